From an optimization exercise on the open Yosys and OpenROAD flow, aimed at a short achievable clock period and few clock cycles; shortcuts taken in it are not production practice.
RTL that was checked went through simulation tests only; none was proved equivalent to the original.
Order is by start time. A run may have started before the one above it ended, and the first run may already hold edits.
The series may have gaps, and a smaller design here may also do less where the tests do not look.
For run 1, only the layout was checked, not whether the RTL still works.
The clock cells of runs 8 and 9 come from the design's own scripts or RTL, not from TritonCTS.
No driver is modelled on the clock port, so clock power and skew are understated where the tree is cut down; a real chip needs a root buffer or a tree.
No activity file was given, so power comes from the tool's default toggle rates.

[run.sh]
#!/bin/bash
# synth_recipe.tcl (not shown) runs the flow's synth.tcl, then flattens the netlist and writes it again
# the make line also repeats each setting of config.mk as NAME=value (left out here)
make -C /OpenROAD-flow-scripts/flow DESIGN_CONFIG=/design/flow/config.mk WORK_HOME=/design/flow/orfs CLKGATE_MAP_FILE= SYNTH_SCRIPT=/design/flow/synth_recipe.tcl finish
[config.mk]
export PLATFORM = sky130hd
export DESIGN_NAME = reel_compositor
export DESIGN_NICKNAME = reel_compositor
export VERILOG_FILES = /design/flow/design.v
export SDC_FILE = /design/flow/constraint.sdc
export NUM_CORES = 4
export LEC_CHECK = 0
export CAP_MARGIN = 20
export CORE_MARGIN = 2
export CORE_UTILIZATION = 40
export PLACE_DENSITY = 0.6
export SLEW_MARGIN = 20
[constraint.sdc]
create_clock -name core_clock -period 6.5 [get_ports {clk}]
set_input_delay 1.3000 -clock core_clock [delete_from_list [all_inputs] [get_ports {clk}]]
set_output_delay 1.3000 -clock core_clock [all_outputs]
set_load 0.01 [all_outputs]
[design.v]
module reel_compositor (
    input  wire        clk,
    input  wire        rst,
    input  wire        gscr_we,
    input  wire [2:0]  gscr_addr,
    input  wire [7:0]  gscr_wdata,
    input  wire        start,
    output wire        busy,
    output reg  [13:0] vram_addr,
    input  wire [15:0] vram_rdata,
    output reg  [16:0] fgrom_addr,
    input  wire [63:0] fgrom_rdata,
    output reg  [18:0] reelrom_addr,
    input  wire [63:0] reelrom_rdata,
    output reg         pix_we,
    output reg  [17:0] pix_addr,
    output reg  [7:0]  pix_data
);
    reg [7:0] gscr [0:7];
    always @(posedge clk) begin
        if (gscr_we)
            gscr[gscr_addr] <= gscr_wdata;
    end
    wire [15:0] global_x       = {gscr[1], gscr[0]};
    wire [15:0] global_y       = {gscr[3], gscr[2]};
    wire [15:0] global_x_reels = {gscr[5], gscr[4]};
    wire [15:0] global_y_reels = {gscr[7], gscr[6]};
    localparam [3:0] S_IDLE   = 4'd0,
                     S_LSEL   = 4'd1,    
                     S_HROW   = 4'd2,    
                     S_FGROW  = 4'd3,    
                     S_FGH    = 4'd4,    
                     S_VCOL   = 4'd5,    
                     S_RCELL  = 4'd6,    
                     S_RROM   = 4'd7,    
                     S_FCELL  = 4'd8,    
                     S_FROM   = 4'd9,    
                     S_PIXEL  = 4'd10;   
    reg [3:0] state;
    reg [8:0] zz;           
    reg [8:0] xpos;         
    reg [1:0] reel_sel;     
    reg [8:0] reel_h;       
    reg [9:0] fg_h;         
    reg [4:0] reel_py;
    reg [2:0] reel_col;     
    reg       reel_prio;
    reg [7:0] reel_pen;
    reg [2:0] fg_col;       
    reg       fg_code_nz;
    wire [8:0] line      = zz + global_y_reels[8:0] + 9'd8;
    wire [8:0] fg_src_y  = zz + global_y[8:0];
    wire [5:0] fg_row    = fg_src_y[8:3];
    wire [2:0] fg_py     = fg_src_y[2:0];
    wire [7:0] sel_byte  = line[0] ? vram_rdata[15:8] : vram_rdata[7:0];
    wire [1:0] row_sel   = sel_byte[1:0];
    wire [1:0] row_sel2  = sel_byte[3:2];
    wire [8:0] reel_src_x = xpos + reel_h;
    wire [5:0] reel_c     = reel_src_x[8:3];
    wire [2:0] reel_px    = reel_src_x[2:0];
    wire [8:0] reel_src_y = line + vram_rdata[8:0];    
    wire [3:0] reel_r     = reel_src_y[8:5];
    wire [9:0] fg_src_x = {1'b0, xpos} + fg_h;
    wire [6:0] fg_c     = fg_src_x[9:3];
    wire [2:0] fg_px    = fg_src_x[2:0];
    wire [7:0] reel_pen_now = reelrom_rdata[reel_col*8 +: 8];
    wire [7:0] fg_pen_now   = fgrom_rdata[fg_col*8 +: 8];
    wire       fg_opaque    = fg_code_nz && (fg_pen_now != 8'd0);
    wire [7:0] final_pen    = (reel_prio || !fg_opaque) ? reel_pen : fg_pen_now;
    wire last_x    = (xpos == 9'd511);
    wire last_line = (zz == 9'd287);
    assign busy = (state != S_IDLE) || pix_we;
    always @(*) begin
        vram_addr    = 14'd0;
        fgrom_addr   = 17'd0;
        reelrom_addr = 19'd0;
        case (state)
            S_LSEL:  vram_addr = {6'h33, line[8:1]};
            S_HROW:  vram_addr = {6'h32, row_sel, zz[8:3]};
            S_FGROW: vram_addr = {8'hC4, fg_row};
            S_VCOL:  vram_addr = {6'h30, reel_sel, reel_c};
            S_RCELL: vram_addr = {2'b10, reel_sel, reel_r, reel_c};
            S_RROM:  reelrom_addr = {vram_rdata[13:0], reel_py};
            S_FCELL: vram_addr = {1'b0, fg_row, fg_c};
            S_FROM:  fgrom_addr = {vram_rdata[13:0],
                                   vram_rdata[14] ? ~fg_py : fg_py};
            default: ;
        endcase
    end
    always @(posedge clk) begin
        if (rst) begin
            state  <= S_IDLE;
            pix_we <= 1'b0;
        end else begin
            pix_we <= 1'b0;
            case (state)
                S_IDLE: begin
                    if (start && !pix_we) begin
                        zz    <= 9'd0;
                        state <= S_LSEL;
                    end
                end
                S_LSEL: begin
                    state <= S_HROW;
                end
                S_HROW: begin
                    reel_sel <= (row_sel > row_sel2) ? row_sel : row_sel2;
                    state    <= S_FGROW;
                end
                S_FGROW: begin
                    reel_h <= global_x_reels[8:0] + 9'd8 + vram_rdata[8:0];
                    state  <= S_FGH;
                end
                S_FGH: begin
                    fg_h  <= global_x[9:0] + vram_rdata[9:0];
                    xpos  <= 9'd0;
                    state <= S_VCOL;
                end
                S_VCOL: begin
                    state <= S_RCELL;
                end
                S_RCELL: begin
                    reel_py <= reel_src_y[4:0];
                    state   <= S_RROM;
                end
                S_RROM: begin
                    reel_col  <= vram_rdata[15] ? ~reel_px : reel_px;
                    reel_prio <= vram_rdata[14];
                    state     <= S_FCELL;
                end
                S_FCELL: begin
                    reel_pen <= reel_pen_now;
                    state    <= S_FROM;
                end
                S_FROM: begin
                    fg_col     <= vram_rdata[15] ? ~fg_px : fg_px;
                    fg_code_nz <= (vram_rdata[13:0] != 14'd0);
                    state      <= S_PIXEL;
                end
                S_PIXEL: begin
                    pix_we   <= 1'b1;
                    pix_addr <= {zz, xpos};
                    pix_data <= final_pen;
                    xpos     <= xpos + 9'd1;
                    if (!last_x)
                        state <= S_VCOL;
                    else if (!last_line) begin
                        zz    <= zz + 9'd1;
                        state <= S_LSEL;
                    end else
                        state <= S_IDLE;
                end
                default: state <= S_IDLE;
            endcase
        end
    end
endmodule
==> summary.txt, run 1 <==
status timing/DRC/antenna clean; full die area 22,900 sq um; Yosys cell types 58; Yosys Warn Count 1; RSZ-0062 raised after global routing no; Final min period 5.70 ns; Arr. time, crit path 4.40 ns; post-CTS setup buffers 0; Max-slew headroom 29.7%; post-synthesis cell area 8690 sq um; critical-path cell list ha_1, ha_1, inv_1, fa_1, nor2b_1, o21ai_1, nand2b_1, xor2_1, ha_1, nand4_1, and4b_1, o21bai_1, a21oi_1, xor3_1, o2bb2ai_1, clkdlybuf4s50_1; row cnt 53; die width 151 microns; ANT nets after route 0; grt total ovfl 0; vias in the first global route 6,723; first-pass GRT wire length 38.5 mm; Main synth FF type edfxtp_1; n_diodes 0; initial antenna violation count 0; data required time at the worst endpoint 5.20 ns; DR pass1 iterations 5; flip-flop and latch area 3790 sq um; Clock Latency Late Sink 0.42 ns; f_max 0.175 GHz; Starting Density 41.1%; cts bufs inserted 17; Remaining DRCs 0; CP top delay family adder cells; Post-CTS Hold Buffers 0; clock buffer depth 2; synthesized flop and latch total 128; CTS tree done; Root Buffer clkbuf_16; Vias 6,743; Area Overhead vs Synth 37.6%; Period Utilization, post-route 87.7%; Post-synth EDFFs 123; Seq/Total Area, Yosys 43.6%; Critical Path Start Type flop; Pwr Total 2.72 mW; Mapped Nets 981; 1st-iter DRT viols 431; Max-cap violations 0; Sum Neg Setup Slack 0 ns; H-tree levels 4; core area 21,200 sq um; area of the multi-input gates 4700 sq um; worst setup path class flop to output pin; Async S/R FF share, synth 0%; DP HPWL 21.2 mm; Worst VDD drop 0.000178 V; Sink Count 128; clock slew seen by the registers of the worst setup and hold paths 0.06 ns; worst hold path class flop to flop; most used cell, CP ha_1; max-slew violations 0; largest family of logic cells by synthesized area adder cells; XOR/XNOR Fraction of Synth Area 7.83%; Fillers 1,804; CP endpoint kind output pin; slowest stage delay, CP 0.52 ns; area fraction in compound gates after synthesis 9.28%; # IOs 237; hold path cells 2; CP max-delay cell edfxtp_1; DIE HEIGHT 151 microns; Synth Area per Inst 11.8 sq um; # resized after CTS 0; R2R depth 6; mux contribution to synthesized area 11.4%; GP Congestion 0.900; worst-margin pin slew 1.05 ns; Nets 1,220; Simple-Gate Fraction of Synth Area 12.4%; post-synthesis adder-cell area fraction 12.8%; Worst Path Buf+Inv 2; Mapped Cells 737; final WL 26.4 mm; pin count of the biggest net entering global routing 24; share of cells above drive strength 1 7.28%; Clock Skews 0.00608 ns; CP max FO 7; Via-to-Cell Ratio 5.33; final hold violations 0; PwrDens 227 nW/um^2; PortBufs 236; drt wl/cell 20.9 microns; Final Core Density 56.6%; Leakage Power 4.51 nW; Worst path depth 16; global-route usage over all layers 23.1%; # setup viols final 0
-- cell usage after synthesis, types with 4 or more instances --
cell type | instances | share of area (%)
edfxtp_1 | 123 | 42
ha_1 | 78 | 11
nor2_1 | 69 | 3.0
xnor2_1 | 51 | 5.1
a21oi_1 | 37 | 2.1
nand2_1 | 36 | 1.6
and2_1 | 31 | 2.2
inv_1 | 30 | 1.3
xor2_1 | 24 | 2.4
mux4_2 | 21 | 5.4
o21ai_1 | 19 | 1.1
nor3_1 | 18 | 1.0
nand2b_1 | 15 | 1.1
clkbuf_1 | 14 | 0.60
a21o_1 | 13 | 1.1
mux2i_1 | 13 | 1.5
nand3_1 | 13 | 0.75
mux4_1 | 11 | 3.3
mux2_2 | 9 | 1.2
nor4_1 | 9 | 0.65
o21ai_0 | 9 | 0.52
and3_1 | 7 | 0.50
fa_1 | 7 | 1.6
nor2b_1 | 7 | 0.50
a22oi_1 | 6 | 0.52
dfxtp_1 | 5 | 1.2
o21bai_1 | 5 | 0.43
a211oi_1 | 4 | 0.35
a222oi_1 | 4 | 0.46
-- layout make-up --
cell class,count,area share [%]
multi-input combinational,557,39.2
inverter,31,0.972
clock inverter,14,1.57
tap,275,2.88
clock buffer,18,3.59
timing repair buffer,241,20.1
sequential,128,31.7
-- flip-flops by register name, summed over array words and instances, names as in the netlist --
signal and count:
fg_code_nz 1, pix_we 1, reel_pen 8, pix_addr 18
reel_sel 2, fg_h 10, reel_py 5, reel_h 9
reel_col 3, state 4, fg_col 3, pix_data 8
reel_prio 1, gscr 37, zz 9, xpos 9
-- tightest hold or removal path, cell delays in order (launching register included) --
cell and delay [ns]:
edfxtp_1 0.32, nand2_1 0.04, o21ai_1 0.06
-- layout by cell type, fill, tap and decap left out, drive strengths merged, types with 31 or more instances in the layout --
cell type / instances
a21oi: 37
and2: 31
clkdlybuf4s50: 236
edfxtp: 123
ha: 78
inv: 33
mux4: 32
nand2: 36
nor2: 69
xnor2: 51
-- kinds of logic after synthesis --
kind of cell               count (synthesis)
and+or+nand+nor                          218
DFF                                      128
AOI/OAI and AO/OA                        124
adders and majority gates                 85
xor gates and xnor gates                  76
muxes                                     54
buffers and inverters                     52
-- worst paths after layout --
kind | start | end | slack, ns
min reg2reg | reel_pen[4] | pix_data[4] | 0.53
max reg2reg | state[3] | xpos[7] | 2.81
min | reel_pen[4] | pix_data[4] | 0.53
max | zz[1] | vram_addr[9] | 0.80
-- layer usage --
layer / track usage, % / share of wire, %
met5: 0 / 0
met1: 28.2 / 41
met4: 7.52 / 2.3
met2: 39.5 / 47
met3: 6.23 / 9.7
-- metrics by stage --
| step | std cells | worst slack [ns] | cell area (sq um) | hold slack [ns] |
|---|---|---|---|---|
| 2_1_floorplan | 737 | 2.18 | 8690 | 0.503 |
| 3_3_place_gp | 1232 | 0.985 | 11300 | 0.514 |
| 3_5_place_dp | 1232 | 0.896 | 11300 | 0.514 |
| 4_1_cts | 1264 | 0.821 | 12000 | 0.532 |
| 5_1_grt | 1264 | 0.539 | 12000 | 0.561 |
| 6_report | 1264 | 0.798 | 12000 | 0.531 |
-- power by group --
group	internal (mW)	switching (mW)	total (mW)
clock network	0.641	0.363	1.00
logic	0.365	0.359	0.724
registers	0.946	0.0469	0.993
total	1.95	0.769	2.72
==> run 2, diff against run 1 <==
==> design.v (replaced) <==
module reel_compositor (
    input  wire        clk,
    input  wire        rst,
    input  wire        gscr_we,
    input  wire [2:0]  gscr_addr,
    input  wire [7:0]  gscr_wdata,
    input  wire        start,
    output wire        busy,
    output reg  [13:0] vram_addr,
    input  wire [15:0] vram_rdata,
    output reg  [16:0] fgrom_addr,
    input  wire [63:0] fgrom_rdata,
    output reg  [18:0] reelrom_addr,
    input  wire [63:0] reelrom_rdata,
    output reg         pix_we,
    output reg  [17:0] pix_addr,
    output reg  [7:0]  pix_data
);
    reg [7:0] gscr [0:7];
    always @(posedge clk) begin
        if (gscr_we)
            gscr[gscr_addr] <= gscr_wdata;
    end
    wire [15:0] global_x       = {gscr[1], gscr[0]};
    wire [15:0] global_y       = {gscr[3], gscr[2]};
    wire [15:0] global_x_reels = {gscr[5], gscr[4]};
    wire [15:0] global_y_reels = {gscr[7], gscr[6]};
    function [63:0] rev8;
        input [63:0] v;
        integer k;
        begin
            for (k = 0; k < 8; k = k + 1)
                rev8[8*k +: 8] = v[8*(7-k) +: 8];
        end
    endfunction
    reg busy_r;
    reg go;             
    reg lastB;          
    assign busy = busy_r;
    always @(posedge clk) begin
        if (rst) begin
            busy_r <= 1'b0;
            go     <= 1'b0;
        end else begin
            go <= start && !busy_r;
            if (start && !busy_r)
                busy_r <= 1'b1;
            else if (pix_we && lastB)
                busy_r <= 1'b0;
        end
    end
    reg [15:0] vq;
    reg [63:0] rq;
    reg [63:0] fq;
    always @(posedge clk) begin
        vq <= vram_rdata;
        rq <= reelrom_rdata;
        fq <= fgrom_rdata;
    end
    reg [2:0] slot;
    reg [5:0] grp;
    reg       fvalid;       
    reg [8:0] yf;           
    reg [8:0] lineR;        
    reg [1:0] mR;           
    reg [5:0] fr;           
    reg [2:0] fpy;          
    reg [2:0] hR, hF;       
    reg [5:0] c0, c1;       
    reg [6:0] fc0, fc1;     
    reg [8:0] lineN;
    reg [8:0] fyN;
    reg [8:0] yN;
    reg [1:0] aN, mN;
    reg [8:0] HN;
    reg [9:0] fhN;
    reg [8:0] gxr8;
    reg [8:0] sy0, sy1;
    reg [16:0] fa0, fa1;
    reg       nzF0, nzF1, flipF0, flipF1;
    reg       prR0, prR1, flipR0, flipR1;
    wire [7:0] sel_byte = lineN[0] ? vq[15:8] : vq[7:0];
    wire       line_end = (slot == 3'd7) && (grp == 6'd63);
    always @(posedge clk) begin
        if (go) begin
            slot   <= 3'd6;
            grp    <= 6'd60;
            fvalid <= 1'b0;
            lineN  <= global_y_reels[8:0] + 9'd8;
            fyN    <= global_y[8:0];
            yN     <= 9'd0;
            gxr8   <= global_x_reels[8:0] + 9'd8;
        end else begin
            slot <= slot + 3'd1;
            if (slot == 3'd7)
                grp <= grp + 6'd1;
            if (line_end) begin
                fvalid <= (yN != 9'd288);
                yf     <= yN;
                lineR  <= lineN;
                mR     <= mN;
                fr     <= fyN[8:3];
                fpy    <= fyN[2:0];
                hR     <= HN[2:0];
                hF     <= fhN[2:0];
                c0     <= HN[8:3];
                c1     <= HN[8:3] + {5'd0, |HN[2:0]};
                fc0    <= fhN[9:3];
                fc1    <= fhN[9:3] + {6'd0, |fhN[2:0]};
                lineN  <= lineN + 9'd1;
                fyN    <= fyN + 9'd1;
                yN     <= yN + 9'd1;
            end else if (slot == 3'd7) begin
                c0  <= c0 + 6'd1;
                c1  <= c1 + 6'd1;
                fc0 <= fc0 + 7'd1;
                fc1 <= fc1 + 7'd1;
            end
        end
        case (slot)
            3'd0: vram_addr <= {6'h30, mR, c0};
            3'd1: vram_addr <= {6'h30, mR, c1};
            3'd2: vram_addr <= {1'b0, fr, fc0};
            3'd3: vram_addr <= {1'b0, fr, fc1};
            3'd4: vram_addr <= {2'b10, mR, sy0[8:5], c0};
            3'd5: vram_addr <= {2'b10, mR, sy1[8:5], c1};
            3'd6: vram_addr <= (grp == 6'd61) ? {6'h32, aN, yN[8:3]}
                                              : {6'h33, lineN[8:1]};
            3'd7: vram_addr <= {8'hC4, fyN[8:3]};
        endcase
        if (slot == 3'd3)
            sy0 <= lineR + vq[8:0];
        if (slot == 3'd4)
            sy1 <= lineR + vq[8:0];
        if (slot == 3'd5) begin
            fa0    <= {vq[13:0], fpy ^ {3{vq[14]}}};
            nzF0   <= |vq[13:0];
            flipF0 <= vq[15];
        end
        if (slot == 3'd6) begin
            fa1    <= {vq[13:0], fpy ^ {3{vq[14]}}};
            nzF1   <= |vq[13:0];
            flipF1 <= vq[15];
        end
        if (slot == 3'd7) begin
            reelrom_addr <= {vq[13:0], sy0[4:0]};
            prR0         <= vq[14];
            flipR0       <= vq[15];
            fgrom_addr   <= fa0;
        end
        if (slot == 3'd0) begin
            reelrom_addr <= {vq[13:0], sy1[4:0]};
            prR1         <= vq[14];
            flipR1       <= vq[15];
            fgrom_addr   <= fa1;
        end
        if (slot == 3'd1 && grp == 6'd61) begin
            aN <= sel_byte[1:0];
            mN <= (sel_byte[1:0] > sel_byte[3:2]) ? sel_byte[1:0] : sel_byte[3:2];
        end
        if (slot == 3'd2 && grp == 6'd61)
            fhN <= global_x[9:0] + vq[9:0];
        if (slot == 3'd1 && grp == 6'd62)
            HN <= gxr8 + vq[8:0];
    end
    reg [63:0]  capR, capF;
    reg [119:0] srR, srF;        
    reg [14:0]  prS, nzS;        
    reg        t1_v, t1_last;
    reg [8:0]  t1_y;
    reg [5:0]  t1_g;
    reg [2:0]  t1_hR, t1_hF;
    reg        o_v, o_last;
    reg [8:0]  o_y;
    reg [5:0]  o_g;
    reg [2:0]  o_hR, o_hF;
    reg        vA, lastA;
    reg [8:0]  yA, xA;
    reg [7:0]  rpenA, fpenA;
    reg        prA, nzA;
    wire [2:0] pix_i = slot ^ 3'd4;
    always @(posedge clk) begin
        if (slot == 3'd2) begin
            capR <= flipR0 ? rev8(rq) : rq;
            capF <= flipF0 ? rev8(fq) : fq;
        end
        if (slot == 3'd3) begin
            srR <= {(flipR1 ? rev8(rq) : rq), capR} ;
            srF <= {(flipF1 ? rev8(fq) : fq), capF} ;
            prS <= {{7{prR1}}, {8{prR0}}};
            nzS <= {{7{nzF1}}, {8{nzF0}}};
            t1_v    <= fvalid;
            t1_last <= (yf == 9'd287) && (grp == 6'd63);
            t1_y    <= yf;
            t1_g    <= grp;
            t1_hR   <= hR;
            t1_hF   <= hF;
            o_v     <= t1_v;
            o_last  <= t1_last;
            o_y     <= t1_y;
            o_g     <= t1_g;
            o_hR    <= t1_hR;
            o_hF    <= t1_hF;
        end else begin
            srR <= {8'd0, srR[119:8]};
            srF <= {8'd0, srF[119:8]};
            prS <= {1'b0, prS[14:1]};
            nzS <= {1'b0, nzS[14:1]};
        end
        rpenA <= srR[8*o_hR +: 8];
        fpenA <= srF[8*o_hF +: 8];
        prA   <= prS[o_hR];
        nzA   <= nzS[o_hF];
        vA    <= o_v;
        lastA <= o_last && (pix_i == 3'd7);
        yA    <= o_y;
        xA    <= {o_g, pix_i};
        pix_addr <= {yA, xA};
        pix_data <= (prA || !(nzA && (fpenA != 8'd0))) ? rpenA : fpenA;
        lastB    <= lastA;
        if (go) begin
            t1_v <= 1'b0;
            o_v  <= 1'b0;
            vA   <= 1'b0;
        end
    end
    always @(posedge clk) begin
        if (rst)
            pix_we <= 1'b0;
        else
            pix_we <= vA && busy_r && !go;
    end
endmodule
==> run 2 against run 1 <==
Critical path depth is 11 lower; flip-flop and latch count is 805 higher; core utilization is 8.1 points lower; global-route usage is 7.0 points lower; final area grew to 3.4 times the previous value; wire length grew to 2.6 times the previous value; worst hold slack worse by 0.22 ns; synthesized cell count grew to 3.1 times the previous value.
==> summary.txt, run 2 <==
Fillers 7,125; data required time at the worst endpoint 6.75 ns; row cnt 106; Final Core Density 48.5%; GP Congestion 0.852; n_diodes 0; RSZ-0062 raised after global routing no; Leakage Power 15.0 nW; worst-margin pin slew 1.17 ns; ANT nets after route 0; DP HPWL 46.6 mm; global-route usage over all layers 16.1%; post-CTS setup buffers 0; Main synth FF type dfxtp_1; Clock Skews 0.0249 ns; most common cell after layout, fill and taps aside dfxtp_1; 1st-iter DRT viols 1,070; Worst VDD drop 0.000244 V; Synth area leaders edfxtp_1 (37%), dfxtp_1 (31%), mux2_2 (10%), mux2i_1 (3.7%), mux4_2 (2.4%); hold path start lastA; vias in the first global route 19,000; worst reg2reg startpoint slot[0]; Yosys cell types 57; Area Overhead vs Synth 20.4%; Placed Instance Area 37,000 sq um; Max-cap violations 0; # resized after CTS 0; cts bufs inserted 99; CTS tree done; hold_ws 0.310 ns; synthesized flop and latch total 933; PortBufs 236; Async S/R FF share, synth 0%; Pwr Total 17.5 mW; clock buffer depth 3; Synth Area per Inst 14.6 sq um; flip-flop and latch area 22,800 sq um; full die area 86,200 sq um; Max-slew headroom 22.1%; # IOs 237; Sum Neg Setup Slack 0 ns; Mapped Cells 2,293; area share of the leading cell type in the synthesized netlist 37.3%; PwrDens 434 nW/um^2; final WL 69.9 mm; Sink Count 933; Via-to-Cell Ratio 4.94; share of cells above drive strength 1 20.9%; clock slew seen by the registers of the worst setup and hold paths 0.06 ns; Largest regs srF: 120 flops, srR: 120 flops; pin count of the biggest net entering global routing 233; Mapped Nets 2,506; Starting Density 40.3%; CP endpoint kind flop; hold path cells 0; Post-CTS Hold Buffers 0; Post-synth EDFFs 416; Arr. time, crit path 3.35 ns; first-pass GRT wire length 107 mm; most frequent cells in the layout dfxtp_1 (516), edfxtp_1 (416), mux2_2 (312), clkdlybuf4s50_1 (236), nor2_1 (147); worst r2r dst capR[16]; Seq/Total Area, Yosys 68.1%; # setup viols final 0; worst hold path class flop to flop; core area 83,300 sq um; initial antenna violation count 5; die width 294 microns; Final min period 3.10 ns; Period Utilization, post-route 47.8%; Yosys top cell by area edfxtp_1; Yosys Warn Count 1; drt wl/cell 18.8 microns; Nets 2,761; DR pass1 iterations 5; Root Buffer clkbuf_16; top-count cell post-synth dfxtp_1; Remaining DRCs 0; commonest cells in the netlist dfxtp_1 (517), edfxtp_1 (416), mux2_2 (312), nor2_1 (147), mux2i_1 (125); DIE HEIGHT 294 microns; H-tree levels 3; Post-Layout Inst Area 40,400 sq um; Vias 18,300; CP max FO 66; post-synthesis cell area 33,500 sq um; Reg2Reg Setup Slack 3.40 ns; status timing/DRC/antenna clean; final hold violations 0; R2R depth 5; Clock Latency Late Sink 0.64 ns; Hold Path Sink lastB; area of the multi-input gates 10,100 sq um; Critical Path Start Type flop; grt total ovfl 0; f_max 0.322 GHz; max-slew violations 0; worst setup path class flop to flop
-- run 2: cell count changes after synthesis, sizes merged, moves of 40 or more --
cell | previous run | this run
a21oi | 37 | 121
clkbuf | 14 | 63
dfxtp | 5 | 517
edfxtp | 123 | 416
mux2 | 9 | 312
mux2i | 13 | 125
nand2 | 36 | 79
nor2 | 69 | 148
o21ai | 28 | 68
-- run 2: logic make-up (layout without fill, tap and decap cells) --
group	count (synthesis)	in the layout	synth area share [%]
DFF	933	933	68.1
and+or+nand+nor	355	355	4.96
xor gates and xnor gates	87	87	2.27
muxes	473	473	16.6
AOI/OAI and AO/OA	237	237	4.11
adders and majority gates	54	54	2.08
buffers and inverters	154	492	1.83
-- run 2: worst max path at each step --
stage	start	endpoint	slack, ns	depth (start not counted)
after global placement	gscr_we	gscr[4][0]	3.44	3
after global routing	slot[0]	capR[16]	3.14	5
final	slot[0]	capR[16]	3.40	5
after detailed placement	gscr_we	gscr[4][2]	3.38	3
after floorplan	slot[0]	fhN[0]	0.96	5
after CTS	slot[0]	capR[48]	3.38	5
-- run 2: critical path, cell delays in order (launching register included) --
cell	delay (ns)
dfxtp_1	0.35
inv_1	0.09
ha_1	0.28
nor2b_4	0.31
buf_4	0.69
buf_4	0.79
-- run 2: routing by layer --
metal	GRT usage (%)	share of wire [%]	up-vias
li1	-	-	8851
met1	19.1	41	8959
met2	28.9	52	361
met3	3.17	4.2	140
met4	5.75	3.1	4
met5	0	0.034	-
-- run 2: power by group --
group	leakage, nW	internal, mW	switching [mW]	total, mW
Sequential	8.14	7.80	0.692	8.49
Clock	1.65	3.36	2.30	5.66
Combinational	5.17	1.76	1.59	3.35
Total	15.0	12.9	4.59	17.5
-- run 2: area by class of cell --
cell class                      count  area share, %
Clock inverter                     54           1.36
Tap cell                         1080           3.35
Multi-Input combinational cell   1206           25.1
Inverter                           54          0.502
Timing Repair Buffer              254           6.24
Sequential cell                   933           56.6
Clock buffer                      130           6.91
-- run 2: stage by stage --
step           setup slack (ns)  instances
2_1_floorplan             0.958       2293
3_3_place_gp               3.44       3526
3_5_place_dp               3.38       3526
4_1_cts                    3.38       3710
5_1_grt                    3.14       3711
6_report                   3.40       3711
Testbench counts for the RTL of run 2, summed over its fixed seeds: cycles 589,992.
==> run 3, diff against run 2 <==
--- a/config.mk
+++ b/config.mk
@@ -6,7 +6,10 @@
 export NUM_CORES = 4
 export LEC_CHECK = 0
+export ABC_CLOCK_PERIOD_IN_PS = 2000
 export CAP_MARGIN = 20
 export CORE_MARGIN = 2
 export CORE_UTILIZATION = 40
 export PLACE_DENSITY = 0.6
+export SETUP_SLACK_MARGIN = 4.5
 export SLEW_MARGIN = 20
+export TNS_END_PERCENT = 100
==> run 3 against run 2 <==
Still clean on timing, DRC and antenna; sequential power about the same; clock power barely moved; setup slack better by 0.60 ns; sequential share of layout area is 0.90 points lower; critical endpoint is now fgrom_addr[2]; highest routed layer unchanged.
==> summary.txt, run 3 <==
status timing/DRC/antenna clean; n_diodes 0; slowest stage delay, CP 0.39 ns; DP HPWL 46.2 mm; Critical Path Start Type flop; post-synthesis cell area 33,500 sq um; worst hold path class flop to flop; PwrDens 431 nW/um^2; Synth area leaders edfxtp_1 (37%), dfxtp_1 (31%), mux2_2 (10%), mux2i_1 (3.7%), mux4_2 (2.4%); Via-to-Cell Ratio 4.96; Sink Count 933; Max-cap violations 0; most frequent cells in the layout dfxtp_1 (481), edfxtp_1 (416), mux2_2 (312), clkdlybuf4s50_1 (155), nor2_1 (143); Largest regs srF: 120 flops, srR: 120 flops; data required time at the worst endpoint 5.20 ns; Period Utilization, post-route 38.5%; Mapped Nets 2,506; PortBufs 236; row cnt 106; clock slew seen by the registers of the worst setup and hold paths 0.06 ns; full die area 86,200 sq um; clock buffer depth 3; Clock Latency Late Sink 0.66 ns; Yosys Warn Count 1; max-slew violations 0; 1st-iter DRT viols 1,057; global-route usage over all layers 16.8%; worst setup path class flop to output pin; # setup viols final 0; final hold violations 0; Final min period 2.50 ns; CP max-delay cell edfxtp_1; hold_ws 0.324 ns; top-count cell post-synth dfxtp_1; H-tree levels 3; # IOs 237; Area Overhead vs Synth 22.7%; critical-path cell list buf_2; R2R depth 7; Starting Density 40.3%; Arr. time, crit path 1.20 ns; CP max FO 1; Vias 18,700; Nets 2,809; first-pass GRT wire length 110 mm; Yosys cell types 57; initial antenna violation count 2; pin count of the biggest net entering global routing 110; commonest cells in the netlist dfxtp_1 (517), edfxtp_1 (416), mux2_2 (312), nor2_1 (147), mux2i_1 (125); Worst Path Buf+Inv 1; Worst VDD drop 0.000221 V; CTS tree done; synthesized flop and latch total 933; Worst path depth 1; drt wl/cell 19.6 microns; DIE HEIGHT 294 microns; vias in the first global route 19,200; Seq/Total Area, Yosys 68.1%; Synth Area per Inst 14.6 sq um; die width 294 microns; final WL 73.7 mm; Yosys top cell by area edfxtp_1; RSZ-0062 raised after global routing yes; worst-margin pin slew 1.07 ns; cts bufs inserted 99; Leakage Power 15.4 nW; Remaining DRCs 0; Mapped Cells 2,293; worst reg2reg startpoint vq[0]; hold path start yA[1]; Max-slew headroom 28.6%; share of cells above drive strength 1 28.1%; Post-synth EDFFs 416; Async S/R FF share, synth 0%; GP Congestion 0.837; Clock Skews 0.0210 ns; CP endpoint kind output pin; ANT nets after route 0; grt total ovfl 0; Sum Neg Setup Slack 0 ns; Root Buffer clkbuf_16; f_max 0.399 GHz; area share of the leading cell type in the synthesized netlist 37.3%; most common cell after layout, fill and taps aside dfxtp_1; CP top delay family flip-flops; core area 83,300 sq um; launch point of the critical path fgrom_addr[2]; DR pass1 iterations 6; Main synth FF type dfxtp_1; hold path cells 0
-- run 3: changes by cell type in the layout (fill, tap and decap cells not counted), moves of 14 or more --
| cell | change |
|---|---|
| buf_4 | +27 |
| ha_1 | -14 |
| buf_6 | +28 |
| buf_2 | +53 |
| clkdlybuf4s50_1 | -81 |
| dfxtp_1 | -35 |
| dfxtp_2 | +27 |
-- run 3: final timing paths --
path	to	slack, ns
max	fgrom_addr[2]	4.00
min	pix_addr[10]	0.32
max reg2reg	sy0[8]	4.40
min reg2reg	pix_addr[10]	0.32
-- run 3: final cells by class --
class | instances | area, sq um
clock buffers | 135 | 2870
multi-input cells | 1210 | 10500
flip-flops and latches | 933 | 22900
inverters | 54 | 214
well taps | 1080 | 1350
clock inverters | 52 | 475
fillers | 7050 | 42200
repair buffers | 298 | 2860
-- run 3: per-stage QoR --
stage / power [mW] / cells / setup WS, ns / instance area, sq um / util [%]
after floorplan: 10.8 / 2293 / 4.34 / 33900 / -
after global placement: 12.0 / 3524 / 3.42 / 37100 / 44.6
after detailed placement: 12.1 / 3524 / 3.34 / 37100 / 44.6
after CTS: 17.9 / 3746 / 3.95 / 40800 / 49.0
after global routing: 18.6 / 3762 / 3.94 / 41100 / 49.4
final: 17.7 / 3762 / 4.00 / 41100 / 49.4
-- run 3: kinds of logic after synthesis --
logic type	Yosys count	share of synthesized area, %
flops	933	68.1
mux	473	16.6
simple gates	355	4.96
compound gates	237	4.11
buf+inv	154	1.83
xor+xnor	87	2.27
fa+ha+maj	54	2.08
-- run 3: routing by layer --
metal | wire, microns | part of all wire (%) | global-route usage [%] | up-vias
met1 | 30000 | 41 | 19.5 | 9189
met4 | 2850 | 3.9 | 7.12 | 4
met2 | 38000 | 51 | 30.3 | 367
met5 | 20 | 0.027 | 0 | -
met3 | 2880 | 3.9 | 2.97 | 158
li1 | - | - | - | 8943
-- run 3: power by group --
| group | switching (mW) | leakage, nW | internal [mW] |
|---|---|---|---|
| Sequential | 0.666 | 8.15 | 7.80 |
| Clock | 2.33 | 1.62 | 3.32 |
| Combinational | 1.78 | 5.60 | 1.83 |
| Total | 4.78 | 15.4 | 12.9 |
-- run 3: repair_timing --
item / CTS / global route
resized for setup: 398 / 46
hold buffers: 0 / 0
setup endpoints to repair: 732 / 334
cloned: 6 / 2
setup buffers: 29 / 14
pin swaps: 23 / 22
-- run 3: worst reg2reg max path, cell delays in order, from the launching register on --
cell and delay (ns):
dfxtp_4 0.37, ha_2 0.20, fa_2 0.34, a21o_1 0.20
a2111oi_4 0.33, o21bai_1 0.10, a21oi_1 0.18, xnor2_1 0.11
==> run 4, diff against run 3 <==
--- a/design.v
+++ b/design.v
@@ -51,11 +51,6 @@
     end
     reg [15:0] vq;
-    reg [63:0] rq;
-    reg [63:0] fq;
-    always @(posedge clk) begin
+    always @(posedge clk)
         vq <= vram_rdata;
-        rq <= reelrom_rdata;
-        fq <= fgrom_rdata;
-    end
     reg [2:0] slot;
     reg [5:0] grp;
@@ -143,15 +138,13 @@
             flipF1 <= vq[15];
         end
+        reelrom_addr <= {vq[13:0], (slot == 3'd7) ? sy0[4:0] : sy1[4:0]};
+        fgrom_addr   <= (slot == 3'd7) ? fa0 : fa1;
         if (slot == 3'd7) begin
-            reelrom_addr <= {vq[13:0], sy0[4:0]};
-            prR0         <= vq[14];
-            flipR0       <= vq[15];
-            fgrom_addr   <= fa0;
+            prR0   <= vq[14];
+            flipR0 <= vq[15];
         end
         if (slot == 3'd0) begin
-            reelrom_addr <= {vq[13:0], sy1[4:0]};
-            prR1         <= vq[14];
-            flipR1       <= vq[15];
-            fgrom_addr   <= fa1;
+            prR1   <= vq[14];
+            flipR1 <= vq[15];
         end
         if (slot == 3'd1 && grp == 6'd61) begin
@@ -179,13 +172,13 @@
     reg [7:0]  rpenA, fpenA;
     reg        prA, nzA;
-    wire [2:0] pix_i = slot ^ 3'd4;
-    always @(posedge clk) begin
+    wire [2:0] pix_i = slot + 3'd5;
+    always @(posedge clk) begin
+        if (slot == 3'd1) begin
+            capR <= flipR0 ? rev8(reelrom_rdata) : reelrom_rdata;
+            capF <= flipF0 ? rev8(fgrom_rdata) : fgrom_rdata;
+        end
         if (slot == 3'd2) begin
-            capR <= flipR0 ? rev8(rq) : rq;
-            capF <= flipF0 ? rev8(fq) : fq;
-        end
-        if (slot == 3'd3) begin
-            srR <= {(flipR1 ? rev8(rq) : rq), capR} ;
-            srF <= {(flipF1 ? rev8(fq) : fq), capF} ;
+            srR <= {(flipR1 ? rev8(reelrom_rdata) : reelrom_rdata), capR};
+            srF <= {(flipF1 ? rev8(fgrom_rdata) : fgrom_rdata), capF};
             prS <= {{7{prR1}}, {8{prR0}}};
             nzS <= {{7{nzF1}}, {8{nzF0}}};
--- a/config.mk
+++ b/config.mk
@@ -9,6 +9,6 @@
 export CAP_MARGIN = 20
 export CORE_MARGIN = 2
-export CORE_UTILIZATION = 40
-export PLACE_DENSITY = 0.6
+export CORE_UTILIZATION = 60
+export PLACE_DENSITY = 0.7
 export SETUP_SLACK_MARGIN = 4.5
 export SLEW_MARGIN = 20
==> run 4 against run 3 <==
Non-clock buffer count is 2 lower; setup slack gained 0.12 ns; wire length down 3.3%; critical path depth unchanged; global-route usage is 9.9 points higher; final cell count is 8.5% lower; register-to-register slack about the same; final area fell by 9.1%; highest routed layer is now met4.
==> summary.txt, run 4 <==
Final min period 2.39 ns; CP max-delay cell dfxtp_4; non-filler cells, final 3,442; clock buffer depth 3; # IOs 237; Placement Setup Slack 3.06 ns; Simple-Gate Fraction of Synth Area 10.8%; Largest regs srF: 120 flops, srR: 120 flops; CP top delay family flip-flops; final hold violations 0; Yosys cell types 64; Mapped Nets 2,647; Nets 2,916; Period Utilization, post-route 36.7%; largest family of logic cells by synthesized area multiplexers; most common cell after layout, fill and taps aside nand2_1; Arr. time, crit path 1.09 ns; area fraction in compound gates after synthesis 3.94%; ANT nets after route 0; Seq pwr share 47.5%; post-synthesis adder-cell area fraction 2.27%; Clock Power Share 29.9%; Clock Latency Late Sink 0.62 ns; max-slew violations 0; Max-slew headroom 31.9%; Leakage Power 14.7 nW; Yosys Warn Count 1; final WL 71.2 mm; synthesized flop and latch total 805; area share of the leading cell type in the synthesized netlist 37.1%; PwrDens 412 nW/um^2; CTS tree done; Comb pwr share 22.6%; status timing/DRC/antenna clean; RSZ-0062 raised after global routing yes; critical-path cell list buf_6; top-count cell post-synth nand2_1; commonest cells in the netlist nand2_1 (605), dfxtp_1 (425), edfxtp_1 (380), mux2_2 (184), o21ai_0 (133); most frequent cells in the layout nand2_1 (601), edfxtp_1 (380), dfxtp_1 (356), mux2_2 (184), clkdlybuf4s50_1 (154); core area 50,400 sq um; Power Internal 11.1 mW; f_max 0.419 GHz; Synth Area per Inst 12.6 sq um; Area Overhead vs Synth 21.8%; first-pass GRT wire length 109 mm; Sum Neg Setup Slack 0 ns; Switching Share 28.1%; worst setup path class flop to output pin; Via-to-Cell Ratio 5.57; worst reg2reg startpoint vq[0]; Max-cap violations 0; switching pwr 4.33 mW; Final Core Density 74.3%; GP Congestion 0.856; # setup viols final 0; Cells after DPL 3,246; Clock Skews 0.0233 ns; mux contribution to synthesized area 13.8%; full die area 53,000 sq um; Post-CTS Hold Buffers 0; H-tree levels 3; CP endpoint kind output pin; PortBufs 236; DIE HEIGHT 230 microns; worst-margin pin slew 1.02 ns; DP HPWL 44.7 mm; initial antenna violation count 0; 1st-iter DRT viols 1,278; XOR/XNOR Fraction of Synth Area 2.45%; post-synthesis cell area 30,700 sq um; Sink Count 805; worst hold path class flop to flop; share of cells above drive strength 1 22.8%; Worst VDD drop 0.000283 V; Critical Path Start Type flop; Starting Density 61.0%; slowest stage delay, CP 0.36 ns; vias in the first global route 19,200; final setup margin 4.11 ns; Worst Path Buf+Inv 1; drt wl/cell 20.7 microns; cts bufs inserted 81; Post-synth EDFFs 380; hold_ws 0.320 ns; n_diodes 0; Root Buffer clkbuf_16; grt total ovfl 0; Vias 19,200; Seq/Total Area, Yosys 64.8%; CP max FO 1; die width 230 microns; Remaining DRCs 0; row cnt 82; Yosys top cell by area edfxtp_1; global-route usage over all layers 26.7%; launch point of the critical path vram_addr[9]; Synth area leaders edfxtp_1 (37%), dfxtp_1 (28%), nand2_1 (7.4%), mux2_2 (6.7%), mux2i_1 (4.0%); Main synth FF type dfxtp_1; hold path start lastA; pin count of the biggest net entering global routing 104; Mapped Cells 2,434; DR pass1 iterations 6; Async S/R FF share, synth 0%; clock slew seen by the registers of the worst setup and hold paths 0.06 ns; data required time at the worst endpoint 5.20 ns
## run 4: final cells by class
type | instances | area [sq um]
timing repair buffer | 296 | 3120
fill | 3334 | 13000
tap | 672 | 841
timing repair inverter | 1 | 8.76
inverter | 20 | 101
sequential | 805 | 20000
clock buffer | 122 | 2440
clock inverter | 28 | 221
multi-input combinational | 1498 | 10600
## run 4: cells by family (layout without fill, tap and decap cells)
logic type | after synthesis | in the layout
DFF | 805 | 805
and+or+nand+nor | 797 | 801
muxes | 351 | 351
AOI/OAI and AO/OA | 206 | 206
buffers and inverters | 135 | 467
xor gates and xnor gates | 86 | 86
adders and majority gates | 54 | 54
## run 4: per-layer routing
metal | wire length [microns] | vias to the layer above | global-route usage, %
met5 | 0 | - | 0
met4 | 1850 | 0 | 8.25
met3 | 2850 | 137 | 4.03
met2 | 37000 | 442 | 47.5
met1 | 29600 | 9470 | 33.5
li1 | - | 9121 | -
## run 4: power by group through the flow
stage          Sequential, mW  Combinational [mW]  Clock, mW
6_report                 7.33                3.49       4.61
5_1_grt                  7.45                3.84       4.87
4_1_cts                  7.32                3.41       4.68
3_5_place_dp             7.37                3.21          0
3_3_place_gp             7.34                3.12          0
2_1_floorplan            7.22                2.19          0
## run 4: metrics by stage
step / cell area, sq um / total power, mW
after global routing: 37400 / 16.2
after global placement: 33700 / 10.5
after floorplan: 30900 / 9.41
after CTS: 37000 / 15.4
final: 37400 / 15.4
after detailed placement: 33700 / 10.6
## run 4: worst paths after layout
check | depth (start not counted) | slack, ns | end
worst max-delay path | 1 | 4.11 | vram_addr[9]
worst min-delay path | 0 | 0.32 | lastB
worst max register to register | 7 | 4.39 | sy1[8]
worst min register to register | 0 | 0.32 | lastB
## run 4: timing repair
item / 4_1_cts / 5_1_grt
pin swaps: 17 / 23
setup buffers: 24 / 9
setup endpoints to repair: 635 / 410
endpoints found under the hold margin: 0 / 0
gates resized for setup: 469 / 68
cloned: 10 / 3
Testbench counts for the RTL of run 4, summed over its fixed seeds: cycles 589,988.
==> run 5, diff against run 4 <==
==> flow/run.sh (new file) <==
#!/bin/bash
set -euo pipefail
export CTS_ARGS="-sink_clustering_enable -repair_clock_nets -sink_clustering_size 25 -sink_clustering_max_diameter 100"
export POST_CTS_TCL="$PWD/flow/post_cts.tcl"
bash standard.sh > standard_flow.log 2>&1
==> flow/post_cts.tcl (new file) <==
set block [ord::get_db_block]
set root [$block findInst clkbuf_0_clk]
if {$root != "NULL"} {
  set in_net [[$root findITerm A] getNet]
  set out_net [[$root findITerm X] getNet]
  set sinks {}
  foreach it [$out_net getITerms] {
    if {[$it getInst] != $root} { lappend sinks $it }
  }
  puts "post_cts: root buffer feeds [llength $sinks] pins"
  if {[llength $sinks] <= 4} {
    foreach it $sinks { $it disconnect }
    [$root findITerm A] disconnect
    [$root findITerm X] disconnect
    odb::dbInst_destroy $root
    odb::dbNet_destroy $out_net
    foreach it $sinks { $it connect $in_net }
    puts "post_cts: removed root buffer"
    estimate_parasitics -placement
    report_clock_latency
    repair_timing_helper
    detailed_placement
    check_placement -verbose
  }
}
==> standard.sh (new file) <==
#!/bin/bash
# synth_recipe.tcl (not shown) runs the flow's synth.tcl, then flattens the netlist and writes it again
# the make line also repeats each setting of config.mk as NAME=value (left out here)
make -C /OpenROAD-flow-scripts/flow DESIGN_CONFIG=/design/flow/config.mk WORK_HOME=/design/flow/orfs CLKGATE_MAP_FILE= SYNTH_SCRIPT=/design/flow/synth_recipe.tcl "${@:-finish}"
removed: run.sh
==> run 5 against run 4 <==
Flip-flop and latch count unchanged; clock skew increased by 0.0011 ns; die area unchanged; critical path depth did not move; final area decreased by 4.4%; register-to-register slack got worse by 0.02 ns; sequential share of layout area grew 2.5 points; fmax grew 8.7%; setup slack improved by 0.19 ns; final cell count fell by 2.5%; non-clock buffer count decreased by 1; largest power group unchanged; highest routed layer is now met5.
==> summary.txt, run 5 <==
Mapped Nets 2,647; worst hold path class flop to flop; switching pwr 3.92 mW; worst-margin pin slew 1.04 ns; Sink Count 805; CP max FO 1; Placement Setup Slack 3.06 ns; Starting Density 61.0%; die width 230 microns; Clock Latency Late Sink 0.40 ns; Synth Area per Inst 12.6 sq um; PortBufs 236; Synth area leaders edfxtp_1 (37%), dfxtp_1 (28%), nand2_1 (7.4%), mux2_2 (6.7%), mux2i_1 (4.0%); Clock Power Share 19.6%; Switching Share 29.2%; n_diodes 0; clock slew seen by the registers of the worst setup and hold paths 0.10 ns; area share of the leading cell type in the synthesized netlist 37.1%; Yosys cell types 64; Leakage Power 13.9 nW; grt total ovfl 0; critical-path cell list buf_6; row cnt 82; slowest stage delay, CP 0.38 ns; Post-Layout Inst Area 35,800 sq um; Power Internal 9.48 mW; commonest cells in the netlist nand2_1 (605), dfxtp_1 (425), edfxtp_1 (380), mux2_2 (184), o21ai_0 (133); Clock Skews 0.0245 ns; Sum Neg Setup Slack 0 ns; RSZ-0062 raised after global routing yes; CP top delay family flip-flops; hold_ws 0.331 ns; Seq/Total Area, Yosys 64.8%; max-slew violations 0; ANT nets after route 0; data required time at the worst endpoint 5.20 ns; Critical Path Start Type flop; Area Overhead vs Synth 16.4%; most common cell after layout, fill and taps aside nand2_1; # setup viols final 0; Arr. time, crit path 0.90 ns; final setup margin 4.30 ns; drt wl/cell 20.6 microns; Comb pwr share 25.8%; Nets 2,871; Main synth FF type dfxtp_1; GP Congestion 0.856; synthesized flop and latch total 805; Worst VDD drop 0.000351 V; CP endpoint kind output pin; f_max 0.455 GHz; full die area 53,000 sq um; worst setup path class flop to output pin; Final min period 2.20 ns; Yosys Warn Count 1; status timing/DRC/antenna clean; Period Utilization, post-route 33.8%; Yosys top cell by area edfxtp_1; DR pass1 iterations 7; Worst Path Buf+Inv 1; global-route usage over all layers 25.8%; top-count cell post-synth nand2_1; Mapped Cells 2,434; initial antenna violation count 1; post-synthesis cell area 30,700 sq um; Via-to-Cell Ratio 5.54; Placed Instance Area 33,700 sq um; PwrDens 375 nW/um^2; Vias 18,600; CTS tree done; pin count of the biggest net entering global routing 104; DP HPWL 44.7 mm; Max-cap violations 0; core area 50,400 sq um; vias in the first global route 18,700; most frequent cells in the layout nand2_1 (603), edfxtp_1 (380), dfxtp_1 (357), mux2_2 (184), clkdlybuf4s50_1 (141); final hold violations 0; final WL 69.0 mm; 1st-iter DRT viols 1,160; first-pass GRT wire length 105 mm; share of cells above drive strength 1 20.3%; Seq pwr share 54.6%; Post-synth EDFFs 380; CP max-delay cell dfxtp_2; Remaining DRCs 0; # IOs 237; Largest regs srF: 120 flops, srR: 120 flops; Max-slew headroom 30.9%; Async S/R FF share, synth 0%; DIE HEIGHT 230 microns
[run 5: cell counts after synthesis]
No cell type changed its count.
[run 5: logic make-up (layout without fill, tap and decap cells)]
group	after synthesis	after routing	synth area share, %
xor gates and xnor gates	86	86	2.45
muxes	351	351	13.8
buffers and inverters	135	383	1.90
and+or+nand+nor	797	800	10.8
AOI/OAI and AO/OA	206	206	3.94
DFF	805	805	64.8
adders and majority gates	54	54	2.27
[run 5: per-layer routing]
layer  GRT usage (%)  vias to the layer above  share of wire, %
li1                -                     8965                 -
met3            3.25                      131               4.0
met1            32.6                     9100                42
met5               0                        -             0.019
met4            10.1                        2               3.7
met2            45.2                      387                51
[run 5: final cells by class]
| class | instances | area (sq um) |
|---|---|---|
| clock buffers | 64 | 1050 |
| well taps | 672 | 841 |
| repair buffers | 295 | 3080 |
| clock inverters | 2 | 28.8 |
| inverters | 20 | 93.8 |
| flip-flops and latches | 805 | 20000 |
| fillers | 3516 | 14600 |
| multi-input cells | 1497 | 10600 |
| repair inverters | 2 | 17.5 |
[run 5: path summary, 6_finish.rpt]
| path | start | endpoint | slack [ns] | cells past startpoint |
|---|---|---|---|---|
| hold / removal | xA[1] | pix_addr[1] | 0.33 | 0 |
| hold reg to reg | xA[1] | pix_addr[1] | 0.33 | 0 |
| setup reg to reg | vq[5] | HN[8] | 4.37 | 5 |
| setup / recovery | vram_addr[10] | vram_addr[10] | 4.30 | 1 |
[run 5: worst reg2reg max path: stages (launching register included)]
cell	delay [ns]
dfxtp_2	0.49
ha_1	0.36
and3_1	0.24
a2111oi_4	0.46
a21oi_2	0.13
xnor2_2	0.19
[run 5: power by group through the flow]
| stage | registers [mW] | logic (mW) | clock network, mW |
|---|---|---|---|
| floorplan | 7.22 | 2.19 | 0 |
| global placement | 7.34 | 3.12 | 0 |
| detailed placement | 7.37 | 3.21 | 0 |
| global route | 7.43 | 3.81 | 2.85 |
| finish | 7.32 | 3.46 | 2.62 |
[run 5: per-stage QoR]
step	std cells	utilization [%]	power, mW
after floorplan	2434	-	9.41
final	3357	71.0	13.4
after global routing	3357	71.0	14.1
after global placement	3246	66.9	10.5
after detailed placement	3246	66.9	10.6
==> run 6, diff against run 5 <==
--- a/design.v
+++ b/design.v
@@ -53,6 +53,7 @@
     always @(posedge clk)
         vq <= vram_rdata;
-    reg [2:0] slot;
+    reg [7:0] ph;           
     reg [5:0] grp;
+    reg       g60, g61, g62, g63;    
     reg       fvalid;       
     reg [8:0] yf;           
@@ -68,17 +69,30 @@
     reg [8:0] yN;
     reg [1:0] aN, mN;
+    reg [5:0] hlo;          
+    reg [3:0] hhi;
     reg [8:0] HN;
+    reg [5:0] flo;          
+    reg [4:0] fhi;
     reg [9:0] fhN;
+    reg [5:0] c1N;
+    reg [6:0] fc1N;
     reg [8:0] gxr8;
-    reg [8:0] sy0, sy1;
+    reg [5:0] s0lo, s1lo;   
+    reg [3:0] s0hi, s1hi;   
     reg [16:0] fa0, fa1;
     reg       nzF0, nzF1, flipF0, flipF1;
     reg       prR0, prR1, flipR0, flipR1;
     wire [7:0] sel_byte = lineN[0] ? vq[15:8] : vq[7:0];
-    wire       line_end = (slot == 3'd7) && (grp == 6'd63);
+    wire       line_end = ph[7] && g63;
+    wire [3:0] r0 = lineR[8:5] + s0hi + {3'd0, s0lo[5]};
+    wire [3:0] r1 = lineR[8:5] + s1hi + {3'd0, s1lo[5]};
     always @(posedge clk) begin
         if (go) begin
-            slot   <= 3'd6;
+            ph     <= 8'b0100_0000;
             grp    <= 6'd60;
+            g60    <= 1'b1;
+            g61    <= 1'b0;
+            g62    <= 1'b0;
+            g63    <= 1'b0;
             fvalid <= 1'b0;
             lineN  <= global_y_reels[8:0] + 9'd8;
@@ -87,7 +101,12 @@
             gxr8   <= global_x_reels[8:0] + 9'd8;
         end else begin
-            slot <= slot + 3'd1;
-            if (slot == 3'd7)
+            ph <= {ph[6:0], ph[7]};
+            if (ph[7]) begin
                 grp <= grp + 6'd1;
+                g60 <= (grp == 6'd59);
+                g61 <= (grp == 6'd60);
+                g62 <= (grp == 6'd61);
+                g63 <= (grp == 6'd62);
+            end
             if (line_end) begin
                 fvalid <= (yN != 9'd288);
@@ -100,11 +119,11 @@
                 hF     <= fhN[2:0];
                 c0     <= HN[8:3];
-                c1     <= HN[8:3] + {5'd0, |HN[2:0]};
+                c1     <= c1N;
                 fc0    <= fhN[9:3];
-                fc1    <= fhN[9:3] + {6'd0, |fhN[2:0]};
+                fc1    <= fc1N;
                 lineN  <= lineN + 9'd1;
                 fyN    <= fyN + 9'd1;
                 yN     <= yN + 9'd1;
-            end else if (slot == 3'd7) begin
+            end else if (ph[7]) begin
                 c0  <= c0 + 6'd1;
                 c1  <= c1 + 6'd1;
@@ -113,47 +132,61 @@
             end
         end
-        case (slot)
-            3'd0: vram_addr <= {6'h30, mR, c0};
-            3'd1: vram_addr <= {6'h30, mR, c1};
-            3'd2: vram_addr <= {1'b0, fr, fc0};
-            3'd3: vram_addr <= {1'b0, fr, fc1};
-            3'd4: vram_addr <= {2'b10, mR, sy0[8:5], c0};
-            3'd5: vram_addr <= {2'b10, mR, sy1[8:5], c1};
-            3'd6: vram_addr <= (grp == 6'd61) ? {6'h32, aN, yN[8:3]}
-                                              : {6'h33, lineN[8:1]};
-            3'd7: vram_addr <= {8'hC4, fyN[8:3]};
-        endcase
-        if (slot == 3'd3)
-            sy0 <= lineR + vq[8:0];
-        if (slot == 3'd4)
-            sy1 <= lineR + vq[8:0];
-        if (slot == 3'd5) begin
+        vram_addr <= ({14{ph[0]}} & {6'h30, mR, c0})
+                   | ({14{ph[1]}} & {6'h30, mR, c1})
+                   | ({14{ph[2]}} & {1'b0, fr, fc0})
+                   | ({14{ph[3]}} & {1'b0, fr, fc1})
+                   | ({14{ph[4]}} & {2'b10, mR, r0, c0})
+                   | ({14{ph[5]}} & {2'b10, mR, r1, c1})
+                   | ({14{ph[6]}} & (g61 ? {6'h32, aN, yN[8:3]}
+                                         : {6'h33, lineN[8:1]}))
+                   | ({14{ph[7]}} & {8'hC4, fyN[8:3]});
+        if (ph[3]) begin
+            s0lo <= {1'b0, lineR[4:0]} + {1'b0, vq[4:0]};
+            s0hi <= vq[8:5];
+        end
+        if (ph[4]) begin
+            s1lo <= {1'b0, lineR[4:0]} + {1'b0, vq[4:0]};
+            s1hi <= vq[8:5];
+        end
+        if (ph[5]) begin
             fa0    <= {vq[13:0], fpy ^ {3{vq[14]}}};
             nzF0   <= |vq[13:0];
             flipF0 <= vq[15];
         end
-        if (slot == 3'd6) begin
+        if (ph[6]) begin
             fa1    <= {vq[13:0], fpy ^ {3{vq[14]}}};
             nzF1   <= |vq[13:0];
             flipF1 <= vq[15];
         end
-        reelrom_addr <= {vq[13:0], (slot == 3'd7) ? sy0[4:0] : sy1[4:0]};
-        fgrom_addr   <= (slot == 3'd7) ? fa0 : fa1;
-        if (slot == 3'd7) begin
+        reelrom_addr <= {vq[13:0], ph[7] ? s0lo[4:0] : s1lo[4:0]};
+        fgrom_addr   <= ph[7] ? fa0 : fa1;
+        if (ph[7]) begin
             prR0   <= vq[14];
             flipR0 <= vq[15];
         end
-        if (slot == 3'd0) begin
+        if (ph[0]) begin
             prR1   <= vq[14];
             flipR1 <= vq[15];
         end
-        if (slot == 3'd1 && grp == 6'd61) begin
+        if (ph[1] && g61) begin
             aN <= sel_byte[1:0];
             mN <= (sel_byte[1:0] > sel_byte[3:2]) ? sel_byte[1:0] : sel_byte[3:2];
         end
-        if (slot == 3'd2 && grp == 6'd61)
-            fhN <= global_x[9:0] + vq[9:0];
-        if (slot == 3'd1 && grp == 6'd62)
-            HN <= gxr8 + vq[8:0];
+        if (ph[2] && g61) begin
+            flo <= {1'b0, global_x[4:0]} + {1'b0, vq[4:0]};
+            fhi <= vq[9:5];
+        end
+        if (ph[3] && g61)
+            fhN <= {global_x[9:5] + fhi + {4'd0, flo[5]}, flo[4:0]};
+        if (ph[1] && g62) begin
+            hlo <= {1'b0, gxr8[4:0]} + {1'b0, vq[4:0]};
+            hhi <= vq[8:5];
+        end
+        if (ph[2] && g62)
+            HN <= {gxr8[8:5] + hhi + {3'd0, hlo[5]}, hlo[4:0]};
+        if (ph[0] && g63) begin
+            c1N  <= HN[8:3] + {5'd0, |HN[2:0]};
+            fc1N <= fhN[9:3] + {6'd0, |fhN[2:0]};
+        end
     end
     reg [63:0]  capR, capF;
@@ -168,15 +201,15 @@
     reg [5:0]  o_g;
     reg [2:0]  o_hR, o_hF;
+    reg [2:0]  pix_i;            
     reg        vA, lastA;
     reg [8:0]  yA, xA;
     reg [7:0]  rpenA, fpenA;
     reg        prA, nzA;
-    wire [2:0] pix_i = slot + 3'd5;
-    always @(posedge clk) begin
-        if (slot == 3'd1) begin
+    always @(posedge clk) begin
+        if (ph[1]) begin
             capR <= flipR0 ? rev8(reelrom_rdata) : reelrom_rdata;
             capF <= flipF0 ? rev8(fgrom_rdata) : fgrom_rdata;
         end
-        if (slot == 3'd2) begin
+        if (ph[2]) begin
             srR <= {(flipR1 ? rev8(reelrom_rdata) : reelrom_rdata), capR};
             srF <= {(flipF1 ? rev8(fgrom_rdata) : fgrom_rdata), capF};
@@ -184,5 +217,5 @@
             nzS <= {{7{nzF1}}, {8{nzF0}}};
             t1_v    <= fvalid;
-            t1_last <= (yf == 9'd287) && (grp == 6'd63);
+            t1_last <= (yf == 9'd287) && g63;
             t1_y    <= yf;
             t1_g    <= grp;
@@ -201,4 +234,5 @@
             nzS <= {1'b0, nzS[14:1]};
         end
+        pix_i <= go ? 3'd3 : pix_i + 3'd1;
         rpenA <= srR[8*o_hR +: 8];
         fpenA <= srF[8*o_hF +: 8];
==> run 6 against run 5 <==
Still clean on timing, DRC and antenna; final area increased by 2.1%; setup slack better by 0.029 ns; fmax rose by 1.3%; sequential power is 7.8% lower; via count down 6.6%; flip-flop and latch count is 47 higher; core utilization down 1.8 points; first-iteration DRC count decreased by 0.60%; die area increased by 4.4%.
==> summary.txt, run 6 <==
CP max FO 1; ANT nets after route 0; Yosys top cell by area edfxtp_1; core area 52,800 sq um; Max-cap violations 0; DR pass1 iterations 7; PortBufs 236; hold path cells 0; commonest cells in the netlist dfxtp_1 (436), edfxtp_1 (416), mux2_2 (319), nor2_1 (128), mux2i_1 (118); Clock Latency Late Sink 0.41 ns; final hold violations 0; Worst VDD drop 0.000256 V; busiest grt layer met2; Sum Neg Setup Slack 0 ns; Synth area leaders edfxtp_1 (39%), dfxtp_1 (27%), mux2_2 (11%), mux2i_1 (3.7%), mux4_1 (2.9%); Yosys Warn Count 1; slowest stage delay, CP 0.32 ns; Vias 17,400; global-route usage over all layers 22.7%; Area Overhead vs Synth 13.8%; DP HPWL 41.6 mm; pin count of the biggest net entering global routing 112; synthesized flop and latch total 852; Global Route met3 Usage 2.87%; hold_ws 0.325 ns; R2R depth 4; Largest regs srF: 120 flops, srR: 120 flops; Mapped Cells 2,200; Main synth FF type dfxtp_1; full die area 55,300 sq um; DIE HEIGHT 235 microns; Placed Instance Area 35,000 sq um; most common cell after layout, fill and taps aside edfxtp_1; Max-slew headroom 32.1%; final WL 64.1 mm; CP endpoint kind output pin; CTS tree done; max-slew violations 0; Clock Skews 0.0290 ns; CP top delay family flip-flops; Starting Density 60.8%; Worst Path Buf+Inv 1; worst hold path class flop to flop; clock slew seen by the registers of the worst setup and hold paths 0.10 ns; # IOs 237; most frequent cells in the layout edfxtp_1 (416), dfxtp_1 (377), mux2_2 (319), clkdlybuf4s50_1 (153), nor2_1 (126); share of cells above drive strength 1 22.6%; Worst path depth 1; worst-margin pin slew 1.02 ns; Seq/Total Area, Yosys 66.1%; drt wl/cell 20.5 microns; Mapped Nets 2,417; worst setup path class flop to output pin; Async S/R FF share, synth 0%; Pwr Total 11.1 mW; Sink Count 852; Post-synth EDFFs 416; row cnt 84; RSZ-0062 raised after global routing yes; 1st-iter DRT viols 1,153; post-synthesis cell area 32,100 sq um; Nets 2,623; Leakage Power 13.7 nW; f_max 0.461 GHz; Post-Layout Inst Area 36,500 sq um; met2 usage 41.8%; Via-to-Cell Ratio 5.55; vias in the first global route 17,700; status timing/DRC/antenna clean; Arr. time, crit path 0.87 ns; Final min period 2.17 ns; grt total ovfl 0; Period Utilization, post-route 33.3%; met1 usage 28.3%; die width 235 microns; Remaining DRCs 0; critical-path cell list buf_2; area share of the leading cell type in the synthesized netlist 38.9%; Final Core Density 69.2%; Synth Area per Inst 14.6 sq um; initial antenna violation count 1; top-count cell post-synth dfxtp_1; # setup viols final 0; PwrDens 303 nW/um^2; data required time at the worst endpoint 5.20 ns; GP Congestion 0.814; Critical Path Start Type flop; Yosys cell types 50; CP max-delay cell dfxtp_2; first-pass GRT wire length 98.4 mm
==> run 6: worst paths after layout <==
path | startpoint | endpoint | slack (ns)
max | vram_addr[9] | vram_addr[9] | 4.33
max reg2reg | ph[7] | c0[1] | 4.61
min reg2reg | yA[5] | pix_addr[14] | 0.32
min | yA[5] | pix_addr[14] | 0.32
==> run 6: area by class of cell <==
class,count,area (sq um)
Sequential cell,852,21300
Fill cell,3731,16300
Multi-Input combinational cell,1173,10200
Timing Repair Buffer,266,2690
Clock buffer,70,1130
Tap cell,688,861
Inverter,73,282
Clock inverter,3,41.3
Timing Repair inverter,1,7.51
Antenna cell,1,2.50
==> run 6: cells by family (layout without fill, tap and decap cells) <==
logic type / count (synthesis) / count (layout) / synth area share (%)
compound gates: 232 / 232 / 4.07
xor+xnor: 83 / 83 / 2.27
fa+ha+maj: 58 / 58 / 2.52
buf+inv: 176 / 413 / 2.43
flops: 852 / 852 / 66.1
mux: 473 / 473 / 17.8
other cells: 0 / 1 / 0
simple gates: 326 / 327 / 4.76
==> run 6: per-stage QoR <==
step | std cells | setup WS [ns]
2_1_floorplan | 2200 | 4.39
3_3_place_gp | 3034 | 3.65
3_5_place_dp | 3034 | 3.59
5_1_grt | 3127 | 4.29
6_report | 3127 | 4.33
==> run 6: where the power goes <==
group / switching (mW) / internal [mW]
clock: 1.58 / 1.21
sequential: 0.363 / 6.39
combinational: 0.653 / 0.861
==> run 6: routing by layer <==
layer | up-vias | wire, microns
li1 | 8386 | -
met1 | 8540 | 26700
met2 | 340 | 33500
met3 | 87 | 2420
met4 | 0 | 1490
met5 | - | 0
Testbench counts for the RTL of run 6, summed over its fixed seeds: cycles 589,988.
==> run 7, diff against run 6 <==
--- a/design.v
+++ b/design.v
@@ -57,5 +57,4 @@
     reg       g60, g61, g62, g63;    
     reg       fvalid;       
-    reg [8:0] yf;           
     reg [8:0] lineR;        
     reg [1:0] mR;           
@@ -111,5 +110,4 @@
             if (line_end) begin
                 fvalid <= (yN != 9'd288);
-                yf     <= yN;
                 lineR  <= lineN;
                 mR     <= mN;
@@ -190,60 +188,57 @@
         end
     end
-    reg [63:0]  capR, capF;
-    reg [119:0] srR, srF;        
-    reg [14:0]  prS, nzS;        
-    reg        t1_v, t1_last;
-    reg [8:0]  t1_y;
-    reg [5:0]  t1_g;
+    reg [63:0] loR, hiR, loF, hiF;
+    reg [7:0]  lo7R, lo7F;
+    reg [3:0]  kR, kF;           
+    reg        last_i;           
+    reg        t1_v;
     reg [2:0]  t1_hR, t1_hF;
-    reg        o_v, o_last;
-    reg [8:0]  o_y;
-    reg [5:0]  o_g;
-    reg [2:0]  o_hR, o_hF;
-    reg [2:0]  pix_i;            
-    reg        vA, lastA;
-    reg [8:0]  yA, xA;
+    reg        o_v;
+    reg        o_pr0, o_pr1, o_nz0, o_nz1;
+    reg        vA;
     reg [7:0]  rpenA, fpenA;
     reg        prA, nzA;
+    reg [17:0] cnt;              
+    wire [7:0] lo7R_now = last_i ? lo7R : loR[63:56];
+    wire [7:0] lo7F_now = last_i ? lo7F : loF[63:56];
+    wire [127:0] rowsR = {hiR, lo7R_now, loR[55:0]};
+    wire [127:0] rowsF = {hiF, lo7F_now, loF[55:0]};
     always @(posedge clk) begin
         if (ph[1]) begin
-            capR <= flipR0 ? rev8(reelrom_rdata) : reelrom_rdata;
-            capF <= flipF0 ? rev8(fgrom_rdata) : fgrom_rdata;
+            loR  <= flipR0 ? rev8(reelrom_rdata) : reelrom_rdata;
+            loF  <= flipF0 ? rev8(fgrom_rdata) : fgrom_rdata;
+            lo7R <= loR[63:56];
+            lo7F <= loF[63:56];
         end
         if (ph[2]) begin
-            srR <= {(flipR1 ? rev8(reelrom_rdata) : reelrom_rdata), capR};
-            srF <= {(flipF1 ? rev8(fgrom_rdata) : fgrom_rdata), capF};
-            prS <= {{7{prR1}}, {8{prR0}}};
-            nzS <= {{7{nzF1}}, {8{nzF0}}};
-            t1_v    <= fvalid;
-            t1_last <= (yf == 9'd287) && g63;
-            t1_y    <= yf;
-            t1_g    <= grp;
-            t1_hR   <= hR;
-            t1_hF   <= hF;
-            o_v     <= t1_v;
-            o_last  <= t1_last;
-            o_y     <= t1_y;
-            o_g     <= t1_g;
-            o_hR    <= t1_hR;
-            o_hF    <= t1_hF;
+            hiR   <= flipR1 ? rev8(reelrom_rdata) : reelrom_rdata;
+            hiF   <= flipF1 ? rev8(fgrom_rdata) : fgrom_rdata;
+            o_pr0 <= prR0;
+            o_pr1 <= prR1;
+            o_nz0 <= nzF0;
+            o_nz1 <= nzF1;
+            t1_v  <= fvalid;
+            t1_hR <= hR;
+            t1_hF <= hF;
+            o_v   <= t1_v;
+            kR    <= {1'b0, t1_hR};
+            kF    <= {1'b0, t1_hF};
         end else begin
-            srR <= {8'd0, srR[119:8]};
-            srF <= {8'd0, srF[119:8]};
-            prS <= {1'b0, prS[14:1]};
-            nzS <= {1'b0, nzS[14:1]};
-        end
-        pix_i <= go ? 3'd3 : pix_i + 3'd1;
-        rpenA <= srR[8*o_hR +: 8];
-        fpenA <= srF[8*o_hF +: 8];
-        prA   <= prS[o_hR];
-        nzA   <= nzS[o_hF];
+            kR <= kR + 4'd1;
+            kF <= kF + 4'd1;
+        end
+        last_i <= ph[1];
+        rpenA <= rowsR[8*kR +: 8];
+        fpenA <= rowsF[8*kF +: 8];
+        prA   <= kR[3] ? o_pr1 : o_pr0;
+        nzA   <= kF[3] ? o_nz1 : o_nz0;
         vA    <= o_v;
-        lastA <= o_last && (pix_i == 3'd7);
-        yA    <= o_y;
-        xA    <= {o_g, pix_i};
-        pix_addr <= {yA, xA};
         pix_data <= (prA || !(nzA && (fpenA != 8'd0))) ? rpenA : fpenA;
-        lastB    <= lastA;
+        pix_addr <= cnt;
+        lastB    <= (cnt == {9'd287, 9'd511});
+        if (go)
+            cnt <= 18'd0;
+        else if (vA)
+            cnt <= cnt + 18'd1;
         if (go) begin
             t1_v <= 1'b0;
==> flow/run.sh (replaced) <==
#!/bin/bash
set -euo pipefail
export CTS_ARGS="-sink_clustering_enable -repair_clock_nets -sink_clustering_size 22 -sink_clustering_max_diameter 100"
export POST_CTS_TCL="$PWD/flow/post_cts.tcl"
bash standard.sh > standard_flow.log 2>&1
==> run 7 against run 6 <==
Via count shrank 6.3%; clock power down 13%; first-iteration DRC count grew 15%; worst hold slack improved by 0.059 ns; final area down 9.3%; sequential share of layout area shrank 0.85 points; core utilization increased by 0.28 points; sequential power shrank 19%; clock skew fell by 0.0061 ns; fmax up 0.49%.
==> summary.txt, run 7 <==
share of cells above drive strength 1 26.6%; RSZ-0062 raised after global routing yes; # setup viols final 0; drt wl/cell 22.1 microns; row cnt 80; Clock Latency Late Sink 0.39 ns; Final min period 2.16 ns; data required time at the worst endpoint 5.20 ns; post-synthesis cell area 28,900 sq um; Yosys cell types 54; Clock Skews 0.0228 ns; final WL 61.6 mm; grt total ovfl 0; Yosys Warn Count 1; area share of the leading cell type in the synthesized netlist 53.7%; switching pwr 2.56 mW; Nets 2,357; commonest cells in the netlist edfxtp_1 (517), mux2_2 (304), dfxtp_1 (171), nand2_1 (94), nand3_1 (77); CTS tree done; Post-Layout Inst Area 33,100 sq um; CP max-delay cell dfxtp_4; Remaining DRCs 0; Max-slew headroom 37.0%; core area 47,600 sq um; Sink Count 688; DR pass1 iterations 5; Power Internal 7.12 mW; DIE HEIGHT 223 microns; Clock Power Share 25.1%; Sum Neg Setup Slack 0 ns; Arr. time, crit path 0.86 ns; status timing/DRC/antenna clean; worst hold path class flop to flop; Seq/Total Area, Yosys 65.6%; synthesized flop and latch total 688; vias in the first global route 16,400; Worst VDD drop 0.000306 V; CP endpoint kind output pin; Critical Path Start Type flop; Period Utilization, post-route 33.2%; Switching Share 26.5%; first-pass GRT wire length 94.5 mm; most common cell after layout, fill and taps aside edfxtp_1; CP top delay family flip-flops; GP Congestion 0.842; worst-margin pin slew 0.941 ns; Placed Instance Area 31,800 sq um; critical-path cell list buf_6; # IOs 237; PortBufs 236; slowest stage delay, CP 0.36 ns; full die area 49,900 sq um; Via-to-Cell Ratio 5.84; Starting Density 60.6%; most frequent cells in the layout edfxtp_1 (517), mux2_2 (303), clkdlybuf4s50_1 (154), dfxtp_1 (114), nand2_1 (93); Max-cap violations 0; Synth Area per Inst 14.9 sq um; PwrDens 292 nW/um^2; initial antenna violation count 2; Post-synth EDFFs 517; die width 223 microns; max-slew violations 0; final hold violations 0; Placement Setup Slack 3.67 ns; Leakage Power 11.6 nW; Vias 16,300; ANT nets after route 0; Mapped Cells 1,933; Synth area leaders edfxtp_1 (54%), dfxtp_1 (12%), mux2_2 (12%), mux2i_1 (2.5%), mux4_2 (2.5%); f_max 0.464 GHz; top-count cell post-synth edfxtp_1; Seq pwr share 56.5%; Area Overhead vs Synth 14.6%; Mapped Nets 2,151; Yosys top cell by area edfxtp_1; hold_ws 0.384 ns; final setup margin 4.34 ns; clock slew seen by the registers of the worst setup and hold paths 0.08 ns; Main synth FF type edfxtp_1; CP max FO 1; Comb pwr share 18.4%; Pwr Total 9.68 mW; Worst Path Buf+Inv 1; DP HPWL 40.8 mm; global-route usage over all layers 24.5%; Async S/R FF share, synth 0%; 1st-iter DRT viols 1,323; worst setup path class flop to output pin; pin count of the biggest net entering global routing 88
==> run 7: cell count changes after synthesis, moves of 41 or more <==
cell      delta
edfxtp_1   +101
a21oi_1     -73
nor2_1      -58
nand3_1     +41
mux2i_1     -45
dfxtp_1    -265
==> run 7: area by class of cell <==
class | instances | area, sq um
antenna | 1 | 2.50
clock inverter | 2 | 25.0
clock buffer | 64 | 1050
timing repair buffer | 263 | 2530
timing repair inverter | 1 | 7.51
tap | 615 | 769
multi-input combinational | 1103 | 9500
fill | 3357 | 14500
sequential | 688 | 19000
inverter | 46 | 180
==> run 7: power groups by stage <==
stage          sequential (mW)  clock, mW  combinational [mW]
2_1_floorplan             5.38          0                1.22
3_3_place_gp              5.55          0                1.72
3_5_place_dp              5.56          0                1.76
5_1_grt                   5.50       2.62                1.95
6_report                  5.47       2.43                1.78
==> run 7: kinds of logic after synthesis <==
kind of cell / Yosys count / synth area share [%]
flip-flops: 688 / 65.6
multiplexers: 409 / 16.9
AND/OR/NAND/NOR: 347 / 5.80
AO/OA/AOI/OAI: 191 / 4.00
buffers and inverters: 143 / 1.98
XOR/XNOR: 96 / 2.91
adder cells (fa/ha/maj): 59 / 2.84
==> run 7: worst paths after layout <==
check        cells past startpoint  slack [ns]          start       endpoint
max reg2reg                      6        4.56       lineN[0]          mN[0]
min reg2reg                      0        0.38         cnt[1]    pix_addr[1]
max                              1        4.34  fgrom_addr[0]  fgrom_addr[0]
min                              0        0.38         cnt[1]    pix_addr[1]
==> run 7: metal layers <==
metal / global-route usage [%] / wire length, microns / share of wire, %
met4: 5.27 / 1340 / 2.2
met3: 3.09 / 2520 / 4.1
met1: 32.1 / 25600 / 42
met2: 44.1 / 32200 / 52
met5: 0 / 11 / 0.018
==> run 7: stage by stage <==
stage | cells | util [%]
after detailed placement | 2705 | 66.8
after global placement | 2705 | 66.8
after floorplan | 1933 | -
final | 2783 | 69.5
after global routing | 2783 | 69.5
Testbench counts for the RTL of run 7, summed over its fixed seeds: cycles 589,988.
==> run 8, diff against run 7 <==
==> flow/run.sh (replaced) <==
#!/bin/bash
# Own layout flow: the standard flow (standard.sh) with two hooks
# around clock tree synthesis:
#  - pre_cts.tcl puts each output port's flip-flop next to the port's
#    output buffer (dfxtp_1 flip-flop, buf_6 port buffer);
#  - my_cts.tcl replaces TritonCTS's tree by a two-level tree: the clock
#    port feeds four clkbuf_16, one per quadrant of the flip-flops, each
#    feeding clkbuf_16 leaves of at most 26 flip-flops.
# Each tool's output is in orfs/logs/ (ORFS) and standard_flow.log (make).
set -euo pipefail
export PRE_CTS_TCL="$PWD/flow/pre_cts.tcl"
export POST_CTS_TCL="$PWD/flow/my_cts.tcl"
export OSIZE=dfxtp_1
export BSIZE=buf_6
export LEAF_MAX=26
bash standard.sh > standard_flow.log 2>&1
==> flow/my_cts.tcl (new file) <==
# Rebuild the clock tree: the clock port feeds four clkbuf_16 (one per
# quadrant of the flip-flops, split into equal counts), each of which feeds
# leaf clkbuf_16 buffers that each drive at most LEAF_MAX flip-flop clock
# pins, found by recursive bisection of the flip-flops' positions.
set db [ord::get_db]
set block [ord::get_db_block]
set bufm [$db findMaster sky130_fd_sc_hd__clkbuf_16]
set leaf_max 24
if {[info exists ::env(LEAF_MAX)]} { set leaf_max $::env(LEAF_MAX) }

set clk_net [$block findNet clk]

# walk the existing tree from the clock port: flip-flop clock pins are the
# sinks, every other cell on the tree (buffers, dummy loads) is removed
set tree_insts {}
set tree_nets {}
set ffs {}
set todo [list $clk_net]
while {[llength $todo]} {
  set net [lindex $todo 0]
  set todo [lrange $todo 1 end]
  foreach it [$net getITerms] {
    if {[$it isOutputSignal]} { continue }
    set inst [$it getInst]
    if {[[$inst getMaster] isSequential]} {
      lappend ffs $it
    } else {
      lappend tree_insts $inst
      foreach ot [$inst getITerms] {
        if {[$ot isOutputSignal] && [$ot getNet] != "NULL"} {
          lappend tree_nets [$ot getNet]
          lappend todo [$ot getNet]
        }
      }
    }
  }
}
puts "my_cts: [llength $tree_insts] tree cells, [llength $ffs] flip-flop clock pins"

foreach it $ffs { $it disconnect }
foreach inst $tree_insts {
  foreach it [$inst getITerms] {
    if {[$it getNet] != "NULL" && [[$it getNet] getSigType] != "POWER" && [[$it getNet] getSigType] != "GROUND"} {
      $it disconnect
    }
  }
  odb::dbInst_destroy $inst
}
foreach net $tree_nets { odb::dbNet_destroy $net }

proc pin_xy {it} {
  set b [[$it getInst] getBBox]
  return [list [expr {([$b xMin] + [$b xMax]) / 2}] [expr {([$b yMin] + [$b yMax]) / 2}]]
}
set items {}
foreach it $ffs { lappend items [concat [list $it] [pin_xy $it]] }

# split a list of {it x y} into two halves of equal count along an axis
proc split2 {items axis {h -1}} {
  set idx [expr {$axis == "x" ? 1 : 2}]
  set s [lsort -integer -index $idx $items]
  if {$h < 0} { set h [expr {[llength $s] / 2}] }
  return [list [lrange $s 0 [expr {$h - 1}]] [lrange $s $h end]]
}
proc spread {items idx} {
  set v [lsort -integer [lmap i $items {lindex $i $idx}]]
  return [expr {[lindex $v end] - [lindex $v 0]}]
}
proc bisect {items maxn} {
  set n [llength $items]
  set k [expr {($n + $maxn - 1) / $maxn}]
  if {$k <= 1} { return [list $items] }
  set k1 [expr {$k / 2}]
  set h [expr {($n * $k1 + $k / 2) / $k}]
  set axis [expr {[spread $items 1] >= [spread $items 2] ? "x" : "y"}]
  lassign [split2 $items $axis $h] a b
  return [concat [bisect $a $maxn] [bisect $b $maxn]]
}
proc centroid {items} {
  set sx 0; set sy 0
  foreach i $items { incr sx [lindex $i 1]; incr sy [lindex $i 2] }
  set n [llength $items]
  return [list [expr {$sx / $n}] [expr {$sy / $n}]]
}

lassign [split2 $items x] left right
set quads [concat [split2 $left y] [split2 $right y]]

set nb 0
set qi 0
foreach q $quads {
  set leaves [bisect $q $leaf_max]
  set mid [odb::dbInst_create $block $bufm "ctsmid_$qi"]
  set mnet [odb::dbNet_create $block "ctsmid_net_$qi"]
  $mnet setSigType CLOCK
  [$mid findITerm A] connect $clk_net
  [$mid findITerm X] connect $mnet
  set lpos {}
  set li 0
  foreach l $leaves {
    set lb [odb::dbInst_create $block $bufm "ctsleaf_${qi}_$li"]
    set lnet [odb::dbNet_create $block "ctsleaf_net_${qi}_$li"]
    $lnet setSigType CLOCK
    [$lb findITerm A] connect $mnet
    [$lb findITerm X] connect $lnet
    foreach i $l { [lindex $i 0] connect $lnet }
    lassign [centroid $l] cx cy
    $lb setLocation [expr {$cx - 2000}] $cy
    $lb setPlacementStatus PLACED
    lappend lpos [list $lb $cx $cy]
    incr li
    incr nb
  }
  lassign [centroid $lpos] mx my
  $mid setLocation [expr {$mx - 2000}] $my
  $mid setPlacementStatus PLACED
  puts "my_cts: quadrant $qi: [llength $q] pins, [llength $leaves] leaves"
  incr qi
}
puts "my_cts: built 4 + $nb buffers"
detailed_placement
estimate_parasitics -placement
report_clock_latency
repair_timing_helper
detailed_placement
check_placement -verbose
==> flow/pre_cts.tcl (new file) <==
# Put each output port's flip-flop next to the port's output buffer, so that
# the clock-to-output path is a short wire; then legalise.
set db [ord::get_db]
set block [ord::get_db_block]
set moved 0
foreach bt [$block getBTerms] {
  if {[$bt getIoType] != "OUTPUT"} { continue }
  set net [$bt getNet]
  set buf ""
  foreach it [$net getITerms] { if {[$it isOutputSignal]} { set buf [$it getInst] } }
  if {$buf == ""} { continue }
  set in_net ""
  foreach it [$buf getITerms] { if {[$it isInputSignal]} { set in_net [$it getNet] } }
  if {$in_net == "" || $in_net == "NULL"} { continue }
  set drv ""
  set nload 0
  foreach it [$in_net getITerms] {
    if {[$it isOutputSignal]} { set drv [$it getInst] } else { incr nload }
  }
  if {$drv == "" || $nload != 1} { continue }
  set m [[$drv getMaster] getName]
  if {![string match "sky130_fd_sc_hd__dfxtp_*" $m]} { continue }
  set loc [$buf getLocation]
  $drv setLocation [lindex $loc 0] [lindex $loc 1]
  if {[info exists ::env(OSIZE)]} {
    $drv swapMaster [$db findMaster sky130_fd_sc_hd__$::env(OSIZE)]
  }
  if {[info exists ::env(BSIZE)]} {
    $buf swapMaster [$db findMaster sky130_fd_sc_hd__$::env(BSIZE)]
  }
  incr moved
}
puts "pre_cts: moved $moved output flip-flops"
detailed_placement
check_placement -verbose
removed: flow/post_cts.tcl
==> run 8 against run 7 <==
Area after synthesis is the same; synthesized cell count unchanged; fmax rose by 1.0%; critical path type unchanged; die area stayed put; clock power decreased by 12%; sequential share of layout area is 0.099 points higher; worst hold slack improved by 0.0023 ns; setup slack improved by 0.022 ns.
==> summary.txt, run 8 <==
area share of the leading cell type in the synthesized netlist 53.7%; Clock Skews 0.0239 ns; top-count cell post-synth edfxtp_1; Global Route met3 Usage 2.79%; Yosys Warn Count 1; CP top delay family flip-flops; Period Utilization, post-route 32.8%; met1 usage 32.6%; final WL 62.8 mm; data required time at the worst endpoint 5.20 ns; Leakage Power 11.5 nW; Worst Path Buf+Inv 1; Starting Density 60.6%; RSZ-0062 raised after global routing yes; Post-synth EDFFs 517; share of cells above drive strength 1 28.1%; drt wl/cell 22.8 microns; final hold violations 0; vias in the first global route 16,800; Yosys top cell by area edfxtp_1; CP endpoint kind output pin; most common cell after layout, fill and taps aside edfxtp_1; full die area 49,900 sq um; worst-margin pin slew 0.947 ns; Arr. time, crit path 0.83 ns; DR pass1 iterations 6; Main synth FF type edfxtp_1; Synth Area per Inst 14.9 sq um; critical-path cell list buf_6; core area 47,600 sq um; Seq/Total Area, Yosys 65.6%; hold_ws 0.386 ns; Async S/R FF share, synth 0%; Clock Latency Late Sink 0.38 ns; # IOs 237; DIE HEIGHT 223 microns; f_max 0.468 GHz; clock slew seen by the registers of the worst setup and hold paths 0.09 ns; Pwr Total 9.44 mW; # setup viols final 0; pin count of the biggest net entering global routing 88; Yosys cell types 54; met2 usage 44.4%; busiest grt layer met2; commonest cells in the netlist edfxtp_1 (517), mux2_2 (304), dfxtp_1 (171), nand2_1 (94), nand3_1 (77); Max-cap violations 0; Fillers 3,297; max-slew violations 0; die width 223 microns; GP Congestion 0.842; slowest stage delay, CP 0.34 ns; worst setup path class flop to output pin; initial antenna violation count 8; global-route usage over all layers 25.1%; Sum Neg Setup Slack 0 ns; first-pass GRT wire length 96.8 mm; CP max FO 1; status timing/DRC/antenna clean; Synth area leaders edfxtp_1 (54%), dfxtp_1 (12%), mux2_2 (12%), mux2i_1 (2.5%), mux4_2 (2.5%); grt total ovfl 0; Via-to-Cell Ratio 5.94; Critical Path Start Type flop; Sink Count 688; most frequent cells in the layout edfxtp_1 (517), mux2_2 (303), clkdlybuf4s50_1 (154), nand2_1 (93), dfxtp_2 (85); Worst VDD drop 0.000268 V; area of the multi-input gates 9500 sq um; DP HPWL 40.8 mm; Remaining DRCs 0; Max-slew headroom 36.6%; worst hold path class flop to flop; Mapped Cells 1,933; Nets 2,354; post-synthesis cell area 28,900 sq um; synthesized flop and latch total 688; Area Overhead vs Synth 14.6%; ANT nets after route 0; flip-flop and latch area 19,100 sq um; Final min period 2.13 ns; CP max-delay cell dfxtp_2; row cnt 80; Mapped Nets 2,151; 1st-iter DRT viols 1,359; Vias 16,400; PortBufs 236; PwrDens 285 nW/um^2
[run 8: cell counts after synthesis]
No cell type changed its count.
[run 8: metrics by stage]
step                      util (%)  setup WS, ns  instances  area [sq um]
final                         69.5          4.37       2757         33100
after global routing          69.5          4.34       2755         33100
after detailed placement      66.8          3.67       2705         31800
after global placement        66.8          3.73       2705         31800
after floorplan                  -          4.28       1933         29000
[run 8: metal layers]
layer | wire [microns] | vias up
li1 | - | 7607
met1 | 25400 | 8196
met2 | 32500 | 474
met3 | 3060 | 97
met4 | 1830 | 2
met5 | 12 | -
[run 8: kinds of logic (layout without fill, tap and decap cells)]
logic type,after synthesis,count (layout),synth area share (%)
flops,688,688,65.6
mux,409,409,16.9
simple gates,347,348,5.80
compound gates,191,191,4.00
buf+inv,143,343,1.98
xor+xnor,96,96,2.91
fa+ha+maj,59,59,2.84
other cells,0,8,0
[run 8: power by group]
group          internal (mW)  total (mW)  switching [mW]
sequential              5.12        5.48           0.355
clock                  0.890        2.13            1.24
combinational          0.911        1.83           0.917
[run 8: final cells by class]
| cell class | instances | share of cell area, % |
|---|---|---|
| Timing Repair inverter | 1 | 0.0227 |
| Inverter | 46 | 0.544 |
| Tap cell | 615 | 2.32 |
| Sequential cell | 688 | 57.6 |
| Antenna cell | 8 | 0.0605 |
| Timing Repair Buffer | 264 | 8.35 |
| Multi-Input combinational cell | 1103 | 28.7 |
| Buffer | 32 | 2.42 |
[run 8: worst paths after layout]
| kind | slack, ns | end | cells past startpoint | startpoint |
|---|---|---|---|---|
| worst min-delay path | 0.39 | reelrom_addr[17] | 0 | vq[12] |
| worst max-delay path | 4.37 | fgrom_addr[1] | 1 | fgrom_addr[1] |
| worst max register to register | 4.49 | mN[0] | 6 | lineN[0] |
| worst min register to register | 0.39 | reelrom_addr[17] | 0 | vq[12] |
==> run 9, diff against run 8 <==
--- a/design.v
+++ b/design.v
@@ -18,7 +18,13 @@
 );
     reg [7:0] gscr [0:7];
-    always @(posedge clk) begin
-        if (gscr_we)
-            gscr[gscr_addr] <= gscr_wdata;
+    reg       gwe_q;
+    reg [2:0] gaddr_q;
+    reg [7:0] gdata_q;
+    always @(posedge clk) begin
+        gwe_q   <= gscr_we;
+        gaddr_q <= gscr_addr;
+        gdata_q <= gscr_wdata;
+        if (gwe_q)
+            gscr[gaddr_q] <= gdata_q;
     end
     wire [15:0] global_x       = {gscr[1], gscr[0]};
@@ -35,4 +41,5 @@
     endfunction
     reg busy_r;
+    reg go0;            
     reg go;             
     reg lastB;          
@@ -41,7 +48,9 @@
         if (rst) begin
             busy_r <= 1'b0;
+            go0    <= 1'b0;
             go     <= 1'b0;
         end else begin
-            go <= start && !busy_r;
+            go0 <= start && !busy_r;
+            go  <= go0;
             if (start && !busy_r)
                 busy_r <= 1'b1;
@@ -68,4 +77,5 @@
     reg [8:0] yN;
     reg [1:0] aN, mN;
+    reg [3:0] selq;         
     reg [5:0] hlo;          
     reg [3:0] hhi;
@@ -78,15 +88,16 @@
     reg [8:0] gxr8;
     reg [5:0] s0lo, s1lo;   
-    reg [3:0] s0hi, s1hi;   
+    reg [3:0] r0a, r0b, r1a, r1b;   
     reg [16:0] fa0, fa1;
     reg       nzF0, nzF1, flipF0, flipF1;
     reg       prR0, prR1, flipR0, flipR1;
     wire [7:0] sel_byte = lineN[0] ? vq[15:8] : vq[7:0];
-    wire       line_end = ph[7] && g63;
-    wire [3:0] r0 = lineR[8:5] + s0hi + {3'd0, s0lo[5]};
-    wire [3:0] r1 = lineR[8:5] + s1hi + {3'd0, s1lo[5]};
+    reg        line_end;    
+    wire [3:0] r0 = s0lo[5] ? r0b : r0a;
+    wire [3:0] r1 = s1lo[5] ? r1b : r1a;
     always @(posedge clk) begin
         if (go) begin
             ph     <= 8'b0100_0000;
+            line_end <= 1'b0;
             grp    <= 6'd60;
             g60    <= 1'b1;
@@ -101,4 +112,5 @@
         end else begin
             ph <= {ph[6:0], ph[7]};
+            line_end <= ph[6] && g63;
             if (ph[7]) begin
                 grp <= grp + 6'd1;
@@ -141,9 +153,11 @@
         if (ph[3]) begin
             s0lo <= {1'b0, lineR[4:0]} + {1'b0, vq[4:0]};
-            s0hi <= vq[8:5];
+            r0a  <= lineR[8:5] + vq[8:5];
+            r0b  <= lineR[8:5] + vq[8:5] + 4'd1;
         end
         if (ph[4]) begin
             s1lo <= {1'b0, lineR[4:0]} + {1'b0, vq[4:0]};
-            s1hi <= vq[8:5];
+            r1a  <= lineR[8:5] + vq[8:5];
+            r1b  <= lineR[8:5] + vq[8:5] + 4'd1;
         end
         if (ph[5]) begin
@@ -167,7 +181,9 @@
             flipR1 <= vq[15];
         end
-        if (ph[1] && g61) begin
-            aN <= sel_byte[1:0];
-            mN <= (sel_byte[1:0] > sel_byte[3:2]) ? sel_byte[1:0] : sel_byte[3:2];
+        if (ph[1] && g61)
+            selq <= sel_byte[3:0];
+        if (ph[2] && g61) begin
+            aN <= selq[1:0];
+            mN <= (selq[1:0] > selq[3:2]) ? selq[1:0] : selq[3:2];
         end
         if (ph[2] && g61) begin
@@ -197,11 +213,14 @@
     reg        o_pr0, o_pr1, o_nz0, o_nz1;
     reg        vA;
-    reg [7:0]  rpenA, fpenA;
+    reg [7:0]  rloA, rhiA, floA, fhiA;
+    reg        rselA, fselA;
     reg        prA, nzA;
+    wire [7:0] rpenA = rselA ? rhiA : rloA;
+    wire [7:0] fpenA = fselA ? fhiA : floA;
     reg [17:0] cnt;              
     wire [7:0] lo7R_now = last_i ? lo7R : loR[63:56];
     wire [7:0] lo7F_now = last_i ? lo7F : loF[63:56];
-    wire [127:0] rowsR = {hiR, lo7R_now, loR[55:0]};
-    wire [127:0] rowsF = {hiF, lo7F_now, loF[55:0]};
+    wire [63:0] loR_now = {lo7R_now, loR[55:0]};
+    wire [63:0] loF_now = {lo7F_now, loF[55:0]};
     always @(posedge clk) begin
         if (ph[1]) begin
@@ -229,6 +248,10 @@
         end
         last_i <= ph[1];
-        rpenA <= rowsR[8*kR +: 8];
-        fpenA <= rowsF[8*kF +: 8];
+        rloA  <= loR_now[8*kR[2:0] +: 8];
+        rhiA  <= hiR[8*kR[2:0] +: 8];
+        rselA <= kR[3];
+        floA  <= loF_now[8*kF[2:0] +: 8];
+        fhiA  <= hiF[8*kF[2:0] +: 8];
+        fselA <= kF[3];
         prA   <= kR[3] ? o_pr1 : o_pr0;
         nzA   <= kF[3] ? o_nz1 : o_nz0;
@@ -251,5 +274,5 @@
             pix_we <= 1'b0;
         else
-            pix_we <= vA && busy_r && !go;
+            pix_we <= vA && busy_r && !go0 && !go;
     end
 endmodule
==> flow/run.sh (replaced) <==
#!/bin/bash
# Own layout flow: the standard flow (standard.sh) with two hooks
# around clock tree synthesis:
#  - pre_cts.tcl puts each output port's flip-flop next to the port's
#    output buffer (dfxtp_1 flip-flop, buf_6 port buffer);
#  - my_cts.tcl replaces TritonCTS's tree by a two-level inverter tree:
#    the clock port feeds four inv_16, one per quadrant of the flip-flops,
#    each feeding clkinv_8 leaves of at most 24 flip-flops.
# Each tool's output is in orfs/logs/ (ORFS) and standard_flow.log (make).
set -euo pipefail
export PRE_CTS_TCL="$PWD/flow/pre_cts.tcl"
export POST_CTS_TCL="$PWD/flow/my_cts.tcl"
export OSIZE=dfxtp_1
export BSIZE=buf_6
export MIDCELL=inv_16
export LEAFCELL=clkinv_8
export LEAF_MAX=24
bash standard.sh > standard_flow.log 2>&1
--- a/flow/my_cts.tcl
+++ b/flow/my_cts.tcl
@@ -1,9 +1,11 @@
-# Rebuild the clock tree: the clock port feeds four clkbuf_16 (one per
-# quadrant of the flip-flops, split into equal counts), each of which feeds
-# leaf clkbuf_16 buffers that each drive at most LEAF_MAX flip-flop clock
-# pins, found by recursive bisection of the flip-flops' positions.
+# Rebuild the clock tree as two levels of inverters: the clock port feeds
+# four MIDCELL inverters (one per quadrant of the flip-flops, split into
+# equal counts), each of which feeds LEAFCELL inverters that each drive at
+# most LEAF_MAX flip-flop clock pins, found by recursive bisection of the
+# flip-flops' positions.  Two inversions: the flip-flops see the clock's
+# own polarity, all at the same depth.
 set db [ord::get_db]
 set block [ord::get_db_block]
-set bufm [$db findMaster sky130_fd_sc_hd__clkbuf_16]
+set leafm [$db findMaster sky130_fd_sc_hd__$::env(LEAFCELL)]
 set leaf_max 24
 if {[info exists ::env(LEAF_MAX)]} { set leaf_max $::env(LEAF_MAX) }
@@ -49,4 +51,10 @@
 foreach net $tree_nets { odb::dbNet_destroy $net }
 
+proc in_pin {inst} {
+  foreach it [$inst getITerms] { if {[$it isInputSignal]} { return $it } }
+}
+proc out_pin {inst} {
+  foreach it [$inst getITerms] { if {[$it isOutputSignal]} { return $it } }
+}
 proc pin_xy {it} {
   set b [[$it getInst] getBBox]
@@ -91,17 +99,17 @@
 foreach q $quads {
   set leaves [bisect $q $leaf_max]
-  set mid [odb::dbInst_create $block $bufm "ctsmid_$qi"]
+  set mid [odb::dbInst_create $block [$db findMaster sky130_fd_sc_hd__$::env(MIDCELL)] "ctsmid_$qi"]
   set mnet [odb::dbNet_create $block "ctsmid_net_$qi"]
   $mnet setSigType CLOCK
-  [$mid findITerm A] connect $clk_net
-  [$mid findITerm X] connect $mnet
+  [in_pin $mid] connect $clk_net
+  [out_pin $mid] connect $mnet
   set lpos {}
   set li 0
   foreach l $leaves {
-    set lb [odb::dbInst_create $block $bufm "ctsleaf_${qi}_$li"]
+    set lb [odb::dbInst_create $block $leafm "ctsleaf_${qi}_$li"]
     set lnet [odb::dbNet_create $block "ctsleaf_net_${qi}_$li"]
     $lnet setSigType CLOCK
-    [$lb findITerm A] connect $mnet
-    [$lb findITerm X] connect $lnet
+    [in_pin $lb] connect $mnet
+    [out_pin $lb] connect $lnet
     foreach i $l { [lindex $i 0] connect $lnet }
     lassign [centroid $l] cx cy
--- a/config.mk
+++ b/config.mk
@@ -11,5 +11,5 @@
 export CORE_UTILIZATION = 60
 export PLACE_DENSITY = 0.7
-export SETUP_SLACK_MARGIN = 4.5
+export SETUP_SLACK_MARGIN = 4.8
 export SLEW_MARGIN = 20
 export TNS_END_PERCENT = 100
==> run 9 against run 8 <==
Global-route usage about the same; register-to-register slack improved by 0.25 ns; clock power decreased by 16%; via count decreased by 1.5%; setup slack improved by 0.20 ns; final cell count increased by 0.40%; total power increased by 7.0%; wire length increased by 3.4%; clock skew decreased by 0.0068 ns; highest routed layer unchanged; core utilization increased by 3.4 points.
==> summary.txt, run 9 <==
CP max FO 1; # setup viols final 0; critical-path cell list buf_6; worst reg2reg startpoint vq[5]; Sum Neg Setup Slack 0 ns; data required time at the worst endpoint 5.20 ns; CP max-delay cell dfxtp_2; PortBufs 236; top-count cell post-synth edfxtp_1; post-synthesis cell area 29,900 sq um; Reg2Reg Setup Slack 4.74 ns; vias in the first global route 16,500; worst setup path class flop to output pin; die width 227 microns; most frequent cells in the layout edfxtp_1 (529), mux2_2 (205), mux2_4 (152), buf_6 (136), dfxtp_1 (100); Via-to-Cell Ratio 5.83; clock slew seen by the registers of the worst setup and hold paths 0.08 ns; Placement Setup Slack 3.90 ns; Main synth FF type edfxtp_1; pin count of the biggest net entering global routing 65; drt wl/cell 23.5 microns; area share of the leading cell type in the synthesized netlist 53.1%; Period Utilization, post-route 29.7%; ANT nets after route 0; Nets 2,320; R2R depth 6; Yosys top cell by area edfxtp_1; core area 49,100 sq um; busiest grt layer met2; Global Route met3 Usage 3.45%; final setup margin 4.57 ns; worst r2r dst r0b[2]; Synth Area per Inst 16.2 sq um; Starting Density 61.0%; DR pass1 iterations 5; slowest stage delay, CP 0.33 ns; GP Congestion 0.826; Worst VDD drop 0.000190 V; Mapped Nets 2,059; met1 usage 32.9%; Async S/R FF share, synth 0%; hold path cells 0; Seq/Total Area, Yosys 66.7%; Leakage Power 13.0 nW; CP endpoint kind output pin; Mapped Cells 1,844; Arr. time, crit path 0.63 ns; initial antenna violation count 1; hold path start cnt[17]; Max-slew headroom 48.6%; DIE HEIGHT 227 microns; first-pass GRT wire length 97.6 mm; row cnt 81; met2 usage 43.9%; worst-margin pin slew 0.771 ns; global-route usage over all layers 25.1%; Synth area leaders edfxtp_1 (53%), dfxtp_1 (14%), mux2_2 (13%), mux4_2 (4.8%), ha_1 (2.0%); Yosys Warn Count 1; Sink Count 732; Vias 16,100; Post-synth EDFFs 529; full die area 51,700 sq um; share of cells above drive strength 1 42.8%; RSZ-0062 raised after global routing yes; Yosys cell types 51; 1st-iter DRT viols 1,199; Area Overhead vs Synth 19.5%; worst hold path class flop to flop; most common cell after layout, fill and taps aside edfxtp_1; final hold violations 0; DP HPWL 41.4 mm; Max-cap violations 0; final WL 65.0 mm; Worst Path Buf+Inv 1; Clock Skews 0.0171 ns; f_max 0.517 GHz; Hold Path Sink pix_addr[17]; Critical Path Start Type flop; status timing/DRC/antenna clean; synthesized flop and latch total 732; # IOs 237; grt total ovfl 0; Remaining DRCs 0; Fillers 3,164; commonest cells in the netlist edfxtp_1 (529), mux2_2 (346), dfxtp_1 (203), nand2_1 (72), mux4_2 (64); PwrDens 282 nW/um^2; Final min period 1.93 ns; Clock Latency Late Sink 0.18 ns; max-slew violations 0; CP top delay family flip-flops
## run 9: cell types whose count changed in the layout (fill, tap and decap cells not counted), moves of 34 or more
cell | before | now
mux2_4 | 1 | 152
mux2i_1 | 72 | 29
clkdlybuf4s50_1 | 154 | 28
buf_8 | 1 | 82
buf_6 | 83 | 136
a21oi_1 | 44 | 10
mux2_2 | 303 | 205
nand3_1 | 77 | 40
## run 9: final cells by class
type	count	area (sq um)	area share, %
Sequential cell	732	20100	56.2
Timing Repair Buffer	304	3730	10.4
Antenna cell	1	2.50	0.00700
Tap cell	664	831	2.32
Inverter	85	788	2.20
Multi-Input combinational cell	982	10300	28.8
## run 9: how the worst max path moves through the flow
stage	to	from	slack, ns	depth (start not counted)
2_1_floorplan	aN[0]	ph[2]	4.25	3
3_3_place_gp	loR[60]	ph[1]	3.95	2
3_5_place_dp	loR[20]	ph[1]	3.90	2
5_1_grt	vram_addr[13]	vram_addr[13]	4.53	1
6_report	vram_addr[13]	vram_addr[13]	4.57	1
## run 9: cell families after synthesis
logic type	synth area share, %
and+or+nand+nor	4.35
muxes	19.4
buffers and inverters	1.78
xor gates and xnor gates	2.96
DFF	66.7
AOI/OAI and AO/OA	2.34
adders and majority gates	2.54
## run 9: report_power, final
part / switching (mW) / leakage (nW) / internal [mW]
Clock: 1.54 / 0.260 / 0.244
Combinational: 0.977 / 6.17 / 1.34
Sequential: 0.415 / 6.54 / 5.58
Total: 2.93 / 13.0 / 7.17
## run 9: through the flow
step | utilization (%) | hold slack [ns] | cell area [sq um] | cells | total power [mW]
detailed placement | 67.2 | 0.374 | 33000 | 2680 | 8.06
global route | 72.9 | 0.376 | 35800 | 2767 | 10.5
finish | 72.9 | 0.374 | 35800 | 2768 | 10.1
floorplan | - | 0.351 | 30000 | 1844 | 7.28
global placement | 67.2 | 0.366 | 33000 | 2680 | 8.01
## run 9: routing by layer
layer | up-vias | part of all wire (%)
met5 | - | 0.017
met4 | 2 | 2.7
met3 | 89 | 4.9
met2 | 410 | 52
met1 | 8183 | 41
li1 | 7447 | -
Testbench counts for the RTL of run 9, summed over its fixed seeds: cycles 589,992.

## what the ideal ports hide
In the flow no input, the clock included, has a driving cell. The finished layouts below were timed again as built, in two steps.
Step 1 (the two cells are an assumption about what drives the block):
set clk [get_ports {clk}]
set_driving_cell -lib_cell sky130_fd_sc_hd__clkbuf_16 $clk
set_driving_cell -lib_cell sky130_fd_sc_hd__buf_2 [delete_from_list [all_inputs] $clk]
Step 2, shift: input delay + t, output delay - t, t = (earliest + latest rising clock arrival at the registers) / 2. This alone moves slack from input paths to output paths.
Slacks: no drivers / after step 1 / after step 2; pairs: no drivers / after step 1.
run	shift t [ns]	setup slack, ns	hold slack, ns	slew at the worst register clock pin (ns)	cell pins on the clock port's net
run 1	0.463	0.798 / 0.753 / 0.892	0.531 / 0.531 / 0.531	0.06 / 0.06	1
run 2	0.690	3.395 / 3.395 / 3.395	0.310 / 0.310 / 0.310	0.07 / 0.07	1
run 3	0.710	3.996 / 3.931 / 3.847	0.324 / 0.324 / 0.324	0.07 / 0.07	1
run 4	0.670	4.112 / 4.050 / 4.006	0.320 / 0.320 / 0.320	0.07 / 0.07	1
run 5	0.511	4.304 / 4.180 / 4.047	0.331 / 0.331 / 0.331	0.10 / 0.10	4
run 6	0.520	4.333 / 4.211 / 4.070	0.325 / 0.325 / 0.325	0.10 / 0.10	4
run 7	0.497	4.343 / 4.222 / 4.105	0.384 / 0.384 / 0.384	0.09 / 0.09	4
run 8	0.487	4.365 / 4.247 / 4.112	0.386 / 0.386 / 0.386	0.10 / 0.10	4
run 9	0.397	4.567 / 4.343 / 4.525	0.374 / 0.375 / 0.375	0.10 / 0.10	4
After both steps every run listed still meets setup and hold. The setup slack of run 6, which loses most, moves by -0.122 ns with the drivers and by -0.263 ns with both steps.
